This design comes from an exercise in tuning for small area, a short achievable clock period and few clock cycles per item on the open sky130 flow, not from production work. Only simulation tests tie the RTL to the original design; equivalence was not proved. Runs are listed by start time; runs that overlapped did not see each other's results, and the first one shown may already differ from the original design. Some runs may be left out. An edit can pass the tests and still lose a function that they never use. Power is estimated from default activity; no workload was simulated.

[design/flow/run.sh]
#!/bin/bash
# synth_recipe.tcl (not shown) runs the flow's synth.tcl, then flattens the netlist and writes it again
# the make line also repeats each setting of config.mk as NAME=value (left out here)
make -C /OpenROAD-flow-scripts/flow DESIGN_CONFIG=/design/flow/config.mk WORK_HOME=/design/flow/orfs CLKGATE_MAP_FILE= SYNTH_SCRIPT=/design/flow/synth_recipe.tcl finish
[design/flow/config.mk]
export PLATFORM = sky130hd
export DESIGN_NAME = eib_codec
export DESIGN_NICKNAME = eib_codec
export VERILOG_FILES = /design/flow/design.v
export SDC_FILE = /design/flow/constraint.sdc
export NUM_CORES = 4
export LEC_CHECK = 0
export CAP_MARGIN = 20
export CORE_MARGIN = 2
export CORE_UTILIZATION = 30
export SLEW_MARGIN = 20
[design/flow/constraint.sdc]
create_clock -name core_clock -period 11.0 [get_ports {clk}]
set_input_delay 2.2000 -clock core_clock [delete_from_list [all_inputs] [get_ports {clk}]]
set_output_delay 2.2000 -clock core_clock [all_outputs]
set_load 0.01 [all_outputs]
[design/flow/design.v]
module eib_tag_resolve (
    input  wire [3:0]   tlen,
    input  wire [119:0] tag,      
    output reg  [3:0]   tc
);
    reg [63:0] folded;
    integer i;
    always @* begin
        for (i = 0; i < 8; i = i + 1) begin
            if (tag[8*i +: 8] >= 8'h41 && tag[8*i +: 8] <= 8'h5A)
                folded[8*i +: 8] = tag[8*i +: 8] + 8'h20;
            else
                folded[8*i +: 8] = tag[8*i +: 8];
        end
    end
    function automatic is_tag(input [63:0] f, input [3:0] n,
                                input [63:0] s, input [3:0] len);
        reg [63:0] want;
        integer k;
        begin
            want = 64'd0;
            for (k = 0; k < 8; k = k + 1)
                if (k < len)
                    want[8*k +: 8] = s[8*({28'd0, len}-1-k) +: 8];
            is_tag = (n == len) &&
                     ((f & ((64'd1 << (8*len)) - 64'd1)) == want);
        end
    endfunction
    always @* begin
        tc = 4'd0;
        if (is_tag(folded, tlen, "str",      3)) tc = 4'd1;
        if (is_tag(folded, tlen, "string",   6)) tc = 4'd1;
        if (is_tag(folded, tlen, "percent",  7)) tc = 4'd2;
        if (is_tag(folded, tlen, "hum",      3)) tc = 4'd2;
        if (is_tag(folded, tlen, "humidity", 8)) tc = 4'd2;
        if (is_tag(folded, tlen, "%",        1)) tc = 4'd2;
        if (is_tag(folded, tlen, "dpt5",     4)) tc = 4'd2;
        if (is_tag(folded, tlen, "dpt6",     4)) tc = 4'd2;
        if (is_tag(folded, tlen, "float",    5)) tc = 4'd3;
        if (is_tag(folded, tlen, "temp",     4)) tc = 4'd3;
        if (is_tag(folded, tlen, "dpt9",     4)) tc = 4'd3;
        if (is_tag(folded, tlen, "dpt14",    5)) tc = 4'd3;
        if (is_tag(folded, tlen, "int",      3)) tc = 4'd4;
        if (is_tag(folded, tlen, "int:be",   6)) tc = 4'd4;
        if (is_tag(folded, tlen, "uint",     4)) tc = 4'd5;
        if (is_tag(folded, tlen, "uint:be",  7)) tc = 4'd5;
        if (is_tag(folded, tlen, "int:le",   6)) tc = 4'd6;
        if (is_tag(folded, tlen, "uint:le",  7)) tc = 4'd7;
        if (is_tag(folded, tlen, "time",     4)) tc = 4'd8;
        if (is_tag(folded, tlen, "date",     4)) tc = 4'd9;
        if (is_tag(folded, tlen, "datetime", 8)) tc = 4'd10;
    end
endmodule
module eib_bin2dec (
    input  wire [7:0]   bits,
    input  wire [39:0]  lsd,      
    input  wire [7:0]   f_in,
    input  wire [159:0] r_in,
    output reg  [7:0]   f_out,
    output reg  [159:0] r_out
);
    function automatic [3:0] adj(input [3:0] d);
        adj = (d >= 4'd5) ? d + 4'd3 : d;
    endfunction
    reg [3:0]  d0, d1, a;
    reg [39:0] co;
    reg        cf;
    integer t, c;
    always @* begin
        f_out = f_in;
        r_out = r_in;
        for (t = 7; t >= 0; t = t - 1) begin
            for (c = 0; c < 40; c = c + 1)
                co[c] = (r_out[4*c +: 4] >= 4'd5);
            d0 = f_out[3:0];
            d1 = f_out[7:4];
            cf = (d1 >= 4'd5);
            a = adj(d1);
            f_out[7:4] = {a[2:0], d0 >= 4'd5};
            a = adj(d0);
            f_out[3:0] = {a[2:0], bits[t]};
            for (c = 0; c < 40; c = c + 1) begin
                a = adj(r_out[4*c +: 4]);
                r_out[4*c +: 4] = {a[2:0], ((c < 39) ? co[(c < 39) ? c + 1 : c] : 1'b0) | (lsd[c] & cf)};
            end
        end
    end
endmodule
module eib_codec (
    input  wire         clk,
    input  wire         rst,
    input  wire         start,
    input  wire         bytag,     
    input  wire [3:0]   tc,
    input  wire         f32le,     
    input  wire [3:0]   plen,
    input  wire [119:0] pb,        
    input  wire [3:0]   tlen,
    input  wire [119:0] tag,       
    output wire         ready,
    output reg          done,
    output wire         v_valid,
    output wire         v_fallback,
    output wire [3:0]   v_kind,
    output wire [3:0]   v_tc,
    output reg  [119:0] v_int,
    output wire         v_fsel,
    output wire [27:0]  v_f16h,
    output wire [31:0]  v_f32,
    output wire [2:0]   v_dow,
    output wire [11:0]  v_year,
    output wire [3:0]   v_month,
    output wire [4:0]   v_day,
    output wire [4:0]   v_hour,
    output wire [5:0]   v_min,
    output wire [5:0]   v_sec,
    output wire [5:0]   v_slen,
    output reg  [343:0] v_str      
);
    localparam K_INT = 4'd1, K_UINT = 4'd2, K_TEXT = 4'd3, K_FLOAT = 4'd4,
               K_TIME = 4'd5, K_DATE = 4'd6, K_DTIME = 4'd7, K_HEX = 4'd8;
    localparam S_IDLE = 2'd0, S_CONV = 2'd1, S_P32A = 2'd2, S_P32B = 2'd3;
    reg [1:0] state;
    assign ready = (state == S_IDLE);
    reg [119:0] op_pb;
    reg [3:0]   op_tc;
    reg [3:0]   op_len;
    reg         op_le;
    reg         valid;
    wire [3:0] tag_tc;
    eib_tag_resolve u_tag (.tlen(tlen), .tag(tag), .tc(tag_tc));
    wire [3:0] in_tc = bytag ? tag_tc : tc;
    function automatic [7:0] hexchar(input [3:0] d);
        hexchar = (d < 4'd10) ? (8'h30 + {4'd0, d}) : (8'h57 + {4'd0, d});
    endfunction
    function automatic [15:0] dec2(input [6:0] x);
        dec2 = {8'h30 + {1'b0, x / 7'd10}, 8'h30 + {1'b0, x % 7'd10}};
    endfunction
    function automatic [23:0] dayname(input [2:0] d);
        case (d)
            3'd1: dayname = "Mon";
            3'd2: dayname = "Tue";
            3'd3: dayname = "Wed";
            3'd4: dayname = "Thu";
            3'd5: dayname = "Fri";
            3'd6: dayname = "Sat";
            default: dayname = "Sun";
        endcase
    endfunction
    function automatic [5:0] nint_of_len(input [7:0] l);
        case (l)
            8'd0: nint_of_len = 6'd1;
            8'd1: nint_of_len = 6'd1;
            8'd2: nint_of_len = 6'd1;
            8'd3: nint_of_len = 6'd1;
            8'd4: nint_of_len = 6'd1;
            8'd5: nint_of_len = 6'd1;
            8'd6: nint_of_len = 6'd1;
            8'd7: nint_of_len = 6'd1;
            8'd8: nint_of_len = 6'd1;
            8'd9: nint_of_len = 6'd1;
            8'd10: nint_of_len = 6'd2;
            8'd11: nint_of_len = 6'd2;
            8'd12: nint_of_len = 6'd2;
            8'd13: nint_of_len = 6'd2;
            8'd14: nint_of_len = 6'd3;
            8'd15: nint_of_len = 6'd3;
            8'd16: nint_of_len = 6'd3;
            8'd17: nint_of_len = 6'd4;
            8'd18: nint_of_len = 6'd4;
            8'd19: nint_of_len = 6'd4;
            8'd20: nint_of_len = 6'd5;
            8'd21: nint_of_len = 6'd5;
            8'd22: nint_of_len = 6'd5;
            8'd23: nint_of_len = 6'd5;
            8'd24: nint_of_len = 6'd6;
            8'd25: nint_of_len = 6'd6;
            8'd26: nint_of_len = 6'd6;
            8'd27: nint_of_len = 6'd7;
            8'd28: nint_of_len = 6'd7;
            8'd29: nint_of_len = 6'd7;
            8'd30: nint_of_len = 6'd8;
            8'd31: nint_of_len = 6'd8;
            8'd32: nint_of_len = 6'd8;
            8'd33: nint_of_len = 6'd8;
            8'd34: nint_of_len = 6'd9;
            8'd35: nint_of_len = 6'd9;
            8'd36: nint_of_len = 6'd9;
            8'd37: nint_of_len = 6'd10;
            8'd38: nint_of_len = 6'd10;
            8'd39: nint_of_len = 6'd10;
            8'd40: nint_of_len = 6'd11;
            8'd41: nint_of_len = 6'd11;
            8'd42: nint_of_len = 6'd11;
            8'd43: nint_of_len = 6'd11;
            8'd44: nint_of_len = 6'd12;
            8'd45: nint_of_len = 6'd12;
            8'd46: nint_of_len = 6'd12;
            8'd47: nint_of_len = 6'd13;
            8'd48: nint_of_len = 6'd13;
            8'd49: nint_of_len = 6'd13;
            8'd50: nint_of_len = 6'd14;
            8'd51: nint_of_len = 6'd14;
            8'd52: nint_of_len = 6'd14;
            8'd53: nint_of_len = 6'd14;
            8'd54: nint_of_len = 6'd15;
            8'd55: nint_of_len = 6'd15;
            8'd56: nint_of_len = 6'd15;
            8'd57: nint_of_len = 6'd16;
            8'd58: nint_of_len = 6'd16;
            8'd59: nint_of_len = 6'd16;
            8'd60: nint_of_len = 6'd17;
            8'd61: nint_of_len = 6'd17;
            8'd62: nint_of_len = 6'd17;
            8'd63: nint_of_len = 6'd17;
            8'd64: nint_of_len = 6'd18;
            8'd65: nint_of_len = 6'd18;
            8'd66: nint_of_len = 6'd18;
            8'd67: nint_of_len = 6'd19;
            8'd68: nint_of_len = 6'd19;
            8'd69: nint_of_len = 6'd19;
            8'd70: nint_of_len = 6'd20;
            8'd71: nint_of_len = 6'd20;
            8'd72: nint_of_len = 6'd20;
            8'd73: nint_of_len = 6'd20;
            8'd74: nint_of_len = 6'd21;
            8'd75: nint_of_len = 6'd21;
            8'd76: nint_of_len = 6'd21;
            8'd77: nint_of_len = 6'd22;
            8'd78: nint_of_len = 6'd22;
            8'd79: nint_of_len = 6'd22;
            8'd80: nint_of_len = 6'd23;
            8'd81: nint_of_len = 6'd23;
            8'd82: nint_of_len = 6'd23;
            8'd83: nint_of_len = 6'd23;
            8'd84: nint_of_len = 6'd24;
            8'd85: nint_of_len = 6'd24;
            8'd86: nint_of_len = 6'd24;
            8'd87: nint_of_len = 6'd25;
            8'd88: nint_of_len = 6'd25;
            8'd89: nint_of_len = 6'd25;
            8'd90: nint_of_len = 6'd26;
            8'd91: nint_of_len = 6'd26;
            8'd92: nint_of_len = 6'd26;
            8'd93: nint_of_len = 6'd26;
            8'd94: nint_of_len = 6'd27;
            8'd95: nint_of_len = 6'd27;
            8'd96: nint_of_len = 6'd27;
            8'd97: nint_of_len = 6'd28;
            8'd98: nint_of_len = 6'd28;
            8'd99: nint_of_len = 6'd28;
            8'd100: nint_of_len = 6'd29;
            8'd101: nint_of_len = 6'd29;
            8'd102: nint_of_len = 6'd29;
            8'd103: nint_of_len = 6'd30;
            8'd104: nint_of_len = 6'd30;
            8'd105: nint_of_len = 6'd30;
            8'd106: nint_of_len = 6'd30;
            8'd107: nint_of_len = 6'd31;
            8'd108: nint_of_len = 6'd31;
            8'd109: nint_of_len = 6'd31;
            8'd110: nint_of_len = 6'd32;
            8'd111: nint_of_len = 6'd32;
            8'd112: nint_of_len = 6'd32;
            8'd113: nint_of_len = 6'd33;
            8'd114: nint_of_len = 6'd33;
            8'd115: nint_of_len = 6'd33;
            8'd116: nint_of_len = 6'd33;
            8'd117: nint_of_len = 6'd34;
            8'd118: nint_of_len = 6'd34;
            8'd119: nint_of_len = 6'd34;
            8'd120: nint_of_len = 6'd35;
            8'd121: nint_of_len = 6'd35;
            8'd122: nint_of_len = 6'd35;
            8'd123: nint_of_len = 6'd36;
            8'd124: nint_of_len = 6'd36;
            8'd125: nint_of_len = 6'd36;
            8'd126: nint_of_len = 6'd36;
            8'd127: nint_of_len = 6'd37;
            8'd128: nint_of_len = 6'd37;
            8'd129: nint_of_len = 6'd37;
            8'd130: nint_of_len = 6'd38;
            8'd131: nint_of_len = 6'd38;
            8'd132: nint_of_len = 6'd38;
            8'd133: nint_of_len = 6'd39;
            8'd134: nint_of_len = 6'd39;
            8'd135: nint_of_len = 6'd39;
            default: nint_of_len = 6'd39;
        endcase
    endfunction
    wire [7:0] p0 = op_pb[7:0];
    wire [7:0] p1 = op_pb[15:8];
    wire [7:0] p2 = op_pb[23:16];
    wire [7:0] p3 = op_pb[31:24];
    wire [7:0] p4 = op_pb[39:32];
    wire [7:0] p5 = op_pb[47:40];
    wire is_float = (op_tc == 4'd3);
    wire fl2 = is_float && (op_len == 4'd2);
    wire fl4 = is_float && (op_len == 4'd4);
    wire fallback = (is_float && !fl2 && !fl4) ||
                    ((op_tc == 4'd8 || op_tc == 4'd9) && op_len < 4'd3) ||
                    (op_tc == 4'd10 && op_len < 4'd6) ||
                    (op_tc >= 4'd11);
    reg [3:0] kind;
    always @* begin
        if (fallback)
            kind = K_HEX;
        else
            case (op_tc)
                4'd1:             kind = K_TEXT;
                4'd2, 4'd5, 4'd7: kind = K_UINT;
                4'd4, 4'd6:       kind = K_INT;
                4'd3:             kind = K_FLOAT;
                4'd8:             kind = K_TIME;
                4'd9:             kind = K_DATE;
                4'd10:            kind = K_DTIME;
                default:          kind = K_HEX;
            endcase
    end
    assign v_valid    = valid;
    assign v_fallback = valid && fallback;
    assign v_kind     = valid ? kind : 4'd0;
    assign v_tc       = op_tc;
    wire int_be = (op_tc == 4'd2) || (op_tc == 4'd4) || (op_tc == 4'd5);
    wire int_sg = (op_tc == 4'd4) || (op_tc == 4'd6);
    reg [119:0] in_mask, int_le, int_rv, int_bev;
    reg         int_sign;
    integer i;
    always @* begin
        for (i = 0; i < 15; i = i + 1) begin
            in_mask[8*i +: 8] = (i < op_len) ? 8'hFF : 8'h00;
            int_rv[8*i +: 8]  = op_pb[8*(14-i) +: 8];
        end
        int_le  = op_pb & in_mask;
        int_bev = int_rv >> {(4'd15 - op_len), 3'd0};
        int_sign = 1'b0;
        for (i = 0; i < 15; i = i + 1)
            if (op_len == i + 1)
                int_sign = op_pb[8*i + 7];
        if (int_be)
            int_sign = op_pb[7];
        v_int = (int_be ? int_bev : int_le) |
                ((int_sg && op_len != 4'd0 && int_sign) ? ~in_mask : 120'd0);
    end
    wire        is_dt  = (op_tc == 4'd10);
    assign v_dow   = p0[7:5];
    assign v_year  = is_dt ? (12'd1900 + {4'd0, p0}) : (12'd2000 + {4'd0, p2});
    assign v_month = p1[3:0];
    assign v_day   = is_dt ? p2[4:0] : p0[4:0];
    assign v_hour  = is_dt ? p3[4:0] : p0[4:0];
    assign v_min   = is_dt ? p4[5:0] : p1[5:0];
    assign v_sec   = is_dt ? p5[5:0] : p2[5:0];
    wire [7:0]  yb   = is_dt ? p0 : p2;
    wire [7:0]  yh   = yb / 8'd100;
    wire [6:0]  ylo  = yb % 8'd100;
    wire [15:0] y_hi = is_dt ? ((yh == 8'd0) ? "19" : (yh == 8'd1) ? "20" : "21")
                             : {"2", 8'h30 + yh};
    wire [79:0] s_date = {y_hi, dec2(ylo), "-", dec2({3'd0, v_month}), "-",
                          dec2({2'd0, v_day})};
    wire [63:0] s_hms  = {dec2({2'd0, v_hour}), ":", dec2({1'd0, v_min}), ":",
                          dec2({1'd0, v_sec})};
    wire [23:0] s_dn   = dayname(v_dow);
    wire        h_s = p0[7];
    wire [3:0]  h_e = p0[6:3];
    wire [27:0] h_ms = {{17{h_s}}, p0[2:0], p1};
    assign v_f16h = h_ms << h_e;
    wire [31:0] w = op_le ? {p3, p2, p1, p0} : {p0, p1, p2, p3};
    assign v_f32  = w;
    assign v_fsel = (op_len == 4'd4);
    wire [7:0]  w_e = w[30:23];
    wire        w_special = (w_e == 8'hFF);
    wire        w_nan = w_special && (w[22:0] != 23'd0);
    wire [8:0]  w_ee = (w_e == 8'd0) ? 9'd1 : {1'b0, w_e};
    wire [23:0] w_m = {w_e != 8'd0, w[22:0]};
    wire [30:0] w_m100 = w_m * 7'd100;
    reg  [39:0]  y;        
    reg  [4:0]   cnt;      
    reg  [5:0]   dp;       
    reg          rerun;    
    reg  [159:0] r;        
    reg  [7:0]   f;        
    wire         neg = fl4 ? w[31] : h_s;
    reg [39:0] lsd;
    always @* begin
        for (i = 0; i < 40; i = i + 1)
            lsd[i] = (dp == i + 1);
    end
    wire [159:0] r_nx;
    wire [7:0]   f_nx;
    eib_bin2dec u_b2d (.bits(y[39:32]), .lsd(lsd), .f_in(f), .r_in(r),
                       .f_out(f_nx), .r_out(r_nx));
    wire lead0 = (dp > {5'd0, neg} + 6'd1) &&
                 ((neg ? r_nx[7:4] : r_nx[3:0]) == 4'd0);
    wire        i_s = pb[7];
    wire [3:0]  i_e = pb[6:3];
    wire [10:0] i_m = {pb[2:0], pb[15:8]};
    wire [11:0] i_ams = i_s ? (12'd2048 - {1'b0, i_m}) : {1'b0, i_m};
    wire [26:0] i_ah = {15'd0, i_ams} << i_e;
    wire [5:0]  i_dp = {5'd0, i_s} + 6'd1 + (i_ah >= 27'd1000) + (i_ah >= 27'd10000) +
                       (i_ah >= 27'd100000) + (i_ah >= 27'd1000000) +
                       (i_ah >= 27'd10000000);
    wire [2:0]  i_pad = 3'd4 - i_e[2:0];
    wire [39:0] i_y = {i_ams, 28'd0} >> i_pad;
    wire [5:0]  i_cnt6 = ({2'd0, i_e} + 6'd19) >> 3;
    wire [4:0]  i_cnt = i_cnt6[4:0];
    wire [30:0] mt = y[30:0];
    wire        sh_case = (w_ee > 9'd150);
    wire [6:0]  w_s = w_ee[6:0] - 7'd22;            
    wire [8:0]  w_kk = 9'd150 - w_ee;
    wire        q_zero = !sh_case && (w_kk >= 9'd32);
    wire [4:0]  k5 = w_kk[4:0];
    wire [31:0] mask = (32'd1 << k5) - 32'd1;
    wire [31:0] mt32 = {1'b0, mt};
    wire        r_half = (k5 != 5'd0) && mt32[k5 - 5'd1];
    wire        r_stk  = |(mt32 & (mask >> 1));
    wire        r_lsb  = mt32[k5];
    wire        r_up   = r_half && (r_stk || r_lsb);
    wire [31:0] xr = r_up ? ((mt32 | mask) + 32'd1) : (mt32 & ~mask);
    wire [31:0] x  = sh_case ? {mt, 1'b0} : xr;
    wire [5:0]  x_hb = x[31] ? 6'd32 : x[30] ? 6'd31 : x[29] ? 6'd30 : 6'd0;   
    wire [7:0]  x_len = sh_case ? ({2'd0, x_hb} - 8'd1 + {1'b0, w_s})
                                : ((x_hb == 6'd0) ? 8'd0 : ({2'd0, x_hb} - {3'd0, k5}));
    wire [7:0]  x_ns = sh_case ? (8'd31 + {1'b0, w_s}) : (8'd32 - {3'd0, k5});
    wire [2:0]  x_pad = 3'd0 - x_ns[2:0];
    wire [39:0] x_y = {x, 8'd0} >> x_pad;
    wire [4:0]  x_cnt = (x_ns + 8'd7) >> 3;
    wire [5:0]  x_dp = {5'd0, w[31]} + nint_of_len(x_len);
    always @(posedge clk) begin
        done <= 1'b0;
        if (rst) begin
            state <= S_IDLE;
            valid <= 1'b0;
        end else begin
            case (state)
                S_IDLE: begin
                    if (start) begin
                        op_tc  <= in_tc;
                        op_len <= plen;
                        op_pb  <= pb;
                        op_le  <= f32le;
                        valid  <= 1'b1;
                        rerun  <= 1'b0;
                        r      <= 160'd0;
                        f      <= 8'd0;
                        y      <= i_y;
                        cnt    <= i_cnt;
                        dp     <= i_dp;
                        if (in_tc == 4'd3 && plen == 4'd2)
                            state <= S_CONV;
                        else if (in_tc == 4'd3 && plen == 4'd4)
                            state <= S_P32A;
                        else
                            done <= 1'b1;
                    end
                end
                S_P32A: begin
                    y <= {9'd0, w_m100};
                    if (w_special) begin
                        done  <= 1'b1;
                        state <= S_IDLE;
                    end else begin
                        state <= S_P32B;
                    end
                end
                S_P32B: begin
                    y   <= x_y;
                    cnt <= x_cnt;
                    if (!rerun)
                        dp <= x_dp;
                    if (q_zero) begin
                        dp    <= {5'd0, w[31]} + 6'd1;
                        done  <= 1'b1;
                        state <= S_IDLE;
                    end else begin
                        state <= S_CONV;
                    end
                end
                S_CONV: begin
                    r   <= r_nx;
                    f   <= f_nx;
                    y   <= {y[31:0], 8'd0};
                    cnt <= cnt - 5'd1;
                    if (cnt == 5'd1) begin
                        if (lead0) begin
                            rerun <= 1'b1;
                            dp    <= dp - 6'd1;
                            r     <= 160'd0;
                            f     <= 8'd0;
                            state <= S_P32A;
                        end else begin
                            done  <= 1'b1;
                            state <= S_IDLE;
                        end
                    end
                end
            endcase
        end
    end
    reg  [5:0]   slen;
    reg  [343:0] s_hex, s_fl;
    reg  [7:0]   ch;
    always @* begin
        for (i = 0; i < 15; i = i + 1) begin
            s_hex[16*i +: 8]     = hexchar(op_pb[8*i + 4 +: 4]);
            s_hex[16*i + 8 +: 8] = hexchar(op_pb[8*i +: 4]);
        end
        s_hex[343:240] = 104'd0;
        for (i = 0; i < 43; i = i + 1) begin
            if (i < dp)
                ch = (i == 0 && neg) ? "-" : {4'h3, r[4*((i < 40) ? i : 39) +: 4]};
            else if (i == dp)
                ch = ".";
            else if (i == dp + 1)
                ch = {4'h3, f[7:4]};
            else
                ch = {4'h3, f[3:0]};
            s_fl[8*i +: 8] = ch;
        end
        if (fl4 && w_special) begin
            if (w_nan)
                s_fl[31:0] = {8'd0, "nan"};
            else if (neg)
                s_fl[31:0] = "fni-";
            else
                s_fl[31:0] = {8'd0, "fni"};
        end
        v_str = s_hex;
        slen  = {1'b0, op_len, 1'b0};
        case (kind)
            K_TEXT: begin
                v_str = {224'd0, op_pb};
                slen  = {2'd0, op_len};
            end
            K_TIME: begin
                if (v_dow == 3'd0) begin
                    for (i = 0; i < 8; i = i + 1)
                        v_str[8*i +: 8] = s_hms[8*(7-i) +: 8];
                    slen = 6'd8;
                end else begin
                    for (i = 0; i < 3; i = i + 1)
                        v_str[8*i +: 8] = s_dn[8*(2-i) +: 8];
                    v_str[31:24] = " ";
                    for (i = 0; i < 8; i = i + 1)
                        v_str[8*(i+4) +: 8] = s_hms[8*(7-i) +: 8];
                    slen = 6'd12;
                end
            end
            K_DATE, K_DTIME: begin
                for (i = 0; i < 10; i = i + 1)
                    v_str[8*i +: 8] = s_date[8*(9-i) +: 8];
                v_str[87:80] = "T";
                for (i = 0; i < 8; i = i + 1)
                    v_str[8*(i+11) +: 8] = s_hms[8*(7-i) +: 8];
                slen = (kind == K_DATE) ? 6'd10 : 6'd19;
            end
            K_FLOAT: begin
                v_str = s_fl;
                if (fl4 && w_special)
                    slen = (!w_nan && neg) ? 6'd4 : 6'd3;
                else
                    slen = dp + 6'd3;
            end
            K_INT, K_UINT: slen = 6'd0;
            default: ;
        endcase
    end
    assign v_slen = valid ? slen : 6'd0;
endmodule
==> results of run 1 <==
-- kinds of logic (layout without fill, tap and decap cells) --
family | after synthesis | count (layout) | synth area share
adders and majority gates | 908 | 908 | 0.153
other | 2 | 67 | 0.0000999
AOI/OAI and AO/OA | 2854 | 2854 | 0.236
DFF | 356 | 356 | 0.141
buffers and inverters | 1627 | 2163 | 0.0856
muxes | 930 | 930 | 0.133
and+or+nand+nor | 3060 | 3061 | 0.192
xor gates and xnor gates | 507 | 507 | 0.0590
-- tightest hold or removal path: cells and delay by family (launching register included) --
family	cells	cell delay, ns
AOI/OAI and AO/OA	2	0.21
DFF	1	0.32
-- cells in the mapped netlist (20+ instances only) --
library cell,n,area [sq um]
sky130_fd_sc_hd__nor2_1,1010,3790
sky130_fd_sc_hd__nand2b_1,142,888
sky130_fd_sc_hd__edfxtp_1,348,10500
sky130_fd_sc_hd__and3_1,48,300
sky130_fd_sc_hd__nand4_1,53,332
sky130_fd_sc_hd__nor2b_1,292,1830
sky130_fd_sc_hd__nor3b_1,60,450
sky130_fd_sc_hd__o221ai_1,57,499
sky130_fd_sc_hd__o21ai_0,857,4290
sky130_fd_sc_hd__a22o_1,38,333
sky130_fd_sc_hd__buf_4,70,526
sky130_fd_sc_hd__inv_1,970,3640
sky130_fd_sc_hd__xnor2_1,420,3680
sky130_fd_sc_hd__o211ai_1,91,683
sky130_fd_sc_hd__ha_1,885,11100
sky130_fd_sc_hd__a221o_1,76,761
sky130_fd_sc_hd__nor3_1,147,736
sky130_fd_sc_hd__a21oi_1,824,4120
sky130_fd_sc_hd__mux2i_1,616,6170
sky130_fd_sc_hd__a221oi_1,60,526
sky130_fd_sc_hd__nand3_1,178,891
sky130_fd_sc_hd__a211oi_1,69,518
sky130_fd_sc_hd__o31ai_1,61,458
sky130_fd_sc_hd__clkbuf_1,459,1720
sky130_fd_sc_hd__or2_2,25,156
sky130_fd_sc_hd__fa_1,23,460
sky130_fd_sc_hd__or3_1,44,275
sky130_fd_sc_hd__a21boi_0,53,398
sky130_fd_sc_hd__a21o_1,55,413
sky130_fd_sc_hd__o311ai_0,20,175
sky130_fd_sc_hd__o21a_1,69,518
sky130_fd_sc_hd__mux2_2,288,3240
sky130_fd_sc_hd__a31oi_1,86,538
sky130_fd_sc_hd__o22ai_1,107,669
sky130_fd_sc_hd__xor2_1,87,762
sky130_fd_sc_hd__buf_1,90,338
sky130_fd_sc_hd__nor4_1,41,257
sky130_fd_sc_hd__a22oi_1,48,360
sky130_fd_sc_hd__and2_1,64,400
sky130_fd_sc_hd__mux4_2,24,541
sky130_fd_sc_hd__o21ai_1,46,230
sky130_fd_sc_hd__nand2_1,858,3220
-- through the flow --
stage	setup slack [ns]	instance area [sq um]	cells	hold WS, ns	utilization
after floorplan	0.617	75400	10284	0.520	-
after global placement	0.330	87000	14040	0.615	0.349
after detailed placement	0.162	87000	14041	0.617	0.349
after CTS	0.120	88800	14140	0.640	0.357
after global routing	0.0339	89100	14157	0.649	0.358
final	0.386	89100	14176	0.663	0.358
-- what timing repair did --
| action | 4_1_cts | 5_1_grt |
|---|---|---|
| setup buffers | 0 | 5 |
| gates resized for setup | 0 | 21 |
| endpoints found under the setup margin | 0 | 180 |
-- worst min-delay path by stage --
stage	slack, ns	cells after the start	startpoint	end
floorplan	0.52	1	y[32]	f[0]
global placement	0.61	2	y[31]	y[39]
detailed placement	0.62	2	y[31]	y[39]
CTS	0.64	2	y[31]	y[39]
global route	0.65	2	y[31]	y[39]
finish	0.66	2	y[31]	y[39]
-- flip-flops by register name, indices dropped and copies added (netlist names), named ones only --
register	count
op_len	4
op_pb	120
r	160
done	1
rerun	1
y	39
op_tc	4
cnt	5
valid	1
op_le	1
state	2
dp	6
f	8
-- area by class of cell --
type                       instances  area share
multi-input combinational       8302       0.658
inverter                         986      0.0416
timing repair buffer            1078       0.113
clock buffer                      65      0.0161
antenna                           25    0.000702
tap                             3330      0.0468
sequential                       356       0.119
clock inverter                    34     0.00505
-- per-layer routing --
layer	wire length [microns]	track usage
met4	43300	0.267
met5	237	0
met2	167000	0.445
met1	152000	0.360
met3	48900	0.0974
==> run summary, run 1 <==
pin count of the biggest net entering global routing=147; number of library cell types mapped by synthesis=120; detailed-route vias per instance=5.86; highest net fanout along the worst path=11; placeable core region=249000 sq um; Clock Skews=0.0611 ns; DRT iter0 DRCs=10925; CTS clk-pin slew, worst paths=0.06 ns; unrepaired setup endpoints after global routing=false; average routed wire per standard cell=29.0 microns; Site Rows=183; Data required, critical path=8.80 ns; estimated wirelength of the detail-placed design=321000 microns; relative slew slack=0.0956; clock buffer count from CTS=54; Register Area=10600 sq um; CTS root buffer=sky130_fd_sc_hd__clkbuf_16; wire length of the first global-routing pass=564000 microns; final count of hold timing violations=0; count of pins over their slew limit=0; critical path capture point type=output pin; num ports=841; Netlist Area Pre-Place=75200 sq um; cells on worst reg2reg path=38; startpoint type of the worst setup path=register; Setup Crit Path Kind=register to output pin; combined buffer and inverter count along the critical path=7; status=complete, no violations; CP top delay family=simple AND/OR/NAND/NOR gates; period utilisation layout=0.965; total setup violations reported at the end of the flow=0; gate count of the mapped netlist=10244; filler cell count in the final layout=26570; Die Footprint=255000 sq um; fmax=94.2 MHz; number of warnings printed during yosys synthesis=3; launch point of the worst reg-to-reg path=op_le; Critical Path Sink=v_str[38]; Worst-Skew Late Latency=0.76 ns; H-tree levels=2; transition time of the tightest slew-check pin=1.34 ns; last weighted congestion value of the routability-driven placer=1.05; Buffers on Ports=745; Worst Path Arrival=8.41 ns; TritonCTS clock tree=built; sum of overflow across all layers after global routing=0; area taken by multi-input logic gates=58600 sq um; total clock sinks=356; terminus of the critical flop-to-flop path=dp[4]; antenna-violating nets left=0; vias in the first global route=75549; final critical path time including I/O delays and setup=10.61 ns; area grow syn2layout=18.5%; number of buffers between clock root and the deepest sink=3; number of antenna violations at the first check in global routing=63; setup slack on the worst flop-to-flop path=0.63 ns; worst min path class=register to register; CP startpoint=op_tc[0]; number of hold buffers added after cts=0; global-route total usage across every layer=0.306; Avg Synthesized Cell Area=7.34 sq um; most common library cell in the layout ignoring fill and taps=sky130_fd_sc_hd__nor2_1; part of the Yosys area used for sequential elements=0.141; register bit count reported by yosys=356; detailed-routing iteration count for the pre-antenna-repair pass=12; die height=505 microns; Die Span X=505 microns; total DRC errors in the routed layout=0; Setup Total Neg Slack=0 ns; total routed wirelength=411000 microns; Post-synth ARST share=0; prevailing post-synth register cell=sky130_fd_sc_hd__edfxtp_1; slowest cell on the critical path=sky130_fd_sc_hd__nor4bb_4; number of enable flip-flop cells after synthesis=348; number of max-capacitance violations reported=0; delay of the slowest critical-path stage=0.70 ns; layout net count=11943; most frequent cells in the layout=997 x sky130_fd_sc_hd__nor2_1, 968 x sky130_fd_sc_hd__inv_1, 885 x sky130_fd_sc_hd__ha_1; critical path's most frequent cell=sky130_fd_sc_hd__inv_1; Crit. path cell count=29; fraction of final layout cells with drive strength greater than 1=0.0802; initial core utilization=0.302; routed vias=83106
Testbench counts, summed over its fixed seeds: cycles 4,443, items 1,920.
Power of run 1 is left out: the tool's default activity adds up to more than one toggle a clock period on the data nets, which glitch-free logic cannot reach.
==> inputs of run 2 (changes only) <==
==> design/flow/design.v (replaced) <==
module eib_tag_resolve (
    input  wire [3:0]   tlen,
    input  wire [119:0] tag,      
    output reg  [3:0]   tc
);
    function automatic ch_is(input [7:0] c, input [7:0] l);
        if (l >= 8'h61 && l <= 8'h7A)
            ch_is = ({c[7:6], c[4:0]} == {l[7:6], l[4:0]});
        else
            ch_is = (c == l);
    endfunction
    function automatic is_tag(input [63:0] t, input [3:0] n,
                              input [63:0] s, input [3:0] len);
        reg ok;
        integer k;
        begin
            ok = (n == len);
            for (k = 0; k < 8; k = k + 1)
                if (k < len)
                    ok = ok & ch_is(t[8*k +: 8], s[8*({28'd0, len}-1-k) +: 8]);
            is_tag = ok;
        end
    endfunction
    wire [63:0] t = tag[63:0];
    always @* begin
        tc = 4'd0;
        if (is_tag(t, tlen, "str",      3)) tc = 4'd1;
        if (is_tag(t, tlen, "string",   6)) tc = 4'd1;
        if (is_tag(t, tlen, "percent",  7)) tc = 4'd2;
        if (is_tag(t, tlen, "hum",      3)) tc = 4'd2;
        if (is_tag(t, tlen, "humidity", 8)) tc = 4'd2;
        if (is_tag(t, tlen, "%",        1)) tc = 4'd2;
        if (is_tag(t, tlen, "dpt5",     4)) tc = 4'd2;
        if (is_tag(t, tlen, "dpt6",     4)) tc = 4'd2;
        if (is_tag(t, tlen, "float",    5)) tc = 4'd3;
        if (is_tag(t, tlen, "temp",     4)) tc = 4'd3;
        if (is_tag(t, tlen, "dpt9",     4)) tc = 4'd3;
        if (is_tag(t, tlen, "dpt14",    5)) tc = 4'd3;
        if (is_tag(t, tlen, "int",      3)) tc = 4'd4;
        if (is_tag(t, tlen, "int:be",   6)) tc = 4'd4;
        if (is_tag(t, tlen, "uint",     4)) tc = 4'd5;
        if (is_tag(t, tlen, "uint:be",  7)) tc = 4'd5;
        if (is_tag(t, tlen, "int:le",   6)) tc = 4'd6;
        if (is_tag(t, tlen, "uint:le",  7)) tc = 4'd7;
        if (is_tag(t, tlen, "time",     4)) tc = 4'd8;
        if (is_tag(t, tlen, "date",     4)) tc = 4'd9;
        if (is_tag(t, tlen, "datetime", 8)) tc = 4'd10;
    end
endmodule
module eib_bin2dec #(
    parameter K = 4
) (
    input  wire [K-1:0] bits,
    input  wire [38:0]  lsd,      
    input  wire [15:0]  f_in,
    input  wire [155:0] r_in,
    output reg  [15:0]  f_out,
    output reg  [155:0] r_out
);
    function automatic [3:0] adj(input [3:0] d);
        adj[3] = d[3] | (d[2] & (d[1] | d[0]));
        adj[2] = (d[2] & ~d[1] & ~d[0]) | (d[3] & d[0]);
        adj[1] = (d[1] & (~d[2] | d[0])) | (d[3] & ~d[0]);
        adj[0] = (~d[3] & ~d[2] & d[0]) | (d[2] & d[1] & ~d[0]) | (d[3] & ~d[0]);
    endfunction
    reg [3:0]  a0, a1, a2, a3, a;
    reg [38:0] co;
    integer t, c;
    always @* begin
        f_out = f_in;
        r_out = r_in;
        for (t = K - 1; t >= 0; t = t - 1) begin
            for (c = 0; c < 39; c = c + 1) begin
                a = adj(r_out[4*c +: 4]);
                co[c] = a[3];
            end
            a0 = adj(f_out[3:0]);
            a1 = adj(f_out[7:4]);
            a2 = adj(f_out[11:8]);
            a3 = adj(f_out[15:12]);
            for (c = 0; c < 39; c = c + 1) begin
                a = adj(r_out[4*c +: 4]);
                r_out[4*c +: 4] = {a[2:0], ((c < 38) ? co[(c < 38) ? c + 1 : c] : 1'b0) | (lsd[c] & a3[3])};
            end
            f_out = {a3[2:0], a2[3], a2[2:0], a1[3], a1[2:0], a0[3], a0[2:0], bits[t]};
        end
    end
endmodule
module eib_codec (
    input  wire         clk,
    input  wire         rst,
    input  wire         start,
    input  wire         bytag,     
    input  wire [3:0]   tc,
    input  wire         f32le,     
    input  wire [3:0]   plen,
    input  wire [119:0] pb,        
    input  wire [3:0]   tlen,
    input  wire [119:0] tag,       
    output wire         ready,
    output reg          done,
    output wire         v_valid,
    output reg          v_fallback,
    output reg  [3:0]   v_kind,
    output wire [3:0]   v_tc,
    output reg  [119:0] v_int,
    output wire         v_fsel,
    output wire [27:0]  v_f16h,
    output wire [31:0]  v_f32,
    output wire [2:0]   v_dow,
    output wire [11:0]  v_year,
    output wire [3:0]   v_month,
    output wire [4:0]   v_day,
    output wire [4:0]   v_hour,
    output wire [5:0]   v_min,
    output wire [5:0]   v_sec,
    output wire [5:0]   v_slen,
    output reg  [343:0] v_str      
);
    localparam K_INT = 4'd1, K_UINT = 4'd2, K_TEXT = 4'd3, K_FLOAT = 4'd4,
               K_TIME = 4'd5, K_DATE = 4'd6, K_DTIME = 4'd7, K_HEX = 4'd8;
    localparam K = 4;    
    localparam S_IDLE = 3'd0, S_CONV = 3'd1, S_P32A = 3'd2, S_P32B = 3'd3,
               S_P32C = 3'd4, S_REDO = 3'd5;
    reg [2:0] state;
    assign ready = (state == S_IDLE);
    reg [119:0] op_pb;
    reg [3:0]   op_tc;
    reg [3:0]   op_len;
    reg         op_le;
    reg         valid;
    wire [3:0] tag_tc;
    eib_tag_resolve u_tag (.tlen(tlen), .tag(tag), .tc(tag_tc));
    wire [3:0] in_tc = bytag ? tag_tc : tc;
    wire [31:0] iw = f32le ? pb[31:0] : {pb[7:0], pb[15:8], pb[23:16], pb[31:24]};
    wire [7:0]  w_e = iw[30:23];
    wire        w_special = (w_e == 8'hFF);
    wire        w_nan = w_special && (iw[22:0] != 23'd0);
    wire [8:0]  w_ee = (w_e == 8'd0) ? 9'd1 : {1'b0, w_e};
    wire [23:0] w_m = {w_e != 8'd0, iw[22:0]};
    wire in_fl = (in_tc == 4'd3);
    wire in_fb = (in_fl && plen != 4'd2 && plen != 4'd4) ||
                 ((in_tc == 4'd8 || in_tc == 4'd9) && plen < 4'd3) ||
                 (in_tc == 4'd10 && plen < 4'd6) ||
                 (in_tc >= 4'd11);
    reg [3:0] in_kind;
    reg [5:0] in_slen;
    reg [6:0] in_sel;      
    always @* begin
        in_kind = K_HEX;
        in_slen = {1'b0, plen, 1'b0};
        in_sel  = 7'b0000001;
        if (!in_fb)
            case (in_tc)
                4'd1: begin
                    in_kind = K_TEXT;
                    in_slen = {2'd0, plen};
                    in_sel  = 7'b0000010;
                end
                4'd2, 4'd5, 4'd7: begin
                    in_kind = K_UINT;
                    in_slen = 6'd0;
                end
                4'd4, 4'd6: begin
                    in_kind = K_INT;
                    in_slen = 6'd0;
                end
                4'd3: begin
                    in_kind = K_FLOAT;
                    in_sel  = 7'b0100000;
                    in_slen = (w_special && !w_nan && iw[31]) ? 6'd4 : 6'd3;
                end
                4'd8: begin
                    in_kind = K_TIME;
                    in_slen = (pb[7:5] == 3'd0) ? 6'd8 : 6'd12;
                    in_sel  = (pb[7:5] == 3'd0) ? 7'b0000100 : 7'b0001000;
                end
                4'd9: begin
                    in_kind = K_DATE;
                    in_slen = 6'd10;
                    in_sel  = 7'b0010000;
                end
                4'd10: begin
                    in_kind = K_DTIME;
                    in_slen = 6'd19;
                    in_sel  = 7'b1000000;
                end
                default: ;
            endcase
    end
    function automatic [7:0] hexchar(input [3:0] d);
        case (d)
            4'ha: hexchar = "a";
            4'hb: hexchar = "b";
            4'hc: hexchar = "c";
            4'hd: hexchar = "d";
            4'he: hexchar = "e";
            4'hf: hexchar = "f";
            default: hexchar = {4'h3, d};
        endcase
    endfunction
    function automatic [3:0] adj(input [3:0] d);
        adj[3] = d[3] | (d[2] & (d[1] | d[0]));
        adj[2] = (d[2] & ~d[1] & ~d[0]) | (d[3] & d[0]);
        adj[1] = (d[1] & (~d[2] | d[0])) | (d[3] & ~d[0]);
        adj[0] = (~d[3] & ~d[2] & d[0]) | (d[2] & d[1] & ~d[0]) | (d[3] & ~d[0]);
    endfunction
    function automatic [11:0] bcd8(input [7:0] x);
        reg [19:0] s;
        integer j;
        begin
            s = {12'd0, x};
            for (j = 0; j < 8; j = j + 1) begin
                s[11:8]  = adj(s[11:8]);
                s[15:12] = adj(s[15:12]);
                s[19:16] = adj(s[19:16]);
                s = s << 1;
            end
            bcd8 = s[19:8];
        end
    endfunction
    function automatic [15:0] fstep(input [15:0] fd, input [3:0] b);
        reg [15:0] v;
        reg [3:0]  a0, a1, a2, a3;
        integer j;
        begin
            v = fd;
            for (j = 3; j >= 0; j = j - 1) begin
                a0 = adj(v[3:0]);
                a1 = adj(v[7:4]);
                a2 = adj(v[11:8]);
                a3 = adj(v[15:12]);
                v = {a3[2:0], a2[3], a2[2:0], a1[3], a1[2:0], a0[3], a0[2:0], b[j]};
            end
            fstep = v;
        end
    endfunction
    function automatic [15:0] dec2(input [5:0] x);
        reg [11:0] b;
        begin
            b = bcd8({2'd0, x});
            dec2 = {4'h3, b[7:4], 4'h3, b[3:0]};
        end
    endfunction
    function automatic [23:0] dayname(input [2:0] d);
        case (d)
            3'd1: dayname = "Mon";
            3'd2: dayname = "Tue";
            3'd3: dayname = "Wed";
            3'd4: dayname = "Thu";
            3'd5: dayname = "Fri";
            3'd6: dayname = "Sat";
            default: dayname = "Sun";
        endcase
    endfunction
    function automatic [5:0] nint_of_len(input [7:0] l);
        reg [18:0] p;
        begin
            p = {11'd0, l} * 19'd1233;
            nint_of_len = (p[18:12] < 7'd2) ? 6'd1 : (p[17:12] - 6'd1);
        end
    endfunction
    wire [7:0] p0 = op_pb[7:0];
    wire [7:0] p1 = op_pb[15:8];
    wire [7:0] p2 = op_pb[23:16];
    wire [7:0] p3 = op_pb[31:24];
    wire [7:0] p4 = op_pb[39:32];
    wire [7:0] p5 = op_pb[47:40];
    reg  [6:0] sel;
    reg        fl2, fl4;       
    reg        neg;            
    reg        fnan, finf;     
    assign v_valid = valid;
    assign v_tc    = op_tc;
    reg         int_be;    
    reg         int_sg;    
    reg         sgn_le;    
    reg         i_sgn;
    always @* begin
        i_sgn = 1'b0;
        for (i = 0; i < 15; i = i + 1)
            if (plen == i + 1)
                i_sgn = pb[8*i + 7];
    end
    reg [119:0] in_mask, int_le, int_rv, int_bev;
    integer i;
    always @* begin
        for (i = 0; i < 15; i = i + 1) begin
            in_mask[8*i +: 8] = (i < op_len) ? 8'hFF : 8'h00;
            int_rv[8*i +: 8]  = op_pb[8*(14-i) +: 8];
        end
        int_le  = op_pb & in_mask;
        int_bev = int_rv >> {(4'd15 - op_len), 3'd0};
        v_int = (int_be ? int_bev : int_le) |
                ((int_sg && (int_be ? op_pb[7] : sgn_le)) ? ~in_mask : 120'd0);
    end
    reg         is_dt;                        
    assign v_dow   = p0[7:5];
    assign v_year  = is_dt ? (12'd1900 + {4'd0, p0}) : (12'd2000 + {4'd0, p2});
    assign v_month = p1[3:0];
    assign v_day   = is_dt ? p2[4:0] : p0[4:0];
    assign v_hour  = is_dt ? p3[4:0] : p0[4:0];
    assign v_min   = is_dt ? p4[5:0] : p1[5:0];
    assign v_sec   = is_dt ? p5[5:0] : p2[5:0];
    wire [11:0] yd   = bcd8(p2);                  
    wire [11:0] yt   = bcd8(p0);                  
    wire [15:0] yt_hi = (yt[11:8] == 4'd0) ? "19" : (yt[11:8] == 4'd1) ? "20" : "21";
    wire [15:0] c_mon = dec2({2'd0, p1[3:0]});
    wire [15:0] c_p0  = dec2({1'd0, p0[4:0]});     
    wire [79:0] s_date = {"2", 4'h3, yd[11:8], 4'h3, yd[7:4], 4'h3, yd[3:0], "-",
                          c_mon, "-", c_p0};
    wire [79:0] s_dtd  = {yt_hi, 4'h3, yt[7:4], 4'h3, yt[3:0], "-",
                          c_mon, "-", dec2({1'd0, p2[4:0]})};
    wire [63:0] s_hms  = {c_p0, ":", dec2(p1[5:0]), ":", dec2(p2[5:0])};
    wire [63:0] s_dth  = {dec2({1'd0, p3[4:0]}), ":", dec2(p4[5:0]), ":", dec2(p5[5:0])};
    wire [23:0] s_dn   = dayname(v_dow);
    wire        h_s = p0[7];
    wire [3:0]  h_e = p0[6:3];
    wire [27:0] h_ms = {{17{h_s}}, p0[2:0], p1};
    assign v_f16h = h_ms << h_e;
    wire [31:0] w = op_le ? {p3, p2, p1, p0} : {p0, p1, p2, p3};
    assign v_f32  = w;
    assign v_fsel = (op_len == 4'd4);
    wire [30:0] w_m100 = y[23:0] * 7'd100;    
    reg  [39:0]  y;        
    reg  [5:0]   cnt;      
    reg  [5:0]   dp;       
    reg          rerun;    
    reg  [7:0]   xlen;     
    reg  [5:0]   xnint;    
    reg          cfirst;   
    reg  [5:0]   slen_r;   
    reg          fcv;      
    reg  [155:0] r;        
    reg  [15:0]  f;        
    reg [38:0] lsd;
    always @* begin
        for (i = 0; i < 39; i = i + 1)
            lsd[i] = (dp == i + 3);
    end
    wire [155:0] r_nx;
    wire [15:0]  f_nx;
    eib_bin2dec #(.K(K)) u_b2d (.bits(y[39:40-K]), .lsd(lsd), .f_in(f), .r_in(r),
                                .f_out(f_nx), .r_out(r_nx));
    wire        i_s = pb[7];
    wire [3:0]  i_e = pb[6:3];
    wire [10:0] i_m = {pb[2:0], pb[15:8]};
    reg  [10:0] i_mn;      
    always @* begin
        for (i = 0; i < 11; i = i + 1)
            i_mn[i] = i_m[i] ^ ((i == 0) ? 1'b0 : |(i_m & ((11'd1 << i) - 11'd1)));
    end
    wire [11:0] i_ams = i_s ? {i_m == 11'd0, i_mn} : {1'b0, i_m};
    wire [1:0]  i_q = 2'd3 - (i_e[1:0] + 2'd2);      
    wire [4:0]  i_top = i_ams[11:7] >> i_q;
    wire [39:0] i_y0 = {i_ams, 28'd0} << (3'd5 - {1'b0, i_q});
    wire [15:0] i_f = fstep({8'd0, bcd8({3'd0, i_top})}, i_y0[39:36]);
    wire [39:0] i_y = {i_y0[35:0], 4'd0};
    wire [5:0]  i_cnt6 = ({2'd0, i_e} + 6'd7 + {4'd0, i_q}) >> 2;
    wire [5:0]  i_cnt = i_cnt6 - 6'd1;
    reg  [11:0] h_ams;     
    wire [26:0] h_ah = {15'd0, h_ams} << h_e;
    wire [5:0]  h_dp = {5'd0, h_s} + 6'd1 + (h_ah >= 27'd1000) + (h_ah >= 27'd10000) +
                       (h_ah >= 27'd100000) + (h_ah >= 27'd1000000) +
                       (h_ah >= 27'd10000000);
    wire        w_sh = (w_ee > 9'd150);
    wire [6:0]  w_s  = w_ee[6:0] - 7'd22;            
    wire [8:0]  w_kk = 9'd150 - w_ee;
    reg         sh_case;   
    reg  [6:0]  e_s;
    reg  [4:0]  k5;        
    reg         q_zero;    
    wire [30:0] mt = y[30:0];
    wire [31:0] mask = (32'd1 << k5) - 32'd1;
    wire [31:0] mt32 = {1'b0, mt};
    wire        r_half = (k5 != 5'd0) && mt32[k5 - 5'd1];
    wire        r_stk  = |(mt32 & (mask >> 1));
    wire        r_lsb  = mt32[k5];
    wire        r_up   = r_half && (r_stk || r_lsb);
    wire [31:0] mt_or = mt32 | mask;
    reg  [31:0] mt_inc;
    always @* begin
        for (i = 0; i < 32; i = i + 1)
            mt_inc[i] = mt_or[i] ^ ((i == 0) ? 1'b1 : &(mt_or | ~((32'd1 << i) - 32'd1)));
    end
    wire [31:0] xr = r_up ? mt_inc : (mt32 & ~mask);
    wire [31:0] x_rd = sh_case ? {mt, 1'b0} : xr;
    wire [31:0] x  = y[31:0];
    wire [5:0]  x_hb = x[31] ? 6'd32 : x[30] ? 6'd31 : x[29] ? 6'd30 : 6'd0;   
    wire [7:0]  x_len = sh_case ? ({2'd0, x_hb} - 8'd1 + {1'b0, e_s})
                                : ((x_hb == 6'd0) ? 8'd0 : ({2'd0, x_hb} - {3'd0, k5}));
    wire [7:0]  x_ns = sh_case ? (8'd31 + {1'b0, e_s}) : (8'd32 - {3'd0, k5});
    wire        x_short = (x_ns <= 8'd5);
    wire [7:0]  x_n5 = x_ns - 8'd5;
    wire [1:0]  x_m = x_ns[1:0] - 2'd2;
    wire [2:0]  x_q = x_short ? (3'd5 - x_ns[2:0]) : (3'd3 - {1'b0, x_m});   
    wire [4:0]  x_top = x[31:27] >> x_q;
    wire [39:0] x_y = {x, 8'd0} << (3'd5 - x_q);
    wire [7:0]  x_c8 = (x_n5 + {5'd0, x_q}) >> 2;
    wire [5:0]  x_cnt = x_short ? 6'd0 : x_c8[5:0];
    wire [5:0]  x_dp = cfirst ? {5'd0, neg} + 6'd1 : {5'd0, neg} + xnint - {5'd0, rerun};
    assign v_slen = fcv ? dp + 6'd3 : slen_r;
    wire [5:0]  dp_nx = fl2 ? h_dp : x_dp;
    wire lead0 = fl4 && !rerun &&
                 (((xlen >= 8'd14) && ((neg ? r_nx[7:4] : r_nx[3:0]) == 4'd0)) ||
                  ((xlen >= 8'd10) && (xlen < 8'd14) && (f_nx[15:12] == 4'd0)));
    always @(posedge clk) begin
        done <= 1'b0;
        if (rst) begin
            state      <= S_IDLE;
            valid      <= 1'b0;
            v_fallback <= 1'b0;
            v_kind     <= 4'd0;
            slen_r     <= 6'd0;
            fcv        <= 1'b0;
        end else begin
            case (state)
                S_IDLE: begin
                    if (start) begin
                        op_tc  <= in_tc;
                        op_len <= plen;
                        op_pb  <= pb;
                        op_le  <= f32le;
                        h_ams  <= i_ams;
                        valid  <= 1'b1;
                        v_fallback <= in_fb;
                        v_kind <= in_kind;
                        slen_r <= in_slen;
                        fcv    <= in_fl && !in_fb && (plen == 4'd2 || !w_special);
                        sel    <= in_sel;
                        fl2    <= in_fl && !in_fb && plen == 4'd2;
                        fl4    <= in_fl && !in_fb && plen == 4'd4;
                        is_dt  <= (in_tc == 4'd10);
                        int_be <= (in_tc == 4'd2) || (in_tc == 4'd4) || (in_tc == 4'd5);
                        int_sg <= ((in_tc == 4'd4) || (in_tc == 4'd6)) && plen != 4'd0;
                        sgn_le <= i_sgn;
                        fnan   <= 1'b0;
                        finf   <= 1'b0;
                        sh_case <= w_sh;
                        e_s     <= w_s;
                        k5      <= w_kk[4:0];
                        q_zero  <= !w_sh && (w_kk >= 9'd32);
                        if (plen == 4'd4) begin
                            neg  <= iw[31];
                            fnan <= w_nan;
                            finf <= w_special && !w_nan;
                            y    <= {16'd0, w_m};
                        end else begin
                            neg  <= pb[7];
                            y    <= i_y;
                        end
                        rerun  <= 1'b0;
                        r      <= 156'd0;
                        f      <= i_f;
                        cnt    <= i_cnt;
                        if (in_tc == 4'd3 && plen == 4'd2)
                            state <= S_CONV;
                        else if (in_tc == 4'd3 && plen == 4'd4 && !w_special)
                            state <= S_P32A;
                        else
                            done <= 1'b1;
                    end
                end
                S_REDO: begin
                    y     <= {16'd0, w[30:23] != 8'd0, w[22:0]};
                    r     <= 156'd0;
                    f     <= 16'd0;
                    state <= S_P32A;
                end
                S_P32A: begin
                    y       <= {9'd0, w_m100};
                    state   <= S_P32B;
                end
                S_P32B: begin
                    y <= {8'd0, x_rd};
                    if (q_zero) begin
                        f     <= 16'd0;
                        dp    <= {5'd0, neg} + 6'd1;
                        done  <= 1'b1;
                        state <= S_IDLE;
                    end else begin
                        state <= S_P32C;
                    end
                end
                S_P32C: begin
                    y    <= x_y;
                    cnt  <= x_cnt;
                    xlen <= x_len;
                    cfirst <= 1'b1;
                    f    <= {8'd0, bcd8({3'd0, x_top})};
                    if (x_short) begin
                        dp    <= {5'd0, neg} + 6'd1;
                        done  <= 1'b1;
                        state <= S_IDLE;
                    end else begin
                        state <= S_CONV;
                    end
                end
                S_CONV: begin
                    r   <= r_nx;
                    f   <= f_nx;
                    y   <= {y[39-K:0], {K{1'b0}}};
                    cnt <= cnt - 6'd1;
                    dp  <= dp_nx;
                    xnint  <= nint_of_len(xlen);
                    cfirst <= 1'b0;
                    if (cnt == 6'd1) begin
                        if (lead0) begin
                            rerun <= 1'b1;
                            state <= S_REDO;
                        end else begin
                            done  <= 1'b1;
                            state <= S_IDLE;
                        end
                    end
                end
            endcase
        end
    end
    reg  [343:0] s_hex, s_fl, s_tm0, s_tm1, s_da, s_dt;
    reg  [7:0]   ch;
    always @* begin
        for (i = 0; i < 15; i = i + 1) begin
            s_hex[16*i +: 8]     = hexchar(op_pb[8*i + 4 +: 4]);
            s_hex[16*i + 8 +: 8] = hexchar(op_pb[8*i +: 4]);
        end
        s_hex[343:240] = 104'd0;
        for (i = 0; i < 43; i = i + 1) begin
            if (i + 2 < dp)
                ch = {4'h3, r[4*((i < 39) ? i : 38) +: 4]};
            else if (i + 2 == dp)
                ch = {4'h3, f[15:12]};
            else if (i + 1 == dp)
                ch = {4'h3, f[11:8]};
            else if (i == dp)
                ch = ".";
            else if (i == dp + 1)
                ch = {4'h3, f[7:4]};
            else
                ch = {4'h3, f[3:0]};
            s_fl[8*i +: 8] = ch;
        end
        if (neg)
            s_fl[7:0] = "-";
        if (fnan)
            s_fl[31:0] = {8'd0, "nan"};
        else if (finf && neg)
            s_fl[31:0] = "fni-";
        else if (finf)
            s_fl[31:0] = {8'd0, "fni"};
        s_tm0 = 344'd0;
        for (i = 0; i < 8; i = i + 1)
            s_tm0[8*i +: 8] = s_hms[8*(7-i) +: 8];
        s_tm1 = 344'd0;
        for (i = 0; i < 3; i = i + 1)
            s_tm1[8*i +: 8] = s_dn[8*(2-i) +: 8];
        s_tm1[31:24] = " ";
        for (i = 0; i < 8; i = i + 1)
            s_tm1[8*(i+4) +: 8] = s_hms[8*(7-i) +: 8];
        s_da = 344'd0;
        for (i = 0; i < 10; i = i + 1)
            s_da[8*i +: 8] = s_date[8*(9-i) +: 8];
        s_dt = 344'd0;
        for (i = 0; i < 10; i = i + 1)
            s_dt[8*i +: 8] = s_dtd[8*(9-i) +: 8];
        s_dt[87:80] = "T";
        for (i = 0; i < 8; i = i + 1)
            s_dt[8*(i+11) +: 8] = s_dth[8*(7-i) +: 8];
        v_str = ({344{sel[0]}} & s_hex) | ({344{sel[1]}} & {224'd0, op_pb}) |
                ({344{sel[2]}} & s_tm0) | ({344{sel[3]}} & s_tm1) |
                ({344{sel[4]}} & s_da)  | ({344{sel[5]}} & s_fl) |
                ({344{sel[6]}} & s_dt);
    end
endmodule
--- a/design/flow/config.mk
+++ b/design/flow/config.mk
@@ -5,7 +5,9 @@
 export SDC_FILE = /design/flow/constraint.sdc
 export NUM_CORES = 4
 export LEC_CHECK = 0
+export ABC_AREA = 1
 export CAP_MARGIN = 20
 export CORE_MARGIN = 2
 export CORE_UTILIZATION = 30
+export SETUP_SLACK_MARGIN = 4.2
 export SLEW_MARGIN = 20
==> run 2 against run 1 <==
Effect of this change: still clean on timing, DRC and antenna; non-clock buffer count shrank 94; synthesized cell count is essentially flat; critical path depth shrank 12; cell area shrank 16%; first-iteration DRC count grew 5.9%; critical path type unchanged.
==> run summary, run 2 <==
H-tree levels=2 (unchanged); layout net count=11267 (-5.7%); initial core utilization=0.302 (about the same); period utilisation layout=0.640 (-0.325); Die Footprint=207000 sq um (-19%); total routed wirelength=414000 microns (+0.76%); Data required, critical path=8.80 ns (about the same); last weighted congestion value of the routability-driven placer=1.06 (+1.9%); Avg Synthesized Cell Area=5.97 sq um (-19%); total setup violations reported at the end of the flow=0 (unchanged); average routed wire per standard cell=30.6 microns (+5.6%); vias in the first global route=73415 (-2.8%); fmax=142 MHz (+51%); CTS root buffer=sky130_fd_sc_hd__clkbuf_16; highest net fanout along the worst path=8 (-3); switching share of power=0.545; number of warnings printed during yosys synthesis=3 (unchanged); status=complete, no violations; power spent charging and discharging nets=0.00681 W; dominant cell by count in the synthesized netlist=sky130_fd_sc_hd__nand2_1; routed vias=81426 (-2.0%); Post-synth ARST share=0 (unchanged); area grow syn2layout=22.4%; Buffers on Ports=738 (-0.94%); final count of hold timing violations=0 (unchanged); clock buffer count from CTS=60 (+11%); startpoint type of the worst setup path=register; die height=455 microns (-9.8%); transition time of the tightest slew-check pin=1.40 ns (+0.0659 ns); prevailing post-synth register cell=sky130_fd_sc_hd__edfxtp_1; Netlist Area Pre-Place=61100 sq um (-19%); most common library cell in the layout ignoring fill and taps=sky130_fd_sc_hd__nand2_1; relative slew slack=0.0392 (-0.0564); number of max-capacitance violations reported=0 (unchanged); most frequent cells in the layout=2104 x sky130_fd_sc_hd__nand2_1, 1476 x sky130_fd_sc_hd__inv_1, 1143 x sky130_fd_sc_hd__nor2_1; number of enable flip-flop cells after synthesis=409 (+18%); Cell Count Post-Placement=13314 (-5.2%); most common library cells after synthesis=2112 x sky130_fd_sc_hd__nand2_1, 1508 x sky130_fd_sc_hd__inv_1, 1194 x sky130_fd_sc_hd__nor2_1; total DRC errors in the routed layout=0 (unchanged); number of flip-flops under the largest register name=156 (-2.5%); Worst-Skew Late Latency=0.78 ns (+0.02 ns); final critical path time including I/O delays and setup=7.04 ns (-3.58 ns); placeable core region=202000 sq um (-19%); number of library cell types mapped by synthesis=82 (-32%); post-place setup slack=3.16 ns (+3.00 ns); proportion of power drawn by combinational gates=0.642; Worst Path Arrival=4.84 ns (-3.57 ns); register bit count reported by yosys=425 (+19%); VDD IR max=0.123 mV; number of buffers between clock root and the deepest sink=3 (unchanged); Worst Hold Slack=0.490 ns (-0.173 ns); setup ws final=3.96 ns (+3.58 ns); num ports=841 (unchanged); Synth area leaders=sky130_fd_sc_hd__edfxtp_1 20%, sky130_fd_sc_hd__nand2_1 13%, sky130_fd_sc_hd__inv_1 9.3%; sequential fraction of design power=0.195; DRT iter0 DRCs=11565 (+5.9%); Setup Crit Path Kind=register to output pin; total clock sinks=425 (+19%); count of pins over their slew limit=0 (unchanged); Clock Skews=0.0677 ns (+0.00659 ns); sum of overflow across all layers after global routing=0 (unchanged); gate count of the mapped netlist=10235 (-0.088%); detailed-route vias per instance=6.02 (+2.7%); Die Span X=455 microns (-9.8%); fraction of final layout cells with drive strength greater than 1=0.0642 (-0.0160); TritonCTS clock tree=built; relative contribution of the clock network to total power=0.163; critical path capture point type=output pin; Cell Pwr Density=167 nW/um^2; filler cell count in the final layout=21836 (-18%); number of antenna violations at the first check in global routing=49 (-22%); antenna-violating nets left=0 (unchanged); total leakage power=32.0 nW; estimated wirelength of the detail-placed design=316000 microns (-1.5%); unrepaired setup endpoints after global routing=true; detailed-routing iteration count for the pre-antenna-repair pass=10 (-2); biggest area consumer among synthesized cells=sky130_fd_sc_hd__edfxtp_1; internal power consumption=0.00569 W; Layout Cells excl Fill=13525 (-4.6%); area share of the largest cell type after synthesis=0.201 (+0.0538); Site Rows=165 (-9.8%); part of the Yosys area used for sequential elements=0.206 (+0.0652); worst min path class=register to register; pin count of the biggest net entering global routing=193 (+31%); global-route total usage across every layer=0.381 (+0.0750); CTS clk-pin slew, worst paths=0.07 ns (about the same); Setup Total Neg Slack=0 ns (unchanged); Largest Register=r; registers with the highest flip-flop counts=r: 156 flops, op_pb: 119 flops, y: 40 flops; wire length of the first global-routing pass=562000 microns (-0.42%)
-- run 2: cell count changes after synthesis, sizes merged, moves of 203 or more --
cell / delta
o21ai: +317
nor2b: -292
mux2i: -574
ha: -687
nand3: +441
mux2: -288
nand2: +1261
o211ai: +203
nor2: +212
inv: +581
xnor2: -395
-- run 2: per-stage QoR --
| step | total power, W | cell area (sq um) | util |
|---|---|---|---|
| after floorplan | 0.00695 | 61300 | - |
| after global placement | 0.00989 | 71000 | 0.351 |
| after detailed placement | 0.0100 | 71000 | 0.351 |
| after CTS | 0.0121 | 73900 | 0.365 |
| after global routing | 0.0131 | 74700 | 0.369 |
| final | 0.0125 | 74800 | 0.370 |
-- run 2: worst max-delay path: stages, from the launching register on --
cell	delay, ns
sky130_fd_sc_hd__edfxtp_1	0.53
sky130_fd_sc_hd__nand2_2	0.20
sky130_fd_sc_hd__inv_2	0.07
sky130_fd_sc_hd__nand2_2	0.17
sky130_fd_sc_hd__nor2_1	0.06
sky130_fd_sc_hd__inv_1	0.19
sky130_fd_sc_hd__nand2_1	0.18
sky130_fd_sc_hd__nor2_1	0.16
sky130_fd_sc_hd__inv_1	0.09
sky130_fd_sc_hd__nor2_1	0.18
sky130_fd_sc_hd__clkinvlp_4	0.23
sky130_fd_sc_hd__nor2_4	0.23
sky130_fd_sc_hd__nand2_1	0.07
sky130_fd_sc_hd__o211ai_1	0.10
sky130_fd_sc_hd__o21ai_0	0.17
sky130_fd_sc_hd__o221ai_4	0.43
sky130_fd_sc_hd__o2111ai_1	0.44
sky130_fd_sc_hd__clkdlybuf4s50_1	0.60
-- run 2: final timing paths --
path,from,end,slack (ns),cells after the start
worst max-delay path,dp[1],v_str[144],3.96,17
worst min-delay path,v_kind[0],v_kind[0],0.49,2
worst max register to register,f[15],r[39],5.13,14
worst min register to register,v_kind[0],v_kind[0],0.49,2
-- run 2: layer usage --
layer | share of wire | up-vias | track usage
met5 | 0.00046 | - | 0
met3 | 0.11 | 1356 | 0.103
met1 | 0.37 | 38572 | 0.449
met2 | 0.42 | 5395 | 0.572
li1 | - | 36073 | -
met4 | 0.10 | 30 | 0.325
-- run 2: layout make-up --
| class | instances | area, sq um | share of cell area |
|---|---|---|---|
| antenna | 25 | 62.6 | 0.000837 |
| sequential | 425 | 12600 | 0.169 |
| tap | 2672 | 3340 | 0.0447 |
| multi-input combinational | 7727 | 41400 | 0.554 |
| clock inverter | 41 | 329 | 0.00440 |
| inverter | 1580 | 6010 | 0.0804 |
| clock buffer | 71 | 1620 | 0.0216 |
| timing repair buffer | 984 | 9390 | 0.126 |
-- run 2: power by group through the flow --
stage | clock (W) | sequential (W) | combinational (W)
after floorplan | 0 | 0.00227 | 0.00468
after detailed placement | 0 | 0.00245 | 0.00757
final | 0.00203 | 0.00244 | 0.00802
after global placement | 0 | 0.00245 | 0.00744
after global routing | 0.00210 | 0.00244 | 0.00860
after CTS | 0.00205 | 0.00241 | 0.00768
-- run 2: timing repair --
action	CTS	global route
pin swaps	19	18
hold buffers	0	0
cloned	0	1
setup buffers	40	28
setup endpoints to repair	242	143
resized for setup	188	128
-- run 2: kinds of logic after synthesis --
logic type / share of synthesized area
AO/OA/AOI/OAI: 0.293
XOR/XNOR: 0.00858
adder cells (fa/ha/maj): 0.0517
buffers and inverters: 0.137
flip-flops: 0.206
multiplexers: 0.00721
other: 0.0000614
AND/OR/NAND/NOR: 0.296
Testbench counts for the RTL of run 2, summed over its fixed seeds: cycles 4,907, items 1,920.
==> inputs of run 3 (changes only) <==
--- a/design/flow/design.v
+++ b/design/flow/design.v
@@ -51,11 +51,11 @@
     parameter K = 4
 ) (
     input  wire [K-1:0] bits,
-    input  wire [38:0]  lsd,      
+    input  wire [37:0]  lsd,      
     input  wire [15:0]  f_in,
-    input  wire [155:0] r_in,
+    input  wire [151:0] r_in,
     output reg  [15:0]  f_out,
-    output reg  [155:0] r_out
+    output reg  [151:0] r_out
 );
     function automatic [3:0] adj(input [3:0] d);
         adj[3] = d[3] | (d[2] & (d[1] | d[0]));
@@ -64,13 +64,13 @@
         adj[0] = (~d[3] & ~d[2] & d[0]) | (d[2] & d[1] & ~d[0]) | (d[3] & ~d[0]);
     endfunction
     reg [3:0]  a0, a1, a2, a3, a;
-    reg [38:0] co;
+    reg [37:0] co;
     integer t, c;
     always @* begin
         f_out = f_in;
         r_out = r_in;
         for (t = K - 1; t >= 0; t = t - 1) begin
-            for (c = 0; c < 39; c = c + 1) begin
+            for (c = 0; c < 38; c = c + 1) begin
                 a = adj(r_out[4*c +: 4]);
                 co[c] = a[3];
             end
@@ -78,9 +78,9 @@
             a1 = adj(f_out[7:4]);
             a2 = adj(f_out[11:8]);
             a3 = adj(f_out[15:12]);
-            for (c = 0; c < 39; c = c + 1) begin
+            for (c = 0; c < 38; c = c + 1) begin
                 a = adj(r_out[4*c +: 4]);
-                r_out[4*c +: 4] = {a[2:0], ((c < 38) ? co[(c < 38) ? c + 1 : c] : 1'b0) | (lsd[c] & a3[3])};
+                r_out[4*c +: 4] = {a[2:0], ((c < 37) ? co[(c < 37) ? c + 1 : c] : 1'b0) | (lsd[c] & a3[3])};
             end
             f_out = {a3[2:0], a2[3], a2[2:0], a1[3], a1[2:0], a0[3], a0[2:0], bits[t]};
         end
@@ -331,14 +331,14 @@
     reg          cfirst;   
     reg  [5:0]   slen_r;   
     reg          fcv;      
-    reg  [155:0] r;        
+    reg  [151:0] r;        
     reg  [15:0]  f;        
-    reg [38:0] lsd;
+    reg [37:0] lsd;
     always @* begin
-        for (i = 0; i < 39; i = i + 1)
+        for (i = 0; i < 38; i = i + 1)
             lsd[i] = (dp == i + 3);
     end
-    wire [155:0] r_nx;
+    wire [151:0] r_nx;
     wire [15:0]  f_nx;
     eib_bin2dec #(.K(K)) u_b2d (.bits(y[39:40-K]), .lsd(lsd), .f_in(f), .r_in(r),
                                 .f_out(f_nx), .r_out(r_nx));
@@ -371,11 +371,18 @@
     reg  [4:0]  k5;        
     reg         q_zero;    
     wire [30:0] mt = y[30:0];
-    wire [31:0] mask = (32'd1 << k5) - 32'd1;
+    reg  [31:0] mask, mhalf, mlsb;    
+    always @* begin
+        for (i = 0; i < 32; i = i + 1) begin
+            mask[i]  = (k5 > i);
+            mhalf[i] = (k5 == i + 1);
+            mlsb[i]  = (k5 == i);
+        end
+    end
     wire [31:0] mt32 = {1'b0, mt};
-    wire        r_half = (k5 != 5'd0) && mt32[k5 - 5'd1];
-    wire        r_stk  = |(mt32 & (mask >> 1));
-    wire        r_lsb  = mt32[k5];
+    wire        r_half = |(mt32 & mhalf);
+    wire        r_stk  = |(mt32 & mask & ~mhalf);
+    wire        r_lsb  = |(mt32 & mlsb);
     wire        r_up   = r_half && (r_stk || r_lsb);
     wire [31:0] mt_or = mt32 | mask;
     reg  [31:0] mt_inc;
@@ -385,7 +392,7 @@
     end
     wire [31:0] xr = r_up ? mt_inc : (mt32 & ~mask);
     wire [31:0] x_rd = sh_case ? {mt, 1'b0} : xr;
-    wire [31:0] x  = y[31:0];
+    wire [31:0] x  = x_rd;
     wire [5:0]  x_hb = x[31] ? 6'd32 : x[30] ? 6'd31 : x[29] ? 6'd30 : 6'd0;   
     wire [7:0]  x_len = sh_case ? ({2'd0, x_hb} - 8'd1 + {1'b0, e_s})
                                 : ((x_hb == 6'd0) ? 8'd0 : ({2'd0, x_hb} - {3'd0, k5}));
@@ -450,7 +457,7 @@
                             y    <= i_y;
                         end
                         rerun  <= 1'b0;
-                        r      <= 156'd0;
+                        r      <= 152'd0;
                         f      <= i_f;
                         cnt    <= i_cnt;
                         if (in_tc == 4'd3 && plen == 4'd2)
@@ -463,7 +470,7 @@
                 end
                 S_REDO: begin
                     y     <= {16'd0, w[30:23] != 8'd0, w[22:0]};
-                    r     <= 156'd0;
+                    r     <= 152'd0;
                     f     <= 16'd0;
                     state <= S_P32A;
                 end
@@ -472,23 +479,17 @@
                     state   <= S_P32B;
                 end
                 S_P32B: begin
-                    y <= {8'd0, x_rd};
-                    if (q_zero) begin
-                        f     <= 16'd0;
-                        dp    <= {5'd0, neg} + 6'd1;
-                        done  <= 1'b1;
-                        state <= S_IDLE;
-                    end else begin
-                        state <= S_P32C;
-                    end
-                end
-                S_P32C: begin
                     y    <= x_y;
                     cnt  <= x_cnt;
                     xlen <= x_len;
                     cfirst <= 1'b1;
                     f    <= {8'd0, bcd8({3'd0, x_top})};
-                    if (x_short) begin
+                    if (q_zero) begin
+                        f     <= 16'd0;
+                        dp    <= {5'd0, neg} + 6'd1;
+                        done  <= 1'b1;
+                        state <= S_IDLE;
+                    end else if (x_short) begin
                         dp    <= {5'd0, neg} + 6'd1;
                         done  <= 1'b1;
                         state <= S_IDLE;
@@ -527,14 +528,14 @@
         s_hex[343:240] = 104'd0;
         for (i = 0; i < 43; i = i + 1) begin
             if (i + 2 < dp)
-                ch = {4'h3, r[4*((i < 39) ? i : 38) +: 4]};
+                ch = {4'h3, r[4*((i < 38) ? i : 37) +: 4]};
             else if (i + 2 == dp)
                 ch = {4'h3, f[15:12]};
             else if (i + 1 == dp)
                 ch = {4'h3, f[11:8]};
             else if (i == dp)
                 ch = ".";
-            else if (i == dp + 1)
+            else if (i >= 1 && dp == i - 1)
                 ch = {4'h3, f[7:4]};
             else
                 ch = {4'h3, f[3:0]};
==> run 3 against run 2 <==
Effect of this change: core utilization is 0.16 points lower; count of clock-buffer cells in the layout is 6 lower; via count is 3.5% lower; final cell count is 2.5% lower; synthesized cell count is 2.8% lower; flip-flop and latch count is 4 lower; area after synthesis is 2.4% lower; non-clock buffer count is 1 lower; sequential power is 14% higher; critical path type unchanged; largest cell class unchanged; largest power group unchanged.
==> run summary, run 3 <==
count of pins over their slew limit=0 (unchanged); number of library cell types mapped by synthesis=78 (-4.9%); dominant cell by count in the synthesized netlist=sky130_fd_sc_hd__nand2_1; routed vias=78556 (-3.5%); VDD IR max=0.200 mV (+63%); post-place setup slack=3.59 ns (+0.434 ns); part of the Yosys area used for sequential elements=0.209 (+0.00314); initial core utilization=0.302 (about the same); layout net count=10952 (-2.8%); total DRC errors in the routed layout=0 (unchanged); die height=450 microns (-1.2%); Worst-Skew Late Latency=0.81 ns (+0.03 ns); vias in the first global route=71826 (-2.2%); total clock sinks=421 (-0.94%); Clock Skews=0.0623 ns (-0.00540 ns); detailed-routing iteration count for the pre-antenna-repair pass=9 (-1); number of flip-flops under the largest register name=152 (-2.6%); Setup Crit Path Kind=register to output pin; most common library cell in the layout ignoring fill and taps=sky130_fd_sc_hd__nand2_1; Worst Hold Slack=0.479 ns (-0.0114 ns); launch point of the worst reg-to-reg path=k5[2]; number of warnings printed during yosys synthesis=3 (unchanged); Synth area leaders=sky130_fd_sc_hd__edfxtp_1 20%, sky130_fd_sc_hd__nand2_1 13%, sky130_fd_sc_hd__inv_1 8.7%; worst min path class=register to register; area share of the largest cell type after synthesis=0.204 (+0.00301); slowest cell on the critical path=sky130_fd_sc_hd__a211oi_1; number of antenna violations at the first check in global routing=45 (-8.2%); Site Rows=163 (-1.2%); Setup Total Neg Slack=0 ns (unchanged); TritonCTS clock tree=built; highest net fanout along the worst path=6 (-2); period utilisation layout=0.635 (-0.00441); estimated wirelength of the detail-placed design=309000 microns (-2.4%); number of max-capacitance violations reported=0 (unchanged); sequential fraction of design power=0.172 (-0.023); setup ws final=4.01 ns (+0.0485 ns); number of enable flip-flop cells after synthesis=405 (-0.98%); delay of the slowest critical-path stage=1.03 ns (+0.43 ns); CTS clk-pin slew, worst paths=0.06 ns (about the same); Layout Cells excl Fill=13182 (-2.5%); relative contribution of the clock network to total power=0.130 (-0.033); gate count of the mapped netlist=9944 (-2.8%); fmax=143 MHz (+0.69%); pin count of the biggest net entering global routing=123 (-36%); wire length of the first global-routing pass=545000 microns (-3.0%); most frequent cells in the layout=2124 x sky130_fd_sc_hd__nand2_1, 1355 x sky130_fd_sc_hd__inv_1, 1090 x sky130_fd_sc_hd__nor2_1; switching share of power=0.582 (+0.0371); critical path capture point type=output pin; Die Span X=450 microns (-1.2%); final critical path time including I/O delays and setup=6.99 ns (-0.0485 ns); clock buffer count from CTS=59 (-1.7%); Avg Synthesized Cell Area=5.99 sq um (+0.42%); Post-synth ARST share=0 (unchanged); global-route total usage across every layer=0.375 (-0.00576); Cell Pwr Density=222 nW/um^2 (+33%); fraction of final layout cells with drive strength greater than 1=0.0631 (-0.00106); Netlist Area Pre-Place=59600 sq um (-2.4%); Buffers on Ports=738 (unchanged); biggest area consumer among synthesized cells=sky130_fd_sc_hd__edfxtp_1; CTS root buffer=sky130_fd_sc_hd__clkbuf_16; status=complete, no violations; Cell Count Post-Placement=12963 (-2.6%); detailed-route vias per instance=5.96 (-1.0%); number of buffers between clock root and the deepest sink=3 (unchanged); DRT iter0 DRCs=10419 (-9.9%); transition time of the tightest slew-check pin=1.31 ns (-0.0941 ns); proportion of power drawn by combinational gates=0.698 (+0.056); critical path cell sequence=inv_1 > a21oi_1 > nor2_1 > a211oi_1 > nand2_1 > clkdlybuf4s50_1; unrepaired setup endpoints after global routing=true; power spent charging and discharging nets=0.00939 W (+38%); placeable core region=197000 sq um (-2.4%); last weighted congestion value of the routability-driven placer=1.07 (+0.13%); num ports=841 (unchanged); total leakage power=30.7 nW (-3.8%); Largest Register=r; prevailing post-synth register cell=sky130_fd_sc_hd__edfxtp_1; sum of overflow across all layers after global routing=0 (unchanged); CP startpoint=op_pb[29]; total routed wirelength=399000 microns (-3.5%); hold_sp=v_kind[2]; antenna-violating nets left=0 (unchanged); startpoint type of the worst setup path=register; area grow syn2layout=21.9%; Data required, critical path=8.80 ns (about the same); most common library cells after synthesis=2130 x sky130_fd_sc_hd__nand2_1, 1378 x sky130_fd_sc_hd__inv_1, 1110 x sky130_fd_sc_hd__nor2_1; Worst Path Arrival=4.79 ns (-0.05 ns); Die Footprint=202000 sq um (-2.4%); average routed wire per standard cell=30.3 microns (-1.0%); registers with the highest flip-flop counts=r: 152 flops, op_pb: 119 flops, y: 40 flops; internal power consumption=0.00674 W (+19%); total setup violations reported at the end of the flow=0 (unchanged); final count of hold timing violations=0 (unchanged); register bit count reported by yosys=421 (-0.94%); relative slew slack=0.117 (+0.0777); H-tree levels=2 (unchanged)
## run 3: cell types whose count changed after synthesis, sizes merged, moves of 13 or more
cell,before,now
a21oi,649,593
or2,57,39
o311ai,45,65
nand2,2120,2152
o21ai,1223,1156
o22ai,225,204
o221ai,115,100
nor2,1222,1163
nand4,92,108
nand3,620,668
xor2,34,21
inv,1560,1448
o211ai,294,264
## run 3: area by class of cell
cell class,instances,area (sq um)
clock inverter,45,428
antenna,23,57.6
fill,21424,125000
sequential,421,12500
tap,2640,3300
timing repair inverter,7,40.0
inverter,1466,5580
clock buffer,65,1550
multi-input combinational,7532,39900
timing repair buffer,983,9280
## run 3: layer usage
layer  up-vias  global-route usage  routed length [microns]
li1      35148                   -                        -
met1     37109               0.434                   145000
met3      1239               0.100                    41900
met4        22               0.306                    40000
met2      5038               0.580                   172000
met5         -                   0                      134
## run 3: worst max-delay path: cells and delay by family, from the launching register on
kind / cells / cell delay [ns]
flip-flops: 1 / 0.77
AO/OA/AOI/OAI: 2 / 1.60
AND/OR/NAND/NOR: 2 / 0.65
buffers and inverters: 2 / 0.99
## run 3: cells by family (layout without fill, tap and decap cells)
logic type	count (synthesis)	in the layout	share of synthesized area
AOI/OAI and AO/OA	2831	2831	0.286
xor gates and xnor gates	35	35	0.00514
adders and majority gates	225	225	0.0515
buffers and inverters	2031	2566	0.135
DFF	421	421	0.209
muxes	38	38	0.00638
other	1	64	0.0000629
and+or+nand+nor	4362	4362	0.307
## run 3: path summary, 6_finish.rpt
kind / slack [ns] / cells past startpoint / end
worst max-delay path: 4.01 / 6 / v_str[52]
worst min-delay path: 0.48 / 2 / v_kind[2]
worst max register to register: 4.82 / 32 / xlen[7]
worst min register to register: 0.48 / 2 / v_kind[2]
## run 3: stage by stage
| stage | power (W) | util | cell area [sq um] |
|---|---|---|---|
| global placement | 0.0133 | 0.351 | 69300 |
| finish | 0.0161 | 0.368 | 72700 |
| detailed placement | 0.0135 | 0.351 | 69300 |
| CTS | 0.0157 | 0.364 | 71800 |
| global route | 0.0170 | 0.368 | 72600 |
| floorplan | 0.00910 | - | 59800 |
## run 3: what timing repair did
item / in CTS / in global routing
cloned: 4 / 3
hold buffers: 0 / 0
setup buffers: 21 / 50
setup endpoints to repair: 162 / 141
resized for setup: 106 / 104
pin swaps: 9 / 18
## run 3: power groups by stage
stage          Sequential (W)  Clock, W  Combinational, W
2_1_floorplan         0.00249         0           0.00662
3_3_place_gp          0.00277         0            0.0106
3_5_place_dp          0.00277         0            0.0107
4_1_cts               0.00274   0.00211            0.0108
5_1_grt               0.00278   0.00216            0.0121
6_report              0.00278   0.00209            0.0113
Testbench counts for the RTL of run 3, summed over its fixed seeds: cycles 4,739, items 1,920.
==> inputs of run 4 (changes only) <==
--- a/design/flow/config.mk
+++ b/design/flow/config.mk
@@ -8,6 +8,6 @@
 export ABC_AREA = 1
 export CAP_MARGIN = 20
 export CORE_MARGIN = 2
-export CORE_UTILIZATION = 30
+export CORE_UTILIZATION = 40
 export SETUP_SLACK_MARGIN = 4.2
 export SLEW_MARGIN = 20
==> run 4 against run 3 <==
Effect of this change: still clean on timing, DRC and antenna; non-clock buffer count down 16; register-to-register slack worse by 0.04 ns; sequential power hardly changed; combinational power barely moved; routed wire length down 8.2%; synthesized cell count unchanged; clock power about the same; count of clock-buffer cells in the layout fell by 2; core utilization is 12 points higher; critical path type unchanged; largest cell class unchanged.
==> run summary, run 4 <==
fraction of final layout cells with drive strength greater than 1=0.0590 (-0.00417); total DRC errors in the routed layout=0 (unchanged); DRT iter0 DRCs=12782 (+23%); total setup violations reported at the end of the flow=0 (unchanged); clock buffer count from CTS=56 (-5.1%); die height=390 microns (-13%); number of warnings printed during yosys synthesis=3 (unchanged); H-tree levels=2 (unchanged); Die Span X=390 microns (-13%); detailed-routing iteration count for the pre-antenna-repair pass=11 (+2); number of hold buffers added after cts=0 (unchanged); Die Footprint=152000 sq um (-25%); final core utilization=0.483 (+0.115); routed vias=79379 (+1.0%); area grow syn2layout=19.8%; final critical path time including I/O delays and setup=6.89 ns (-0.0996 ns); most common library cell in the layout ignoring fill and taps=sky130_fd_sc_hd__nand2_1; status=complete, no violations; Setup Total Neg Slack=0 ns (unchanged); number of flip-flops under the largest register name=152 (unchanged); placeable core region=148000 sq um (-25%); relative slew slack=0.129 (+0.0116); Worst-Skew Late Latency=0.73 ns (-0.08 ns); Crit. path cell count=10 (+4); Site Rows=141 (-13%); startpoint type of the worst setup path=register; registers with the highest flip-flop counts=r: 152 flops, op_pb: 119 flops, y: 40 flops; Cell Pwr Density=223 nW/um^2 (+0.53%); highest net fanout along the worst path=15 (+9); VDD IR max=0.289 mV (+44%); post-place setup slack=3.96 ns (+0.368 ns); prevailing post-synth register cell=sky130_fd_sc_hd__edfxtp_1; slowest cell on the critical path=sky130_fd_sc_hd__o21ai_0; total power draw=0.0159 W (-1.2%); Setup Crit Path Kind=register to output pin; Synth area leaders=sky130_fd_sc_hd__edfxtp_1 20%, sky130_fd_sc_hd__nand2_1 13%, sky130_fd_sc_hd__inv_1 8.7%; setup ws final=4.11 ns (+0.0996 ns); detailed-route vias per instance=6.38 (+7.0%); number of max-capacitance violations reported=0 (unchanged); Post-synth ARST share=0 (unchanged); TritonCTS clock tree=built; critical path cell sequence=buf_4 > inv_1 > nand2_1 > o21ai_0 > o21ai_0 > o21ai_0 > nor2_1 > o31ai_1 > o311ai_0 > clkdlybuf4s50_1; biggest area consumer among synthesized cells=sky130_fd_sc_hd__edfxtp_1; transition time of the tightest slew-check pin=1.29 ns (-0.0239 ns); worst min path class=register to register; fmax=145 MHz (+1.4%); part of the Yosys area used for sequential elements=0.209 (unchanged); initial core utilization=0.403 (+0.101); unrepaired setup endpoints after global routing=true; num ports=841 (unchanged); critical path capture point type=output pin; Worst Hold Depth=2 (unchanged); Worst Path Arrival=4.69 ns (-0.10 ns); layout net count=10934 (-0.16%); period utilisation layout=0.626 (-0.00905); estimated wirelength of the detail-placed design=284000 microns (-8.0%); area share of the largest cell type after synthesis=0.204 (unchanged); Largest Register=r; critical path's most frequent cell=sky130_fd_sc_hd__o21ai_0; delay of the slowest critical-path stage=0.82 ns (-0.21 ns); sum of overflow across all layers after global routing=0 (unchanged); Netlist Area Pre-Place=59600 sq um (unchanged); cells on worst reg2reg path=33 (+3.1%); last weighted congestion value of the routability-driven placer=1.10 (+3.5%); CP top delay family=compound AO/OA/AOI/OAI gates; Buffers on Ports=738 (unchanged); combined buffer and inverter count along the critical path=3 (+1); Data required, critical path=8.80 ns (about the same); total leakage power=30.5 nW (-0.66%); number of antenna violations at the first check in global routing=32 (-29%); total routed wirelength=367000 microns (-8.2%); Layout Cell Area excl Fill=71400 sq um (-1.7%); total cell area at the placement stage=68300 sq um (-1.4%); number of buffers between clock root and the deepest sink=3 (unchanged); register bit count reported by yosys=421 (unchanged); number of enable flip-flop cells after synthesis=405 (unchanged); vias in the first global route=70825 (-1.4%); wire length of the first global-routing pass=506000 microns (-7.1%); final count of hold timing violations=0 (unchanged); gate count of the mapped netlist=9944 (unchanged); global-route total usage across every layer=0.456 (+0.0816); Avg Synthesized Cell Area=5.99 sq um (unchanged); most common library cells after synthesis=2130 x sky130_fd_sc_hd__nand2_1, 1378 x sky130_fd_sc_hd__inv_1, 1110 x sky130_fd_sc_hd__nor2_1; average routed wire per standard cell=29.5 microns (-2.7%); CTS root buffer=sky130_fd_sc_hd__clkbuf_16; number of library cell types mapped by synthesis=78 (unchanged); most frequent cells in the layout=2124 x sky130_fd_sc_hd__nand2_1, 1355 x sky130_fd_sc_hd__inv_1, 1090 x sky130_fd_sc_hd__nor2_1; Clock Skews=0.0632 ns (+0.000905 ns); CTS clk-pin slew, worst paths=0.07 ns (about the same); count of pins over their slew limit=0 (unchanged); antenna-violating nets left=0 (unchanged); pin count of the biggest net entering global routing=123 (unchanged); dominant cell by count in the synthesized netlist=sky130_fd_sc_hd__nand2_1; total clock sinks=421 (unchanged)
[run 4: cell counts after synthesis]
No cell type changed its count.
[run 4: path summary, 6_finish.rpt]
kind         startpoint   endpoint  slack (ns)
min           slen_r[1]  slen_r[1]        0.47
max           op_pb[18]   v_int[2]        4.11
min reg2reg   slen_r[1]  slen_r[1]        0.47
max reg2reg       k5[0]    xlen[7]        4.78
[run 4: power breakdown]
part | total (W) | switching [W] | internal (W)
logic | 0.0111 | 0.00771 | 0.00337
clock network | 0.00210 | 0.000891 | 0.00120
registers | 0.00277 | 0.000556 | 0.00221
total | 0.0159 | 0.00916 | 0.00678
[run 4: worst register-to-register path, delay by kind of cell, from the launching register on]
| family | cells | cell delay, ns |
|---|---|---|
| fa+ha+maj | 3 | 0.90 |
| compound gates | 3 | 0.50 |
| simple gates | 20 | 3.17 |
| buf+inv | 6 | 0.83 |
| xor+xnor | 1 | 0.09 |
| flops | 1 | 0.47 |
[run 4: per-stage QoR]
stage	hold slack [ns]	std cells
finish	0.473	12448
global route	0.494	12432
CTS	0.470	12375
detailed placement	0.457	12249
global placement	0.458	12249
floorplan	0.445	9984
[run 4: layer usage]
layer,GRT usage,wire (microns),vias up
li1,-,-,35097
met1,0.559,134000,36998
met2,0.679,152000,5936
met3,0.137,48100,1330
met4,0.329,32400,18
met5,0,108,-
[run 4: final cells by class]
| cell class | count | area (sq um) |
|---|---|---|
| repair buffers | 967 | 9140 |
| repair inverters | 7 | 37.5 |
| diodes | 19 | 47.5 |
| multi-input cells | 7533 | 39700 |
| inverters | 1466 | 5590 |
| clock inverters | 42 | 559 |
| fillers | 15468 | 76400 |
| flip-flops and latches | 421 | 12500 |
| clock buffers | 63 | 1470 |
| well taps | 1930 | 2410 |
[run 4: repair_timing]
action	CTS	global route
pin swaps	8	12
endpoints found under the setup margin	148	91
setup buffers	18	46
resized for setup	70	71
gates cloned	3	5
[run 4: kinds of logic (layout without fill, tap and decap cells)]
family | after synthesis | after routing | synth area share
buf+inv | 2031 | 2545 | 0.135
simple gates | 4362 | 4362 | 0.307
compound gates | 2831 | 2832 | 0.286
other cells | 1 | 60 | 0.0000629
xor+xnor | 35 | 35 | 0.00514
flops | 421 | 421 | 0.209
mux | 38 | 38 | 0.00638
fa+ha+maj | 225 | 225 | 0.0515

-- separate check: timing with driven ports --
The flow's constraints put no driver on any port. The routed layouts listed below were extracted and timed again, unchanged, in two steps.
Step 1 assumes that a clkbuf_16 drives the clock port and a buf_2 every other input.
Step 2, shift: input delay + t, output delay - t, t = (earliest + latest rising clock arrival at the registers) / 2. This alone moves slack from input paths to output paths.
Three values: ideal ports, drivers, drivers and shift; two values: the first two.
run	t (ns)	setup slack, ns	latest minus earliest clock arrival (ns)
run 1	0.796	0.386 / 0.317 / 0.627	0.061 / 0.061
run 2	0.837	3.963 / 3.867 / 4.580	0.069 / 0.069
run 3	0.863	4.011 / 3.922 / 4.696	0.069 / 0.070
run 4	0.793	4.111 / 4.016 / 4.238	0.070 / 0.069
After both steps every run listed still meets setup and hold.
